What follows belongs to an exercise in optimizing a design on an open flow for small area, a short achievable clock period and few clock cycles per item; a production flow would make more cautious choices. At most, simulation tests tie the RTL to the original design; equivalence was not proved. Runs are listed by start time; runs that overlapped did not see each other's results, and the first one shown may already differ from the original design. Some runs may be left out. An edit can pass the tests and still lose a function that they never use. For runs 2 to 7, only the layout was checked, not whether the RTL still works. No activity file was given, so power comes from the tool's default toggle rates.

===== design/flow/config.mk =====
export PLATFORM = sky130hd
export DESIGN_NAME = lzss_dec
export DESIGN_NICKNAME = lzss_dec
export VERILOG_FILES = /design/flow/design.v
export SDC_FILE = /design/flow/constraint.sdc
export NUM_CORES = 4
export LEC_CHECK = 0
export CAP_MARGIN = 20
export CORE_MARGIN = 2
export CORE_UTILIZATION = 40
export SLEW_MARGIN = 20

===== design/flow/constraint.sdc =====
create_clock -name core_clock -period 7.0 [get_ports {clk}]
set_input_delay 1.4000 -clock core_clock [delete_from_list [all_inputs] [get_ports {clk}]]
set_output_delay 1.4000 -clock core_clock [all_outputs]
set_load 0.01 [all_outputs]

===== design/flow/design.v =====
module lzss_dec (
    input  wire       clk,
    input  wire       rst,
    input  wire       in_valid,
    input  wire [7:0] in_data,
    input  wire       in_last,
    output wire       in_ready,
    output wire       out_valid,
    output wire [7:0] out_data,
    input  wire       out_ready,
    output wire       done
);
    localparam WINDOW_BITS = 9;
    localparam WINDOW_SIZE = 1 << WINDOW_BITS;
    localparam IMSB_BITS   = WINDOW_BITS - 8;
    localparam S_TAG  = 3'd0;
    localparam S_LIT  = 3'd1;
    localparam S_IMSB = 3'd2;
    localparam S_ILSB = 3'd3;
    localparam S_CMSB = 3'd4;
    localparam S_CLSB = 3'd5;
    localparam S_YBR  = 3'd6;
    localparam S_HALT = 3'd7;
    reg  [2:0]             st;
    reg  [15:0]            bbuf;       
    reg  [4:0]             bcnt;       
    reg                    last_seen;  
    reg  [WINDOW_BITS:0]   idx;        
    reg  [4:0]             cnt;        
    reg  [WINDOW_BITS-1:0] wc;         
    reg  [7:0]             win [0:WINDOW_SIZE-1];
    reg                    out_valid_r;
    reg  [7:0]             out_data_r;
    reg  [4:0] need;
    always @(*) begin
        case (st)
            S_TAG:   need = 5'd1;
            S_LIT:   need = 5'd8;
            S_IMSB:  need = IMSB_BITS;
            S_ILSB:  need = 5'd8;
            S_CLSB:  need = 5'd4;
            default: need = 5'd0;
        endcase
    end
    wire out_free   = !out_valid_r || out_ready;
    wire have_bits  = bcnt >= need;
    wire emits      = (st == S_LIT) || (st == S_YBR);
    wire step       = (st != S_HALT) && have_bits && (!emits || out_free);
    wire starve     = (st != S_HALT) && !have_bits && last_seen;
    wire [4:0] used = step ? need : 5'd0;
    assign in_ready = !last_seen && (bcnt <= 5'd8) && (st != S_HALT);
    wire   take_in  = in_valid && in_ready;
    wire [WINDOW_BITS-1:0] rd_addr  = wc - idx[WINDOW_BITS-1:0];
    wire [7:0]             win_byte = win[rd_addr];
    wire [7:0]             emit_byte = (st == S_LIT) ? bbuf[15:8] : win_byte;
    wire                   emit = step && emits;
    wire [4:0]  bcnt_used = bcnt - used;
    wire [15:0] bbuf_used = (bbuf << used) & ~(16'hFFFF >> bcnt_used);
    wire [15:0] bbuf_next = take_in ? (bbuf_used | ({in_data, 8'd0} >> bcnt_used))
                                    : bbuf_used;
    wire [4:0]  bcnt_next = take_in ? bcnt_used + 5'd8 : bcnt_used;
    assign done      = (st == S_HALT) && !out_valid_r;
    assign out_valid = out_valid_r;
    assign out_data  = out_data_r;
    always @(posedge clk) begin
        if (rst) begin
            st          <= S_TAG;
            bcnt        <= 5'd0;
            last_seen   <= 1'b0;
            wc          <= {WINDOW_BITS{1'b0}};
            out_valid_r <= 1'b0;
        end else begin
            bbuf <= bbuf_next;
            bcnt <= bcnt_next;
            if (take_in && in_last)
                last_seen <= 1'b1;
            if (emit) begin
                out_valid_r <= 1'b1;
                out_data_r  <= emit_byte;
            end else if (out_ready) begin
                out_valid_r <= 1'b0;
            end
            if (step) begin
                case (st)
                    S_TAG:  st <= bbuf[15] ? S_LIT : S_IMSB;
                    S_LIT:  st <= S_TAG;
                    S_IMSB: begin
                        idx <= {1'b0, bbuf[15 -: IMSB_BITS], 8'd0};
                        st  <= S_ILSB;
                    end
                    S_ILSB: begin
                        idx <= (idx | {{(WINDOW_BITS-7){1'b0}}, bbuf[15:8]}) + 1'b1;
                        st  <= S_CMSB;
                    end
                    S_CMSB: begin
                        cnt <= 5'd0;
                        st  <= S_CLSB;
                    end
                    S_CLSB: begin
                        cnt <= (cnt | {1'b0, bbuf[15:12]}) + 1'b1;
                        st  <= S_YBR;
                    end
                    S_YBR: begin
                        cnt <= cnt - 1'b1;
                        if (cnt == 5'd1)
                            st <= S_TAG;
                    end
                    default: st <= S_TAG;
                endcase
            end else if (starve) begin
                st <= S_HALT;
            end else if (done) begin
                st        <= S_TAG;
                bcnt      <= 5'd0;
                last_seen <= 1'b0;
                wc        <= {WINDOW_BITS{1'b0}};
            end
            if (emit)
                wc <= wc + 1'b1;
        end
    end
    always @(posedge clk) begin
        if (emit)
            win[wc] <= emit_byte;
    end
endmodule

===== design/flow/run.sh =====
#!/bin/bash
# synth_recipe.tcl (not shown) runs the flow's synth.tcl, then flattens the netlist and writes it again
# the make line also repeats each setting of config.mk as NAME=value (left out here)
make -C /OpenROAD-flow-scripts/flow DESIGN_CONFIG=/design/flow/config.mk WORK_HOME=/design/flow/orfs CLKGATE_MAP_FILE= SYNTH_SCRIPT=/design/flow/synth_recipe.tcl finish

==> impl_metrics.py, run 1 <==
metrics = {
    "placement": {
        "place_congestion": 0.837,
        "pre_cts_slack_ns": 0.757,
        "dp_hpwl_mm": 257,
        "portBuffers": 23,
    },
    "grt": {
        "grt-ovfl-total": 0,
        "grt_max_degree": 158,
        "grt_pass1_vias": 82500,
        "grt_pass1_wl_mm": 612,
        "antenna_found_initial": 12,
        "grtUsageTotal_pct": 20.3,
    },
    "yosys": {
        "synth_ff_type": "edfxtp_1",
        "synth.most_common_cell": "edfxtp_1",
        "ys_ff_latch": 4153,
        "yosys.area.top_type_share_pct": 75.9,
        "synth_area_leaders": "edfxtp_1 (76%), mux4_2 (15%), nor2_1 (1.4%)",
        "synth_largest_area_cell": "edfxtp_1",
        "syn_inst": 7971,
        "yosysWarnings": 1,
        "synth_edf_count": 4134,
        "ys_types": 76,
        "synthArstFlopShare_pct": 0,
        "syn_area_um2": 164000,
        "synth.net_count": 8008,
        "synth-seq-area-share_pct": 76.1,
        "syn_avg_cell_area_um2": 20.5,
        "synth_common_cells": "edfxtp_1 (4134), mux4_2 (1102), nor2_1 (597)",
    },
    "clock_network": {
        "worstSkewPairLatency_ns": 0.98,
        "cts-resized-gates": 0,
        "postCtsHoldBufs": 0,
        "cts_tree": "done",
        "cts.sinks": 4153,
        "cts_root_buf": "clkbuf_16",
        "clockBufferDepth": 4,
        "numCtsBuffers": 421,
        "htreeDepth": 5,
        "clkSlewWorstSetupHoldPaths_ns": 0.06,
        "postCtsSetupRepairBufs": 0,
    },
    "setup_path": {
        "end_kind": "register",
        "worst_setup_path_start_kind": "register",
        "r2r_start": "wc[0]$_SDFFE_PP0P_",
        "crit_arrival_ns": 6.86,
        "cp_max_fo": 148,
        "crit_type": "reg -> reg",
        "setup.worst_path.start": "wc[0]$_SDFFE_PP0P_",
        "cp.required_ns": 7.46,
    },
    "floorplan": {
        "coreArea_um2": 407000,
        "die_h_um": 644,
        "start_util_pct": 40.2,
        "ios": 24,
        "dieArea_um2": 414000,
        "fp-row-count": 234,
        "die_x_um": 644,
    },
    "job": {
        "maxCapViolCount": 0,
    },
    "timing": {
        "whs_ns": 0.593,
        "tns_ns": 0,
        "setup-violations-final": 0,
        "report.final.slew_viol_count": 0,
        "fmax_mhz": 156,
        "finalCritPeriodShare_pct": 91.4,
        "slew_headroom_pct": 19.1,
        "worst_slew_pin_slew_ns": 1.20,
        "period_needed_ns": 6.40,
        "fin_skew_ns": 0.0560,
        "worst_slack_ns": 0.600,
        "hold_violations": 0,
        "rsz0062_at_grt": "no",
    },
    "worst_hold_path": {
        "hp-class": "reg -> reg",
        "holdCritStartpoint": "last_seen$_SDFF_PP0_",
    },
    "detailed_routing": {
        "detail-route-antenna-nets": 0,
        "routed_via_density": 5.85,
        "drc": 0,
        "first_pass_iters": 5,
        "drt_wl_total_mm": 428,
        "vias": 81700,
        "wl_per_cell_um": 30.6,
        "drt_iter0_markers": 10400,
    },
    "layout": {
        "nNetsFinal": 8219,
        "drive_above_1_share_pct": 24.1,
        "area_growth_pct": 13.1,
    },
    "power_and_ir_drop": {
        "irDropWorstVdd_uv": 839,
        "pwr_density_cell_nw_per_um2": 463,
        "p_leak_nw": 57.5,
        "power_mw": 85.8,
    },
    "run_status": {
        "status": "finished clean",
    },
}
final cells by class:
type                    instances  area [µm²]
fillers                     33900      222000
inverters                      24        92.6
clock inverters               279        2530
flip-flops and latches       4153      125000
clock buffers                 499       10900
well taps                    5428        6790
multi-input cells            3296       36900
diodes                         10        25.0
repair buffers                286        3270
layout by cell type, fill, tap and decap left out, types with 8 or more instances in the layout:
cell type and n:
nor2_2 11, bufinv_16 37, xor2_1 8, nand4_1 36, mux2_2 8, nand2_1 564
clkdlybuf4s50_1 23, diode_2 10, a21oi_1 81, clkbuf_16 424, buf_12 85, inv_1 21
clkbuf_1 71, and3_1 42, ha_1 21, mux2i_1 148, o211ai_1 34, clkinvlp_4 12
a311o_1 12, nand3_1 316, inv_6 11, o22ai_1 9, nand2_4 16, nor3_1 12
buf_4 178, a311oi_1 38, clkinv_2 99, or4_1 10, nor2_1 583, o21ai_0 32
dfxtp_1 18, clkinv_1 99, a31oi_1 36, edfxtp_1 4134, mux4_2 1102, a22oi_1 25
metal layers:
metal	share of wire, %	track usage [%]	up-vias
met4	2.5	5.48	6
met2	49	32.8	3576
met3	7.8	3.47	605
met1	41	28.6	44200
li1	-	-	33300
met5	0.011	0	-
stage by stage:
step	instance area, µm²	utilization [%]	cells
after detailed placement	172000	42.2	13200
after floorplan	164000	-	7971
after global placement	172000	42.2	13200
final	185000	45.5	14000
after global routing	185000	45.5	14000
after CTS	185000	45.5	14000
report_power, final:
group / switching (mW) / internal, mW / leakage [nW]
sequential: 0.191 / 34.9 / 37.5
combinational: 18.9 / 9.73 / 13.5
clock: 9.54 / 12.5 / 6.62
total: 28.6 / 57.1 / 57.5
worst paths after layout:
check	to	slack, ns	cells past startpoint
max	win[406][0]$_DFFE_PP_	0.60	15
min	last_seen$_SDFF_PP0_	0.59	2
max reg2reg	win[406][0]$_DFFE_PP_	0.60	15
min reg2reg	last_seen$_SDFF_PP0_	0.59	2
critical path, cell delays in order, from the launching register on:
cell and delay (ns):
dfxtp_4 0.38, inv_4 0.08, ha_4 0.13, inv_2 0.04, fa_4 0.52, a211oi_4 0.38, or2_0 0.46, nand2_8 0.42
nor2_4 0.43, buf_4 0.49, a22oi_1 0.19, and3_1 0.25, nor4_1 0.89, o21a_1 0.25, a41oi_4 0.26, buf_12 0.33
sequential cells by signal, indices dropped and copies added, names as in the netlist:
signal       flops
idx              9
out_data_r       8
last_seen        1
cnt              5
bcnt             5
win           4096
out_valid_r      1
wc               9
bbuf            16
st               3
kinds of logic after synthesis:
logic type	after synthesis	synth area share [%]
flip-flops	4153	76.1
AND/OR/NAND/NOR	1643	4.25
multiplexers	1262	16.2
buffers and inverters	522	1.68
AO/OA/AOI/OAI	345	1.47
adder cells (fa/ha/maj)	24	0.188
XOR/XNOR	22	0.132
Testbench counts, summed over its fixed seeds: cycles 126,693, items 77,597.
==> run 2, diff against run 1 <==
==> design/flow/design.v (replaced) <==
module lzss_dec (
    input  wire       clk,
    input  wire       rst,
    input  wire       in_valid,
    input  wire [7:0] in_data,
    input  wire       in_last,
    output wire       in_ready,
    output wire       out_valid,
    output wire [7:0] out_data,
    input  wire       out_ready,
    output wire       done
);
    reg  [31:0]   bb;         
    reg  [5:0]    bcnt;       
    reg           last_seen;  
    reg           a_v;        
    reg           a_lit;
    reg  [7:0]    a_byte;     
    reg  [3:0]    a_cnt;      
    reg  [8:0]    a_pos;      
    reg           a_fix;      
    reg           a_d1;       
    reg           b_v;
    reg           b_lit;
    reg  [7:0]    b_byte;
    reg           b_d1;
    reg  [3:0]    b_lo;
    reg  [127:0]  b_blk;      
    reg  [4095:0] win;        
    reg           ov, sv;
    reg  [7:0]    od, sd;
    wire emit   = b_v && !sv;
    wire b_free = !b_v || emit;
    wire issue  = a_v && b_free;
    wire a_done = issue && (a_lit || a_cnt == 4'd0);
    wire [7:0] blk_byte = b_blk[{b_lo, 3'b000} +: 8];
    wire [7:0] ebyte    = b_lit ? b_byte : (b_d1 ? win[7:0] : blk_byte);
    wire       top    = bb[31];
    wire       tok_ok = (bcnt >= 6'd9) && (top || bcnt >= 6'd14);
    wire       a_load = tok_ok && (!a_v || a_done);
    wire [5:0] used   = a_load ? (top ? 6'd9 : 6'd14) : 6'd0;
    wire [8:0] t_idx  = bb[30:22];
    wire [3:0] t_cnt  = bb[21:18];
    wire       b_v_next = (b_v && !emit) || issue;
    assign in_ready = !last_seen && (bcnt <= 6'd24);
    wire   take_in  = in_valid && in_ready;
    wire [5:0]  cnt_u  = bcnt - used;
    wire [31:0] bb_u   = bb << used;
    wire [31:0] ins    = {in_data, 24'd0} >> cnt_u;
    wire [31:0] imask  = {8'hFF, 24'd0} >> cnt_u;
    wire [31:0] bb_n   = take_in ? ((bb_u & ~imask) | ins) : bb_u;
    wire [5:0]  bcnt_n = take_in ? cnt_u + 6'd8 : cnt_u;
    wire ended = last_seen && !tok_ok;
    assign done = ended && !a_v && !b_v && !sv && !ov;
    wire [127:0] blk_rd = win[{a_pos[8:4], 7'd0} +: 128];
    assign out_valid = ov;
    assign out_data  = od;
    always @(posedge clk) begin
        if (rst) begin
            bcnt      <= 6'd0;
            last_seen <= 1'b0;
            a_v       <= 1'b0;
            b_v       <= 1'b0;
            ov        <= 1'b0;
            sv        <= 1'b0;
        end else begin
            bb   <= bb_n;
            bcnt <= bcnt_n;
            if (take_in && in_last)
                last_seen <= 1'b1;
            if (done) begin
                bcnt      <= 6'd0;
                last_seen <= 1'b0;
            end
            if (a_load) begin
                a_v   <= 1'b1;
                a_lit <= top;
                a_byte <= bb[30:23];
                a_cnt <= t_cnt;
                a_d1  <= (t_idx == 9'd0);
                a_pos <= t_idx - {8'd0, b_v_next};
                a_fix <= !b_v_next;
            end else if (issue) begin
                a_cnt <= a_cnt - 4'd1;
                if (a_fix)
                    a_pos <= a_pos - 9'd1;
                a_fix <= 1'b0;
                if (a_done)
                    a_v <= 1'b0;
            end
            if (issue)
                b_v <= 1'b1;
            else if (emit)
                b_v <= 1'b0;
            if (ov && !out_ready) begin
                if (emit)
                    sv <= 1'b1;
            end else if (sv) begin
                ov <= 1'b1;
                sv <= 1'b0;
            end else begin
                ov <= emit;
            end
        end
    end
    always @(posedge clk) begin
        if (issue) begin
            b_lit  <= a_lit;
            b_byte <= a_byte;
            b_d1   <= a_d1;
            b_lo   <= a_pos[3:0];
            b_blk  <= blk_rd;
        end
        if (emit)
            win <= {win[4087:0], ebyte};
        if (ov && !out_ready) begin
            if (emit)
                sd <= ebyte;
        end else if (sv) begin
            od <= sd;
        end else if (emit) begin
            od <= ebyte;
        end
    end
endmodule
==> impl_metrics.py, run 2 <==
metrics = {
    "layout": {
        "largest_register_ffs": 4096,
        "drive_above_1_share_pct": 30.5,
        "nNetsFinal": 6779,
        "postLayoutCoreUtil_pct": 45.3,
        "reg_top3": "win x4096, b_blk x128, bb x32",
        "fill_cells": 33400,
        "stdcell_count": 12600,
        "area_growth_pct": 12.5,
        "final_common_cell": "edfxtp_1",
        "mostFrequentLayoutCells": "edfxtp_1 (4310), mux4_2 (1314), clkbuf_16 (423)",
        "regMostFlops": "win",
    },
    "yosys": {
        "syn_area_um2": 165000,
        "ys_ff_latch": 4321,
        "synth.net_count": 6573,
        "synth_area_leaders": "edfxtp_1 (78%), mux4_2 (18%), mux2_2 (0.96%)",
        "yosys.area.top_type_share_pct": 78.4,
        "synth-seq-area-share_pct": 78.6,
        "ys_types": 53,
        "synth.most_common_cell": "edfxtp_1",
        "synth_common_cells": "edfxtp_1 (4310), mux4_2 (1314), clkbuf_1 (201)",
        "syn_avg_cell_area_um2": 25.2,
        "synth_ff_type": "edfxtp_1",
        "yosysWarnings": 1,
        "synthArstFlopShare_pct": 0,
        "synth_largest_area_cell": "edfxtp_1",
        "synth_edf_count": 4310,
        "syn_inst": 6549,
    },
    "clock_network": {
        "postCtsHoldBufs": 0,
        "cts_root_buf": "clkbuf_16",
        "postCtsSetupRepairBufs": 0,
        "worstSkewPairLatency_ns": 0.96,
        "cts.sinks": 4321,
        "cts_tree": "done",
        "cts-resized-gates": 0,
        "htreeDepth": 5,
        "clkSlewWorstSetupHoldPaths_ns": 0.06,
        "clockBufferDepth": 4,
        "numCtsBuffers": 419,
    },
    "floorplan": {
        "fp-row-count": 235,
        "coreArea_um2": 410000,
        "dieArea_um2": 418000,
        "ios": 24,
        "start_util_pct": 40.2,
        "die_x_um": 646,
        "die_h_um": 646,
    },
    "placement": {
        "portBuffers": 23,
        "dp_hpwl_mm": 193,
        "placedCellCount": 11800,
        "place_congestion": 0.807,
    },
    "timing": {
        "hold_violations": 0,
        "setup-violations-final": 0,
        "finalCritPeriodShare_pct": 66.4,
        "period_needed_ns": 4.65,
        "slew_headroom_pct": 23.8,
        "fmax_mhz": 215,
        "worst_slew_pin_slew_ns": 1.14,
        "report.final.slew_viol_count": 0,
        "rsz0062_at_grt": "no",
        "tns_ns": 0,
        "fin_skew_ns": 0.0432,
    },
    "detailed_routing": {
        "routed_via_density": 5.57,
        "first_pass_iters": 6,
        "detail-route-antenna-nets": 0,
        "drc": 0,
        "vias": 70000,
        "wl_per_cell_um": 25.8,
        "drt_iter0_markers": 7893,
        "drt_wl_total_mm": 324,
    },
    "power_and_ir_drop": {
        "p_int_mw": 56.2,
        "switching_share_pct": 28.0,
        "p_leak_nw": 56.9,
        "seqPwrFrac_pct": 48.0,
        "p_comb_share_pct": 23.5,
        "p_clk_share_pct": 28.5,
        "pwr_density_cell_nw_per_um2": 421,
        "switchingPower_mw": 21.9,
        "irDropWorstVdd_uv": 429,
    },
    "setup_path": {
        "cp.required_ns": 7.69,
        "crit_slowest_cell": "xnor2_1",
        "worst_setup_path_start_kind": "register",
        "crit_buf_inv": 1,
        "crit_type": "reg -> reg",
        "cpLargestDelayFamily": "simple AND/OR/NAND/NOR gates",
        "cp_max_fo": 41,
        "slowest_delay_ns": 0.81,
        "crit_arrival_ns": 5.34,
        "end_kind": "register",
        "crit_chain": "and2_1, o311a_1, nor2_2, inv_2, ha_1, nor2_1, a21oi_1, xnor2_1, nand2_1, o211ai_1, o21ai_0",
    },
    "run_status": {
        "status": "finished clean",
    },
    "grt": {
        "grt_pass1_wl_mm": 483,
        "antenna_found_initial": 6,
        "grt_pass1_vias": 72000,
        "grt_max_degree": 198,
        "grtUsageTotal_pct": 15.3,
        "grt-ovfl-total": 0,
    },
    "worst_hold_path": {
        "hp-class": "reg -> reg",
    },
    "job": {
        "maxCapViolCount": 0,
    },
}
## run 2: layout make-up
class	count	area [µm²]	area share, %
clock inverter	267	2650	1.43
sequential	4321	130000	69.8
multi-input combinational	1860	33800	18.2
timing repair buffer	133	1710	0.923
antenna	1	2.50	0.00135
clock buffer	508	10900	5.87
inverter	20	75.1	0.0404
tap	5451	6820	3.67
## run 2: routing by layer
metal | vias to the layer above | wire (µm) | global-route usage [%]
met2 | 2299 | 156000 | 24.2
met3 | 401 | 20800 | 2.64
met5 | - | 41 | 0
met4 | 8 | 5910 | 3.17
met1 | 38200 | 142000 | 22.5
li1 | 29000 | - | -
## run 2: stage by stage
stage | cell area (µm²) | hold WS (ns) | total power [mW] | worst slack (ns)
floorplan | 165000 | 0.400 | 46.9 | -54.92
finish | 186000 | 0.413 | 78.1 | 2.35
detailed placement | 172000 | 0.405 | 56.6 | 2.47
global placement | 172000 | 0.404 | 56.2 | 2.05
CTS | 186000 | 0.401 | 79.1 | 2.45
global route | 186000 | 0.425 | 81.4 | 2.08
## run 2: power by group through the flow
stage	clock (mW)	sequential (mW)	combinational [mW]
6_report	22.3	37.5	18.3
5_1_grt	23.8	37.9	19.7
4_1_cts	22.9	37.5	18.7
3_5_place_dp	0	37.9	18.7
3_3_place_gp	0	37.8	18.4
2_1_floorplan	0	35.4	11.5
## run 2: kinds of logic (layout without fill, tap and decap cells)
family / after synthesis / in the layout / share of synthesized area [%]
compound gates: 158 / 158 / 0.607
xor+xnor: 27 / 27 / 0.143
flops: 4321 / 4321 / 78.6
other cells: 0 / 1 / 0
mux: 1497 / 1497 / 19.2
fa+ha+maj: 11 / 11 / 0.0880
simple gates: 167 / 167 / 0.486
buf+inv: 368 / 928 / 0.943
## run 2: worst paths after layout
kind,startpoint,end,slack [ns],cells past startpoint
worst min register to register,win[2495]$_DFFE_PP_,win[2503]$_DFFE_PP_,0.41,0
worst max register to register,sv$_SDFFE_PP0P_,bb[3]$_DFFE_PN_,2.35,11
worst max-delay path,sv$_SDFFE_PP0P_,bb[3]$_DFFE_PN_,2.35,11
worst min-delay path,win[2495]$_DFFE_PP_,win[2503]$_DFFE_PP_,0.41,0
==> run 3, diff against run 2 <==
==> design/flow/design.v (replaced) <==
module lzss_dec (
    input  wire       clk,
    input  wire       rst,
    input  wire       in_valid,
    input  wire [7:0] in_data,
    input  wire       in_last,
    output wire       in_ready,
    output wire       out_valid,
    output wire [7:0] out_data,
    input  wire       out_ready,
    output wire       done
);
    reg  [31:0]   bb;         
    reg  [5:0]    bcnt;       
    reg           last_seen;  
    reg           in_rdy;
    reg           done_r;
    reg           a_v;        
    reg           a_lit;
    reg           a_last;     
    reg  [7:0]    a_byte;     
    reg  [3:0]    a_cnt;      
    reg  [8:0]    a_pos;      
    reg           a_fix;      
    reg           a_d1;       
    reg           b_v;
    reg           b_lit;
    reg  [7:0]    b_byte;
    reg           b_d1;
    reg  [3:0]    b_lo;
    reg  [127:0]  b_blk;      
    reg  [4095:0] win;        
    reg           ov, sv;
    reg  [7:0]    od, sd;
    wire emit   = b_v && !sv;
    wire b_free = !b_v || !sv;
    wire issue  = a_v && b_free;
    wire a_done = issue && a_last;
    wire a_free = !a_v || a_done;
    wire b_v_n  = (b_v && sv) || issue;
    wire [7:0] blk_byte = b_blk[{b_lo, 3'b000} +: 8];
    wire [7:0] ebyte    = b_lit ? b_byte : (b_d1 ? win[7:0] : blk_byte);
    wire       top    = bb[31];
    wire       tok_ok = (bcnt >= 6'd9) && (top || bcnt >= 6'd14);
    wire       a_load = tok_ok && a_free;
    wire       ld_lit = a_load && top;
    wire       ld_ref = a_load && !top;
    wire [8:0] t_idx  = bb[30:22];
    wire [8:0] t_idx1 = t_idx - 9'd1;
    wire [3:0] t_cnt  = bb[21:18];
    wire   take_in = in_valid && in_rdy;
    wire [31:0] ins    = {in_data, 24'd0} >> bcnt;
    wire [31:0] imask  = {8'hFF, 24'd0} >> bcnt;
    wire [31:0] bb_i   = take_in ? ((bb & ~imask) | ins) : bb;
    wire [31:0] bb_n   = ld_lit ? {bb_i[22:0], 9'd0}
                       : ld_ref ? {bb_i[17:0], 14'd0} : bb_i;
    wire [5:0]  bcnt_i = take_in ? bcnt + 6'd8 : bcnt;
    wire [5:0]  bcnt_n = bcnt_i - (ld_lit ? 6'd9 : ld_ref ? 6'd14 : 6'd0);
    wire fin = last_seen && !tok_ok && !a_v && !b_v && !sv && (!ov || out_ready);
    wire last_n = !fin && (last_seen || (take_in && in_last));
    assign in_ready  = in_rdy;
    assign done      = done_r;
    assign out_valid = ov;
    assign out_data  = od;
    wire [31:0]  hsel = 32'd1 << a_pos[8:4];
    reg  [127:0] blk_rd;
    integer h;
    always @(*) begin
        blk_rd = 128'd0;
        for (h = 0; h < 32; h = h + 1)
            blk_rd = blk_rd | (win[h*128 +: 128] & {128{hsel[h]}});
    end
    always @(posedge clk) begin
        if (rst) begin
            bcnt      <= 6'd0;
            last_seen <= 1'b0;
            in_rdy    <= 1'b1;
            done_r    <= 1'b0;
            a_v       <= 1'b0;
            b_v       <= 1'b0;
            ov        <= 1'b0;
            sv        <= 1'b0;
        end else begin
            bb        <= bb_n;
            bcnt      <= fin ? 6'd0 : bcnt_n;
            last_seen <= last_n;
            in_rdy    <= !last_n && (fin || bcnt_n <= 6'd24);
            done_r    <= fin;
            if (a_load) begin
                a_v    <= 1'b1;
                a_lit  <= top;
                a_last <= top || (t_cnt == 4'd0);
                a_byte <= bb[30:23];
                a_cnt  <= t_cnt;
                a_d1   <= (t_idx == 9'd0);
                a_pos  <= b_v_n ? t_idx1 : t_idx;
                a_fix  <= !b_v_n;
            end else if (issue) begin
                a_cnt  <= a_cnt - 4'd1;
                a_last <= (a_cnt == 4'd1);
                if (a_fix)
                    a_pos <= a_pos - 9'd1;
                a_fix  <= 1'b0;
                if (a_done)
                    a_v <= 1'b0;
            end
            b_v <= b_v_n;
            if (ov && !out_ready) begin
                if (emit)
                    sv <= 1'b1;
            end else if (sv) begin
                ov <= 1'b1;
                sv <= 1'b0;
            end else begin
                ov <= emit;
            end
        end
    end
    always @(posedge clk) begin
        if (issue) begin
            b_lit  <= a_lit;
            b_byte <= a_byte;
            b_d1   <= a_d1;
            b_lo   <= a_pos[3:0];
            b_blk  <= blk_rd;
        end
        if (emit)
            win <= {win[4087:0], ebyte};
        if (ov && !out_ready) begin
            if (emit)
                sd <= ebyte;
        end else if (sv) begin
            od <= sd;
        end else if (emit) begin
            od <= ebyte;
        end
    end
endmodule
--- a/design/flow/config.mk
+++ b/design/flow/config.mk
@@ -5,7 +5,9 @@
 export SDC_FILE = /design/flow/constraint.sdc
 export NUM_CORES = 4
 export LEC_CHECK = 0
+export ABC_CLOCK_PERIOD_IN_PS = 3000
 export CAP_MARGIN = 20
 export CORE_MARGIN = 2
 export CORE_UTILIZATION = 40
+export SETUP_SLACK_MARGIN = 3.5
 export SLEW_MARGIN = 20
==> impl_metrics.py, run 3 <==
metrics = {
    "worst_hold_path": {
        "min_to": "win[2043]$_DFFE_PP_",
        "holdCritStartpoint": "win[2035]$_DFFE_PP_",
        "hp-class": "reg -> reg",
        "worstHoldPathCells": 0,
    },
    "layout": {
        "drive_above_1_share_pct": 10.4,
        "stdcell_count": 14100,
        "fill_cells": 32800,
        "area_growth_pct": 12.8,
        "regMostFlops": "win",
        "mostFrequentLayoutCells": "edfxtp_1 (4311), a22oi_1 (1935), clkbuf_16 (434)",
        "fin_area_um2": 177000,
        "nNetsFinal": 8529,
        "final_common_cell": "edfxtp_1",
        "largest_register_ffs": 4096,
        "reg_top3": "win x4096, b_blk x128, bb x32",
    },
    "floorplan": {
        "die_h_um": 630,
        "coreArea_um2": 390000,
        "die_x_um": 630,
        "dieArea_um2": 397000,
        "fp-row-count": 229,
        "start_util_pct": 40.2,
        "ios": 24,
    },
    "placement": {
        "placedCellCount": 13300,
        "portBuffers": 23,
        "dp_hpwl_mm": 277,
        "placed_cell_area_um2": 163000,
        "place_congestion": 0.893,
    },
    "power_and_ir_drop": {
        "p_leak_nw": 55.0,
        "power_mw": 71.4,
        "pwr_density_cell_nw_per_um2": 403,
        "irDropWorstVdd_uv": 248,
    },
    "yosys": {
        "synth_area_leaders": "edfxtp_1 (83%), a22oi_1 (9.3%), nand4_1 (1.4%)",
        "synth.net_count": 8378,
        "syn_area_um2": 157000,
        "synth_ff_type": "edfxtp_1",
        "yosysWarnings": 1,
        "synthArstFlopShare_pct": 0,
        "ys_ff_latch": 4324,
        "ys_types": 79,
        "synth-seq-area-share_pct": 82.7,
        "syn_avg_cell_area_um2": 18.8,
        "synth.most_common_cell": "edfxtp_1",
        "syn_inst": 8348,
        "yosys.area.top_type_share_pct": 82.6,
        "synth_common_cells": "edfxtp_1 (4311), a22oi_1 (1935), nand2_1 (356)",
        "synth_edf_count": 4311,
        "synth_largest_area_cell": "edfxtp_1",
    },
    "timing": {
        "slew_headroom_pct": 18.4,
        "tns_ns": 0,
        "finalCritPeriodShare_pct": 50.0,
        "worst_slew_pin_slew_ns": 1.19,
        "hold_violations": 0,
        "setup-violations-final": 0,
        "rsz0062_at_grt": "yes",
        "period_needed_ns": 3.50,
        "report.final.slew_viol_count": 0,
        "fin_skew_ns": 0.123,
        "fmax_mhz": 286,
    },
    "setup_path": {
        "crit_buf_inv": 1,
        "crit_slowest_cell": "mux2i_1",
        "cp.depth": 7,
        "slowest_delay_ns": 1.03,
        "r2r-end": "od[5]$_DFFE_PP_",
        "ff2ff_path_depth": 7,
        "worst_setup_path_start_kind": "register",
        "end_kind": "register",
        "crit_type": "reg -> reg",
        "r2r_setup_slack_ns": 3.50,
        "crit_arrival_ns": 4.25,
        "r2r_start": "b_lo[0]$_DFFE_PP_",
        "cpLargestDelayFamily": "multiplexers",
        "cp.required_ns": 7.75,
        "cp_max_fo": 30,
        "crit_chain": "buf_12, mux2i_1, a21oi_1, nand3_1, o211ai_1, o21a_1, mux2_2",
    },
    "grt": {
        "grt-ovfl-total": 0,
        "grtUsageMet1_pct": 31.2,
        "grt_use_met3_pct": 6.69,
        "grt_use_met2_pct": 35.9,
        "grt_pass1_wl_mm": 662,
        "grtUsageTotal_pct": 23.1,
        "busiest_layer": "met2",
        "grt_pass1_vias": 87300,
        "grt_max_degree": 212,
        "antenna_found_initial": 18,
    },
    "clock_network": {
        "htreeDepth": 5,
        "numCtsBuffers": 422,
        "clockBufferDepth": 4,
        "cts_root_buf": "clkbuf_16",
        "clkSlewWorstSetupHoldPaths_ns": 0.06,
        "postCtsHoldBufs": 0,
        "cts_tree": "done",
        "worstSkewPairLatency_ns": 0.99,
        "cts.sinks": 4324,
    },
    "run_status": {
        "status": "finished clean",
    },
    "detailed_routing": {
        "wl_per_cell_um": 33.9,
        "routed_via_density": 6.43,
        "vias": 90300,
        "first_pass_iters": 7,
        "drt_wl_total_mm": 477,
        "detail-route-antenna-nets": 0,
        "drt_iter0_markers": 16100,
        "drc": 0,
    },
    "job": {
        "maxCapViolCount": 0,
    },
}
run 3: cell count changes in the layout (fill, tap and decap cells not counted), moves of 66 or more:
cell and delta:
a22oi_1 +1932, mux4_2 -1296, nand4_1 +347, nand2_1 +311, mux2_2 -127, nor2_1 +92
buf_4 +76, a22o_1 +66
run 3: logic make-up (layout without fill, tap and decap cells):
logic type / after synthesis / in the layout / share of synthesized area [%]
flops: 4324 / 4324 / 82.7
compound gates: 2232 / 2232 / 10.8
simple gates: 1157 / 1158 / 3.88
buf+inv: 517 / 1021 / 1.66
mux: 80 / 80 / 0.666
xor+xnor: 21 / 21 / 0.117
fa+ha+maj: 17 / 17 / 0.140
other cells: 0 / 10 / 0
run 3: metrics by stage:
stage / util, % / hold WS, ns / setup slack, ns
finish: 45.4 / 0.382 / 3.50
global route: 45.4 / 0.394 / 3.30
CTS: 45.3 / 0.391 / 3.37
detailed placement: 41.9 / 0.410 / 2.39
global placement: 41.9 / 0.413 / 2.19
floorplan: - / 0.400 / -56.87
run 3: final cells by class:
class / instances / area (µm²) / area share (%)
multi-input combinational: 3508 / 24700 / 14.0
clock inverter: 252 / 2150 / 1.22
sequential: 4324 / 130000 / 73.3
inverter: 21 / 83.8 / 0.0474
timing repair buffer: 222 / 2470 / 1.40
tap: 5197 / 6500 / 3.68
clock buffer: 526 / 11200 / 6.33
antenna: 10 / 25.0 / 0.0141
run 3: what timing repair did:
action	CTS	global route
cloned	1	0
endpoints found under the setup margin	142	58
resized for setup	13	15
setup buffers	6	6
pin swaps	1	1
run 3: worst max path at each step:
stage	from	slack [ns]	end
2_1_floorplan	b_v$_SDFF_PP0_	-56.87	sd[0]$_DFFE_PP_
3_3_place_gp	bcnt[2]$_SDFF_PP0_	2.19	in_rdy$_SDFF_PP1_
3_5_place_dp	bcnt[2]$_SDFF_PP0_	2.39	in_rdy$_SDFF_PP1_
4_1_cts	sv$_SDFFE_PP0P_	3.37	in_rdy$_SDFF_PP1_
5_1_grt	bcnt[2]$_SDFF_PP0_	3.30	in_rdy$_SDFF_PP1_
6_report	b_lo[0]$_DFFE_PP_	3.50	od[5]$_DFFE_PP_
run 3: routing by layer:
| layer | vias to the layer above | routed length (µm) |
|---|---|---|
| li1 | 35400 | - |
| met1 | 46400 | 179000 |
| met2 | 7383 | 218000 |
| met3 | 1166 | 62800 |
| met4 | 22 | 17300 |
| met5 | - | 133 |
run 3: power by group:
part	switching [mW]	internal [mW]	leakage (nW)
clock	9.76	12.4	6.51
combinational	8.04	3.07	8.71
sequential	3.18	34.9	39.8
total	21.0	50.4	55.0
run 3: worst register-to-register path, cell delays in order (launching register included):
cell and delay, ns:
edfxtp_1 0.41, buf_12 0.41, mux2i_1 1.13, a21oi_1 0.41, nand3_1 0.19, o211ai_1 0.16
o21a_1 0.29, mux2_2 0.33
==> run 4, diff against run 3 <==
--- a/design/flow/design.v
+++ b/design/flow/design.v
@@ -27,13 +27,13 @@
     reg           b_lit;
     reg  [7:0]    b_byte;
     reg           b_d1;
-    reg  [3:0]    b_lo;
-    reg  [127:0]  b_blk;      
+    reg  [2:0]    b_lo;
+    reg  [63:0]   b_blk;      
     reg  [4095:0] win;        
     reg           ov, sv;
     reg  [7:0]    od, sd;
     wire emit   = b_v && !sv;
-    wire b_free = !b_v || !sv;
+    wire b_free = !(b_v && sv);
     wire issue  = a_v && b_free;
     wire a_done = issue && a_last;
     wire a_free = !a_v || a_done;
@@ -54,21 +54,27 @@
     wire [31:0] bb_i   = take_in ? ((bb & ~imask) | ins) : bb;
     wire [31:0] bb_n   = ld_lit ? {bb_i[22:0], 9'd0}
                        : ld_ref ? {bb_i[17:0], 14'd0} : bb_i;
-    wire [5:0]  bcnt_i = take_in ? bcnt + 6'd8 : bcnt;
-    wire [5:0]  bcnt_n = bcnt_i - (ld_lit ? 6'd9 : ld_ref ? 6'd14 : 6'd0);
+    wire [5:0]  bc_p8  = bcnt + 6'd8;
+    wire [5:0]  bc_m1  = bcnt - 6'd1;
+    wire [5:0]  bc_m6  = bcnt - 6'd6;
+    wire [5:0]  bc_m9  = bcnt - 6'd9;
+    wire [5:0]  bc_m14 = bcnt - 6'd14;
+    wire [5:0]  bcnt_n = take_in ? (ld_lit ? bc_m1 : ld_ref ? bc_m6 : bc_p8)
+                                 : (ld_lit ? bc_m9 : ld_ref ? bc_m14 : bcnt);
+    wire        room_n = a_load || (take_in ? (bcnt <= 6'd16) : (bcnt <= 6'd24));
     wire fin = last_seen && !tok_ok && !a_v && !b_v && !sv && (!ov || out_ready);
     wire last_n = !fin && (last_seen || (take_in && in_last));
     assign in_ready  = in_rdy;
     assign done      = done_r;
     assign out_valid = ov;
     assign out_data  = od;
-    wire [31:0]  hsel = 32'd1 << a_pos[8:4];
-    reg  [127:0] blk_rd;
+    wire [63:0]  hsel = 64'd1 << a_pos[8:3];
+    reg  [63:0]  blk_rd;
     integer h;
     always @(*) begin
-        blk_rd = 128'd0;
-        for (h = 0; h < 32; h = h + 1)
-            blk_rd = blk_rd | (win[h*128 +: 128] & {128{hsel[h]}});
+        blk_rd = 64'd0;
+        for (h = 0; h < 64; h = h + 1)
+            blk_rd = blk_rd | (win[h*64 +: 64] & {64{hsel[h]}});
     end
     always @(posedge clk) begin
         if (rst) begin
@@ -84,7 +90,7 @@
             bb        <= bb_n;
             bcnt      <= fin ? 6'd0 : bcnt_n;
             last_seen <= last_n;
-            in_rdy    <= !last_n && (fin || bcnt_n <= 6'd24);
+            in_rdy    <= !last_n && (fin || room_n);
             done_r    <= fin;
             if (a_load) begin
                 a_v    <= 1'b1;
@@ -121,7 +127,7 @@
             b_lit  <= a_lit;
             b_byte <= a_byte;
             b_d1   <= a_d1;
-            b_lo   <= a_pos[3:0];
+            b_lo   <= a_pos[2:0];
             b_blk  <= blk_rd;
         end
         if (emit)
==> impl_metrics.py, run 4 <==
metrics = {
    "setup_path": {
        "worst_setup_path_start_kind": "register",
        "crit_slowest_cell": "and2_4",
        "end_kind": "register",
        "cp_max_fo": 37,
        "crit_chain": "buf_12, nor4b_4, buf_4, and2_4, buf_8, a22oi_1, o21ai_2, nor4_2, nand4_1",
        "r2r-end": "b_blk[55]$_DFFE_PP_",
        "cp.required_ns": 7.83,
        "slowest_delay_ns": 0.50,
        "r2r_setup_slack_ns": 3.27,
        "crit_type": "reg -> reg",
        "cpLargestDelayFamily": "simple AND/OR/NAND/NOR gates",
        "crit_buf_inv": 3,
        "ff2ff_path_depth": 9,
        "r2r_start": "a_pos[7]$_DFFE_PP_",
        "crit_arrival_ns": 4.56,
    },
    "detailed_routing": {
        "wl_per_cell_um": 47.2,
        "first_pass_iters": 7,
        "drt_wl_total_mm": 676,
        "vias": 99600,
        "routed_via_density": 6.95,
        "detail-route-antenna-nets": 0,
        "drc": 0,
        "drt_iter0_markers": 23100,
    },
    "yosys": {
        "synth_largest_area_cell": "edfxtp_1",
        "synth_edf_count": 4246,
        "synth.most_common_cell": "edfxtp_1",
        "synthArstFlopShare_pct": 0,
        "syn_inst": 8440,
        "yosys.area.top_type_share_pct": 82.4,
        "syn_avg_cell_area_um2": 18.3,
        "ys_ff_latch": 4259,
        "synth_common_cells": "edfxtp_1 (4246), a22oi_1 (1855), nand2_1 (450)",
        "synth.net_count": 8478,
        "syn_area_um2": 155000,
        "yosysWarnings": 1,
        "synth-seq-area-share_pct": 82.6,
        "synth_area_leaders": "edfxtp_1 (82%), a22oi_1 (9.0%), nand4_1 (1.2%)",
        "ys_types": 68,
        "synth_ff_type": "edfxtp_1",
    },
    "power_and_ir_drop": {
        "irDropWorstVdd_uv": 220,
        "pwr_density_cell_nw_per_um2": 387,
        "power_mw": 68.9,
        "p_leak_nw": 56.5,
    },
    "floorplan": {
        "ios": 24,
        "die_h_um": 626,
        "fp-row-count": 228,
        "die_x_um": 626,
        "dieArea_um2": 392000,
        "start_util_pct": 40.1,
        "coreArea_um2": 385000,
    },
    "clock_network": {
        "cts_tree": "done",
        "clockBufferDepth": 4,
        "cts.sinks": 4259,
        "clkSlewWorstSetupHoldPaths_ns": 0.06,
        "worstSkewPairLatency_ns": 1.00,
        "numCtsBuffers": 433,
        "htreeDepth": 5,
        "cts_root_buf": "clkbuf_16",
        "postCtsHoldBufs": 0,
    },
    "grt": {
        "grt-ovfl-total": 0,
        "grt_pass1_vias": 91200,
        "grt_pass1_wl_mm": 859,
        "grtUsageTotal_pct": 33.0,
        "grt_max_degree": 194,
        "antenna_found_initial": 65,
    },
    "timing": {
        "setup-violations-final": 0,
        "fin_skew_ns": 0.0420,
        "fmax_mhz": 268,
        "report.final.slew_viol_count": 0,
        "tns_ns": 0,
        "period_needed_ns": 3.73,
        "worst_slew_pin_slew_ns": 1.30,
        "slew_headroom_pct": 13.0,
        "finalCritPeriodShare_pct": 53.3,
        "hold_violations": 0,
        "rsz0062_at_grt": "yes",
    },
    "placement": {
        "placed_cell_area_um2": 162000,
        "dp_hpwl_mm": 443,
        "place_congestion": 1.01,
        "portBuffers": 23,
        "placedCellCount": 13400,
    },
    "run_status": {
        "status": "finished clean",
    },
    "worst_hold_path": {
        "worstHoldPathCells": 0,
        "min_to": "b_byte[5]$_DFFE_PP_",
        "holdCritStartpoint": "a_byte[5]$_DFFE_PP_",
        "hp-class": "reg -> reg",
    },
    "layout": {
        "stdcell_count": 14300,
        "fin_area_um2": 178000,
        "regMostFlops": "win",
        "nNetsFinal": 8780,
        "fill_cells": 32500,
        "largest_register_ffs": 4096,
        "reg_top3": "win x4096, b_blk x64, bb x32",
        "area_growth_pct": 15.0,
        "mostFrequentLayoutCells": "edfxtp_1 (4246), a22oi_1 (1836), nand2_1 (450)",
        "drive_above_1_share_pct": 12.9,
        "final_common_cell": "edfxtp_1",
    },
    "job": {
        "maxCapViolCount": 0,
    },
}
## run 4: per-layer routing
metal	share of wire, %	global-route usage, %	wire length, µm	vias to the layer above
met2	42	47.4	284000	10300
li1	-	-	-	36000
met1	35	44.2	239000	51200
met3	16	11.0	105000	2009
met5	0.029	0	199	-
met4	6.9	18.3	47000	30
## run 4: worst register-to-register path, stage by stage (launching register included)
cell	delay, ns
edfxtp_1	0.47
buf_12	0.23
nor4b_4	0.49
buf_4	0.33
and2_4	0.51
buf_8	0.48
a22oi_1	0.54
o21ai_2	0.29
nor4_2	0.12
nand4_1	0.12
## run 4: timing repair
action / 4_1_cts / 5_1_grt
resized for setup: 67 / 50
pin swaps: 20 / 20
setup buffers: 55 / 43
setup endpoints to repair: 101 / 68
cloned: 9 / 12
## run 4: area by class of cell
cell class                 count  area, µm²  share of cell area (%)
sequential                  4259     128000                    71.8
multi-input combinational   3691      25900                    14.5
clock buffer                 514      11200                    6.28
tap                         5175       6470                    3.64
timing repair buffer         335       3560                    2.00
clock inverter               283       2850                    1.60
antenna                       52        130                  0.0731
inverter                      22       82.6                  0.0464
## run 4: how the worst max path moves through the flow
stage | cells past startpoint | start | to | slack (ns)
2_1_floorplan | 2 | b_v$_SDFF_PP0_ | sd[0]$_DFFE_PP_ | -56.71
3_3_place_gp | 9 | a_pos[8]$_DFFE_PP_ | b_blk[60]$_DFFE_PP_ | 2.04
3_5_place_dp | 9 | a_pos[8]$_DFFE_PP_ | b_blk[5]$_DFFE_PP_ | 2.34
4_1_cts | 9 | a_pos[7]$_DFFE_PP_ | b_blk[55]$_DFFE_PP_ | 3.28
5_1_grt | 9 | a_pos[7]$_DFFE_PP_ | b_blk[55]$_DFFE_PP_ | 3.34
6_report | 9 | a_pos[7]$_DFFE_PP_ | b_blk[55]$_DFFE_PP_ | 3.27
## run 4: logic make-up (layout without fill, tap and decap cells)
| group | count (synthesis) | count (layout) | synth area share (%) |
|---|---|---|---|
| xor+xnor | 18 | 18 | 0.102 |
| compound gates | 2157 | 2157 | 10.4 |
| buf+inv | 510 | 1154 | 1.29 |
| simple gates | 1353 | 1373 | 4.43 |
| other cells | 0 | 52 | 0 |
| fa+ha+maj | 25 | 25 | 0.202 |
| mux | 118 | 118 | 0.954 |
| flops | 4259 | 4259 | 82.6 |
## run 4: per-stage QoR
| step | worst slack [ns] | util (%) | hold WS [ns] |
|---|---|---|---|
| 3_5_place_dp | 2.34 | 42.1 | 0.406 |
| 5_1_grt | 3.34 | 46.1 | 0.426 |
| 3_3_place_gp | 2.04 | 42.0 | 0.403 |
| 6_report | 3.27 | 46.2 | 0.419 |
| 4_1_cts | 3.28 | 45.9 | 0.420 |
| 2_1_floorplan | -56.71 | - | 0.400 |
## run 4: power breakdown
part | switching, mW | total, mW | leakage (nW) | internal (mW)
clock | 10.3 | 23.6 | 6.84 | 13.3
combinational | 6.15 | 8.21 | 10.7 | 2.05
sequential | 3.66 | 37.2 | 39.0 | 33.5
total | 20.1 | 68.9 | 56.5 | 48.9
==> run 5, diff against run 4 <==
--- a/design/flow/design.v
+++ b/design/flow/design.v
@@ -23,12 +23,13 @@
     reg  [8:0]    a_pos;      
     reg           a_fix;      
     reg           a_d1;       
+    reg  [31:0]   a_hsel;     
     reg           b_v;
     reg           b_lit;
     reg  [7:0]    b_byte;
     reg           b_d1;
-    reg  [2:0]    b_lo;
-    reg  [63:0]   b_blk;      
+    reg  [3:0]    b_lo;
+    reg  [127:0]  b_blk;      
     reg  [4095:0] win;        
     reg           ov, sv;
     reg  [7:0]    od, sd;
@@ -68,14 +69,15 @@
     assign done      = done_r;
     assign out_valid = ov;
     assign out_data  = od;
-    wire [63:0]  hsel = 64'd1 << a_pos[8:3];
-    reg  [63:0]  blk_rd;
+    reg  [127:0] blk_rd;
     integer h;
     always @(*) begin
-        blk_rd = 64'd0;
-        for (h = 0; h < 64; h = h + 1)
-            blk_rd = blk_rd | (win[h*64 +: 64] & {64{hsel[h]}});
+        blk_rd = 128'd0;
+        for (h = 0; h < 32; h = h + 1)
+            blk_rd = blk_rd | (win[h*128 +: 128] & {128{a_hsel[h]}});
     end
+    wire [8:0] a_pos_n = a_load ? (b_v_n ? t_idx1 : t_idx)
+                       : (issue && a_fix) ? a_pos - 9'd1 : a_pos;
     always @(posedge clk) begin
         if (rst) begin
             bcnt      <= 6'd0;
@@ -99,13 +101,10 @@
                 a_byte <= bb[30:23];
                 a_cnt  <= t_cnt;
                 a_d1   <= (t_idx == 9'd0);
-                a_pos  <= b_v_n ? t_idx1 : t_idx;
                 a_fix  <= !b_v_n;
             end else if (issue) begin
                 a_cnt  <= a_cnt - 4'd1;
                 a_last <= (a_cnt == 4'd1);
-                if (a_fix)
-                    a_pos <= a_pos - 9'd1;
                 a_fix  <= 1'b0;
                 if (a_done)
                     a_v <= 1'b0;
@@ -127,9 +126,11 @@
             b_lit  <= a_lit;
             b_byte <= a_byte;
             b_d1   <= a_d1;
-            b_lo   <= a_pos[2:0];
+            b_lo   <= a_pos[3:0];
             b_blk  <= blk_rd;
         end
+        a_pos  <= a_pos_n;
+        a_hsel <= 32'd1 << a_pos_n[8:4];
         if (emit)
             win <= {win[4087:0], ebyte};
         if (ov && !out_ready) begin
--- a/design/flow/config.mk
+++ b/design/flow/config.mk
@@ -9,5 +9,7 @@
 export CAP_MARGIN = 20
 export CORE_MARGIN = 2
 export CORE_UTILIZATION = 40
-export SETUP_SLACK_MARGIN = 3.5
+export CTS_CLUSTER_DIAMETER = 100
+export CTS_CLUSTER_SIZE = 30
+export SETUP_SLACK_MARGIN = 3.8
 export SLEW_MARGIN = 20
==> impl_metrics.py, run 5 <==
metrics = {
    "power_and_ir_drop": {
        "p_leak_nw": 50.7,
        "pwr_density_cell_nw_per_um2": 417,
        "irDropWorstVdd_uv": 280,
    },
    "placement": {
        "dp_hpwl_mm": 284,
        "portBuffers": 23,
        "pre_cts_slack_ns": 2.63,
        "place_congestion": 0.875,
        "placedCellCount": 13000,
    },
    "yosys": {
        "synth_ff_type": "edfxtp_1",
        "synth_common_cells": "edfxtp_1 (4306), a22oi_1 (1539), clkbuf_1 (388)",
        "ys_ff_latch": 4356,
        "ys_types": 92,
        "synth_largest_area_cell": "edfxtp_1",
        "synth-seq-area-share_pct": 83.1,
        "yosysWarnings": 1,
        "synthArstFlopShare_pct": 0,
        "synth_edf_count": 4306,
        "synth.most_common_cell": "edfxtp_1",
        "syn_inst": 8148,
        "syn_avg_cell_area_um2": 19.2,
        "yosys.area.top_type_share_pct": 82.5,
        "syn_area_um2": 157000,
        "synth.net_count": 8186,
        "synth_area_leaders": "edfxtp_1 (83%), a22oi_1 (7.4%), a22o_1 (1.5%)",
    },
    "layout": {
        "mostFrequentLayoutCells": "edfxtp_1 (4306), a22oi_1 (1539), nand3_1 (266)",
        "nNetsFinal": 8073,
        "regMostFlops": "win",
        "stdcell_count": 13300,
        "area_growth_pct": 7.67,
        "postLayoutCoreUtil_pct": 43.3,
        "final_common_cell": "edfxtp_1",
        "drive_above_1_share_pct": 6.57,
        "reg_top3": "win x4096, b_blk x128",
        "largest_register_ffs": 4096,
    },
    "setup_path": {
        "crit_arrival_ns": 1.84,
        "r2r_start": "bcnt[2]$_SDFFE_PP0P_",
        "cp.depth": 1,
        "ff2ff_path_depth": 10,
        "crit_chain": "buf_2",
        "cp.required_ns": 5.60,
        "worst_setup_path_start_kind": "register",
        "end_kind": "output port",
        "setup.worst_path.start": "od[0]$_DFFE_PP_",
        "cp_max_fo": 1,
        "cpLargestDelayFamily": "flip-flops",
        "crit_type": "reg -> out",
        "r2r-end": "a_hsel[20]$_SDFF_PN0_",
        "r2r_setup_slack_ns": 3.84,
        "crit_slowest_cell": "edfxtp_1",
        "crit_buf_inv": 1,
        "critPathCapture": "out_data[0]",
        "slowest_delay_ns": 0.68,
    },
    "floorplan": {
        "coreArea_um2": 390000,
        "start_util_pct": 40.2,
        "ios": 24,
        "die_x_um": 630,
        "dieArea_um2": 397000,
        "die_h_um": 630,
        "fp-row-count": 229,
    },
    "grt": {
        "grtUsageTotal_pct": 23.1,
        "grt_max_degree": 180,
        "grt_pass1_vias": 85300,
        "grt-ovfl-total": 0,
        "antenna_found_initial": 16,
        "grt_pass1_wl_mm": 658,
    },
    "run_status": {
        "status": "finished clean",
    },
    "timing": {
        "report.final.slew_viol_count": 0,
        "hold_violations": 0,
        "setup-violations-final": 0,
        "rsz0062_at_grt": "yes",
        "tns_ns": 0,
        "period_needed_ns": 3.24,
        "finalCritPeriodShare_pct": 46.2,
        "worst_slew_pin_slew_ns": 1.18,
        "slew_headroom_pct": 21.5,
        "fmax_mhz": 309,
        "fin_skew_ns": 0.0882,
        "worst_slack_ns": 3.76,
    },
    "detailed_routing": {
        "drt_wl_total_mm": 477,
        "drt_iter0_markers": 15400,
        "routed_via_density": 6.66,
        "met3_length_mm": 56.2,
        "wl_met1_mm": 182,
        "drc": 0,
        "detail-route-antenna-nets": 0,
        "first_pass_iters": 6,
        "wl_per_cell_um": 35.9,
        "top_layer": "met5",
        "wl_met2_mm": 219,
        "vias": 88400,
    },
    "clock_network": {
        "htreeDepth": 4,
        "cts_root_buf": "clkbuf_16",
        "clkSlewWorstSetupHoldPaths_ns": 0.11,
        "postCtsHoldBufs": 0,
        "clockBufferDepth": 4,
        "worstSkewPairLatency_ns": 0.99,
        "numCtsBuffers": 173,
        "cts.sinks": 4356,
        "cts_tree": "done",
    },
    "worst_hold_path": {
        "worstHoldPathCells": 0,
        "hp-class": "reg -> reg",
    },
    "job": {
        "maxCapViolCount": 0,
    },
}
## run 5: changes by cell type after synthesis, moves of 49 or more
cell / delta
nor3_1: -57
nor4_1: -78
a22oi_1: -316
a221oi_1: +242
mux2_2: -49
and3_1: -61
edfxtp_1: +60
a222oi_1: -55
a22o_1: +239
nor2_1: -67
nand3_1: +174
nand2_1: -392
or4_1: +120
## run 5: cell families (layout without fill, tap and decap cells)
kind of cell	count (synthesis)	count (layout)	share of synthesized area [%]
buffers and inverters	519	434	1.29
adders and majority gates	25	25	0.200
DFF	4356	4356	83.1
other	0	10	0
xor gates and xnor gates	21	21	0.122
and+or+nand+nor	908	910	3.33
AOI/OAI and AO/OA	2248	2248	11.2
muxes	71	71	0.738
## run 5: what timing repair did
item	4_1_cts	5_1_grt
setup endpoints to repair	124	63
pin swaps	0	4
cloned	0	3
hold endpoints to repair	0	0
gates resized for setup	54	11
setup buffers	0	6
## run 5: how the worst min path moves through the flow
| stage | from | slack [ns] | endpoint |
|---|---|---|---|
| global placement | a_d1$_DFFE_PP_ | 0.41 | b_d1$_DFFE_PP_ |
| detailed placement | a_byte[1]$_DFFE_PP_ | 0.42 | b_byte[1]$_DFFE_PP_ |
| CTS | win[3587]$_DFFE_PP_ | 0.39 | win[3595]$_DFFE_PP_ |
| global route | win[2958]$_DFFE_PP_ | 0.42 | win[2966]$_DFFE_PP_ |
| floorplan | a_byte[0]$_DFFE_PP_ | 0.40 | b_byte[0]$_DFFE_PP_ |
| finish | win[3587]$_DFFE_PP_ | 0.39 | win[3595]$_DFFE_PP_ |
## run 5: layout make-up
class                           count  area, µm²
Timing Repair Buffer              208       2370
Timing Repair inverter              1       5.00
Antenna cell                       10       25.0
Multi-Input combinational cell   3275      24600
Sequential cell                  4356     130000
Inverter                           20       80.1
Tap cell                         5197       6500
Clock buffer                      184       4390
Fill cell                       33500     221000
Clock inverter                     21        394
## run 5: power breakdown
| group | total [mW] | switching [mW] | internal, mW | leakage, nW |
|---|---|---|---|---|
| clock | 12.5 | 7.81 | 4.67 | 2.33 |
| sequential | 40.2 | 4.38 | 35.8 | 40.0 |
| combinational | 17.6 | 12.2 | 5.43 | 8.39 |
## run 5: through the flow
step                area (µm²)  power, mW  hold WS, ns
CTS                     169000       69.9        0.385
finish                  169000       70.3        0.390
floorplan               157000       45.4        0.400
global route            169000       72.3        0.418
global placement        164000       57.6        0.407
detailed placement      164000       57.6        0.416
## run 5: metal layers
layer / up-vias / track usage [%]
met3: 1118 / 5.46
li1: 34200 / -
met2: 6830 / 36.4
met4: 4 / 8.14
met5: - / 0
met1: 46300 / 31.3
==> run 6, diff against run 5 <==
==> design/flow/design.v (replaced) <==
module lzss_dec (
    input  wire       clk,
    input  wire       rst,
    input  wire       in_valid,
    input  wire [7:0] in_data,
    input  wire       in_last,
    output wire       in_ready,
    output wire       out_valid,
    output wire [7:0] out_data,
    input  wire       out_ready,
    output wire       done
);
    reg  [31:0]   bb;         
    reg  [5:0]    bcnt;       
    reg           last_seen;  
    reg           in_rdy;
    reg           done_r;
    reg           a_v;        
    reg           a_lit;
    reg           a_last;     
    reg  [7:0]    a_byte;     
    reg  [3:0]    a_cnt;      
    reg  [8:0]    a_idx;      
    reg  [31:0]   a_hsel;     
    reg  [15:0]   a_lsel;     
    reg  [4095:0] win;        
    reg           ov, sv;
    reg  [7:0]    od, sd;
    reg  [127:0] blk;
    reg  [7:0]   rd;
    integer h, l;
    always @(*) begin
        blk = 128'd0;
        for (h = 0; h < 32; h = h + 1)
            blk = blk | (win[h*128 +: 128] & {128{a_hsel[h]}});
        rd = 8'd0;
        for (l = 0; l < 16; l = l + 1)
            rd = rd | (blk[l*8 +: 8] & {8{a_lsel[l]}});
    end
    wire emit   = a_v && !sv;
    wire a_done = emit && a_last;
    wire a_free = !a_v || a_done;
    wire [7:0] ebyte = a_lit ? a_byte : rd;
    wire       top    = bb[31];
    wire       tok_ok = (bcnt >= 6'd9) && (top || bcnt >= 6'd14);
    wire       a_load = tok_ok && a_free;
    wire       ld_lit = a_load && top;
    wire       ld_ref = a_load && !top;
    wire [8:0] t_idx  = bb[30:22];
    wire [3:0] t_cnt  = bb[21:18];
    wire [8:0] idx_n  = a_load ? t_idx : a_idx;
    wire   take_in = in_valid && in_rdy;
    wire [31:0] ins    = {in_data, 24'd0} >> bcnt;
    wire [31:0] imask  = {8'hFF, 24'd0} >> bcnt;
    wire [31:0] bb_i   = take_in ? ((bb & ~imask) | ins) : bb;
    wire [31:0] bb_n   = ld_lit ? {bb_i[22:0], 9'd0}
                       : ld_ref ? {bb_i[17:0], 14'd0} : bb_i;
    wire [5:0]  bc_p8  = bcnt + 6'd8;
    wire [5:0]  bc_m1  = bcnt - 6'd1;
    wire [5:0]  bc_m6  = bcnt - 6'd6;
    wire [5:0]  bc_m9  = bcnt - 6'd9;
    wire [5:0]  bc_m14 = bcnt - 6'd14;
    wire [5:0]  bcnt_n = take_in ? (ld_lit ? bc_m1 : ld_ref ? bc_m6 : bc_p8)
                                 : (ld_lit ? bc_m9 : ld_ref ? bc_m14 : bcnt);
    wire        room_n = a_load || (take_in ? (bcnt <= 6'd16) : (bcnt <= 6'd24));
    wire fin = last_seen && !tok_ok && !a_v && !sv && (!ov || out_ready);
    wire last_n = !fin && (last_seen || (take_in && in_last));
    assign in_ready  = in_rdy;
    assign done      = done_r;
    assign out_valid = ov;
    assign out_data  = od;
    always @(posedge clk) begin
        if (rst) begin
            bcnt      <= 6'd0;
            last_seen <= 1'b0;
            in_rdy    <= 1'b1;
            done_r    <= 1'b0;
            a_v       <= 1'b0;
            ov        <= 1'b0;
            sv        <= 1'b0;
        end else begin
            bb        <= bb_n;
            bcnt      <= fin ? 6'd0 : bcnt_n;
            last_seen <= last_n;
            in_rdy    <= !last_n && (fin || room_n);
            done_r    <= fin;
            if (a_load) begin
                a_v    <= 1'b1;
                a_lit  <= top;
                a_last <= top || (t_cnt == 4'd0);
                a_byte <= bb[30:23];
                a_cnt  <= t_cnt;
            end else if (emit) begin
                a_cnt  <= a_cnt - 4'd1;
                a_last <= (a_cnt == 4'd1);
                if (a_done)
                    a_v <= 1'b0;
            end
            if (ov && !out_ready) begin
                if (emit)
                    sv <= 1'b1;
            end else if (sv) begin
                ov <= 1'b1;
                sv <= 1'b0;
            end else begin
                ov <= emit;
            end
        end
    end
    always @(posedge clk) begin
        a_idx  <= idx_n;
        a_hsel <= 32'd1 << idx_n[8:4];
        a_lsel <= 16'd1 << idx_n[3:0];
        if (emit)
            win <= {win[4087:0], ebyte};
        if (ov && !out_ready) begin
            if (emit)
                sd <= ebyte;
        end else if (sv) begin
            od <= sd;
        end else if (emit) begin
            od <= ebyte;
        end
    end
endmodule
==> design/flow/flow/run.sh (new file) <==
#!/bin/bash
set -euo pipefail
export BUFFER_PORTS_ARGS="-buffer_cell sky130_fd_sc_hd__buf_2"
bash standard.sh > standard_make.log 2>&1
==> design/flow/standard.sh (new file) <==
#!/bin/bash
# synth_recipe.tcl (not shown) runs the flow's synth.tcl, then flattens the netlist and writes it again
# the make line also repeats each setting of config.mk as NAME=value (left out here)
make -C /OpenROAD-flow-scripts/flow DESIGN_CONFIG=/design/flow/config.mk WORK_HOME=/design/flow/orfs CLKGATE_MAP_FILE= SYNTH_SCRIPT=/design/flow/synth_recipe.tcl "${@:-finish}"
removed: design/flow/run.sh
==> impl_metrics.py, run 6 <==
metrics = {
    "timing": {
        "worst_slew_pin_slew_ns": 1.20,
        "fmax_mhz": 303,
        "rsz0062_at_grt": "yes",
        "tns_ns": 0,
        "finalCritPeriodShare_pct": 47.1,
        "report.final.slew_viol_count": 0,
        "hold_violations": 0,
        "slew_headroom_pct": 20.0,
        "period_needed_ns": 3.30,
        "fin_skew_ns": 0.0679,
        "setup-violations-final": 0,
        "whs_ns": 0.424,
    },
    "setup_path": {
        "cp.required_ns": 7.52,
        "end_kind": "register",
        "cp_common_cell": "buf_16",
        "slowest_delay_ns": 0.83,
        "crit_chain": "nand2b_2, clkinvlp_4, buf_12, buf_4, buf_16, buf_16",
        "crit_type": "reg -> reg",
        "crit_arrival_ns": 3.82,
        "ff2ff_path_depth": 6,
        "worst_setup_path_start_kind": "register",
        "r2r_start": "sv$_SDFFE_PP0P_",
        "setup.worst_path.start": "sv$_SDFFE_PP0P_",
        "crit_slowest_cell": "dfxtp_2",
        "cp_max_fo": 151,
    },
    "detailed_routing": {
        "drc": 0,
        "detail-route-antenna-nets": 0,
        "first_pass_iters": 9,
        "routed_via_density": 6.92,
        "wl_per_cell_um": 40.0,
        "vias": 90000,
        "drt_wl_total_mm": 520,
        "drt_iter0_markers": 18700,
    },
    "layout": {
        "drive_above_1_share_pct": 9.55,
        "reg_top3": "win x4096, a_hsel x32, bb x32",
        "postLayoutCoreUtil_pct": 44.3,
        "mostFrequentLayoutCells": "edfxtp_1 (4158), a22oi_1 (1822), nand4_1 (483)",
        "area_growth_pct": 10.2,
        "final_common_cell": "edfxtp_1",
        "fill_cells": 31800,
        "largest_register_ffs": 4096,
        "nNetsFinal": 7972,
        "regMostFlops": "win",
    },
    "yosys": {
        "synth_edf_count": 4158,
        "synth_common_cells": "edfxtp_1 (4158), a22oi_1 (1841), nand4_1 (483)",
        "ys_types": 56,
        "synth_area_leaders": "edfxtp_1 (83%), a22oi_1 (9.1%), nand4_1 (2.0%)",
        "synth-seq-area-share_pct": 83.4,
        "syn_inst": 7904,
        "synth.most_common_cell": "edfxtp_1",
        "synth.net_count": 7940,
        "synthArstFlopShare_pct": 0,
        "yosysWarnings": 1,
        "ys_ff_latch": 4227,
        "syn_area_um2": 151000,
        "yosys.area.top_type_share_pct": 82.5,
        "synth_ff_type": "edfxtp_1",
        "syn_avg_cell_area_um2": 19.1,
        "synth_largest_area_cell": "edfxtp_1",
    },
    "grt": {
        "grtUsageTotal_pct": 25.9,
        "grt_pass1_vias": 83300,
        "grt_pass1_wl_mm": 692,
        "antenna_found_initial": 23,
        "grt-ovfl-total": 0,
        "grt_max_degree": 219,
    },
    "run_status": {
        "status": "finished clean",
    },
    "floorplan": {
        "ios": 24,
        "dieArea_um2": 383000,
        "die_h_um": 619,
        "coreArea_um2": 376000,
        "die_x_um": 619,
        "fp-row-count": 225,
        "start_util_pct": 40.2,
    },
    "clock_network": {
        "worstSkewPairLatency_ns": 0.94,
        "postCtsHoldBufs": 0,
        "cts.sinks": 4227,
        "clkSlewWorstSetupHoldPaths_ns": 0.11,
        "cts_root_buf": "clkbuf_16",
        "numCtsBuffers": 166,
        "cts_tree": "done",
        "clockBufferDepth": 4,
        "htreeDepth": 4,
    },
    "placement": {
        "portBuffers": 23,
        "place_congestion": 0.913,
        "dp_hpwl_mm": 293,
    },
    "power_and_ir_drop": {
        "irDropWorstVdd_uv": 384,
        "power_mw": 83.5,
        "pwr_density_cell_nw_per_um2": 501,
        "p_leak_nw": 50.9,
    },
    "worst_hold_path": {
        "hp-class": "reg -> reg",
        "worstHoldPathCells": 0,
        "holdCritStartpoint": "win[12]$_DFFE_PP_",
    },
    "job": {
        "maxCapViolCount": 0,
    },
}
run 6: cell types whose count changed in the layout (fill, tap and decap cells not counted), moves of 32 or more:
cell      before   now
a221oi_1     260   108
a22o_1       261   121
a22oi_1     1539  1822
buf_6          1    42
edfxtp_1    4306  4158
mux4_2        35     3
nand3_1      266    39
nand4_1      256   483
o41ai_2        0    37
o41ai_4        0    34
or4_1        128     7
run 6: cells by family (layout without fill, tap and decap cells):
logic type	after synthesis	count (layout)	share of synthesized area, %
AND/OR/NAND/NOR	750	750	2.81
AO/OA/AOI/OAI	2331	2331	11.8
adder cells (fa/ha/maj)	23	23	0.190
buffers and inverters	525	612	1.44
other	0	17	0
multiplexers	41	41	0.311
flip-flops	4227	4227	83.4
XOR/XNOR	7	7	0.0405
run 6: report_power, final:
group          total (mW)  internal, mW  switching (mW)
Combinational        22.7          6.28            16.4
Sequential           48.7          41.1            7.58
Clock                12.1          4.59            7.53
Total                83.5          52.0            31.5
run 6: repair_timing:
| item | in CTS | in global routing |
|---|---|---|
| pin swaps | 14 | 39 |
| resized for setup | 231 | 139 |
| hold endpoints to repair | 0 | 0 |
| endpoints found under the setup margin | 3375 | 982 |
| setup buffers | 79 | 53 |
| cloned | 18 | 11 |
run 6: path summary, 6_finish.rpt:
| check | end | slack [ns] |
|---|---|---|
| worst max-delay path | win[251]$_DFFE_PP_ | 3.70 |
| worst max register to register | win[251]$_DFFE_PP_ | 3.70 |
| worst min-delay path | win[20]$_DFFE_PP_ | 0.42 |
| worst min register to register | win[20]$_DFFE_PP_ | 0.42 |
run 6: worst max-delay path: cells and delay by family (launching register included):
| family | cells | cell delay [ns] |
|---|---|---|
| buffers and inverters | 5 | 1.30 |
| AND/OR/NAND/NOR | 1 | 0.45 |
| flip-flops | 1 | 0.83 |
run 6: cell type report:
| class | instances | area (µm²) | area share [%] |
|---|---|---|---|
| Antenna cell | 17 | 42.5 | 0.0255 |
| Clock buffer | 207 | 4390 | 2.63 |
| Clock inverter | 16 | 239 | 0.143 |
| Inverter | 34 | 133 | 0.0796 |
| Multi-Input combinational cell | 3152 | 24200 | 14.5 |
| Sequential cell | 4227 | 126000 | 75.8 |
| Tap cell | 4994 | 6250 | 3.75 |
| Timing Repair Buffer | 354 | 5030 | 3.02 |
| Timing Repair inverter | 1 | 5.00 | 0.00300 |
run 6: per-stage QoR:
stage               std cells  worst slack (ns)  cell area (µm²)
detailed placement      12600              2.87           158000
global route            13000              3.71           167000
floorplan                7904            -55.88           151000
global placement        12600              2.88           158000
CTS                     12900              3.65           165000
finish                  13000              3.70           167000
run 6: routing by layer:
| layer | vias up | wire length [µm] | global-route usage [%] |
|---|---|---|---|
| li1 | 33600 | - | - |
| met3 | 1336 | 81100 | 7.80 |
| met2 | 8843 | 225000 | 38.1 |
| met5 | - | 161 | 0.354 |
| met1 | 46200 | 187000 | 35.6 |
| met4 | 14 | 26200 | 10.9 |
==> run 7, diff against run 6 <==
--- a/design/flow/design.v
+++ b/design/flow/design.v
@@ -25,7 +25,8 @@
     reg  [15:0]   a_lsel;     
     reg  [4095:0] win;        
     reg           ov, sv;
-    reg  [7:0]    od, sd;
+    reg           go;         
+    reg  [7:0]    od;
     reg  [127:0] blk;
     reg  [7:0]   rd;
     integer h, l;
@@ -37,7 +38,7 @@
         for (l = 0; l < 16; l = l + 1)
             rd = rd | (blk[l*8 +: 8] & {8{a_lsel[l]}});
     end
-    wire emit   = a_v && !sv;
+    wire emit   = go;
     wire a_done = emit && a_last;
     wire a_free = !a_v || a_done;
     wire [7:0] ebyte = a_lit ? a_byte : rd;
@@ -48,13 +49,15 @@
     wire       ld_ref = a_load && !top;
     wire [8:0] t_idx  = bb[30:22];
     wire [3:0] t_cnt  = bb[21:18];
-    wire [8:0] idx_n  = a_load ? t_idx : a_idx;
     wire   take_in = in_valid && in_rdy;
     wire [31:0] ins    = {in_data, 24'd0} >> bcnt;
     wire [31:0] imask  = {8'hFF, 24'd0} >> bcnt;
-    wire [31:0] bb_i   = take_in ? ((bb & ~imask) | ins) : bb;
-    wire [31:0] bb_n   = ld_lit ? {bb_i[22:0], 9'd0}
-                       : ld_ref ? {bb_i[17:0], 14'd0} : bb_i;
+    wire [31:0] bb_w   = (bb & ~imask) | ins;
+    wire [31:0] bb_nw  = ld_lit ? {bb_w[22:0], 9'd0}
+                       : ld_ref ? {bb_w[17:0], 14'd0} : bb_w;
+    wire [31:0] bb_nn  = ld_lit ? {bb[22:0], 9'd0}
+                       : ld_ref ? {bb[17:0], 14'd0} : bb;
+    wire [31:0] bb_n   = take_in ? bb_nw : bb_nn;
     wire [5:0]  bc_p8  = bcnt + 6'd8;
     wire [5:0]  bc_m1  = bcnt - 6'd1;
     wire [5:0]  bc_m6  = bcnt - 6'd6;
@@ -63,6 +66,10 @@
     wire [5:0]  bcnt_n = take_in ? (ld_lit ? bc_m1 : ld_ref ? bc_m6 : bc_p8)
                                  : (ld_lit ? bc_m9 : ld_ref ? bc_m14 : bcnt);
     wire        room_n = a_load || (take_in ? (bcnt <= 6'd16) : (bcnt <= 6'd24));
+    wire stall  = ov && !out_ready;
+    wire a_v_n  = a_load || (a_v && !a_done);
+    wire sv_n   = stall && (sv || emit);
+    wire ov_n   = stall || sv || emit;
     wire fin = last_seen && !tok_ok && !a_v && !sv && (!ov || out_ready);
     wire last_n = !fin && (last_seen || (take_in && in_last));
     assign in_ready  = in_rdy;
@@ -78,14 +85,18 @@
             a_v       <= 1'b0;
             ov        <= 1'b0;
             sv        <= 1'b0;
+            go        <= 1'b0;
         end else begin
             bb        <= bb_n;
             bcnt      <= fin ? 6'd0 : bcnt_n;
             last_seen <= last_n;
             in_rdy    <= !last_n && (fin || room_n);
             done_r    <= fin;
+            a_v <= a_v_n;
+            sv  <= sv_n;
+            ov  <= ov_n;
+            go  <= a_v_n && !sv_n;
             if (a_load) begin
-                a_v    <= 1'b1;
                 a_lit  <= top;
                 a_last <= top || (t_cnt == 4'd0);
                 a_byte <= bb[30:23];
@@ -93,33 +104,18 @@
             end else if (emit) begin
                 a_cnt  <= a_cnt - 4'd1;
                 a_last <= (a_cnt == 4'd1);
-                if (a_done)
-                    a_v <= 1'b0;
-            end
-            if (ov && !out_ready) begin
-                if (emit)
-                    sv <= 1'b1;
-            end else if (sv) begin
-                ov <= 1'b1;
-                sv <= 1'b0;
-            end else begin
-                ov <= emit;
             end
         end
     end
     always @(posedge clk) begin
-        a_idx  <= idx_n;
-        a_hsel <= 32'd1 << idx_n[8:4];
-        a_lsel <= 16'd1 << idx_n[3:0];
+        a_idx  <= a_load ? t_idx : a_idx;
+        a_hsel <= a_load ? 32'd1 << t_idx[8:4] : 32'd1 << a_idx[8:4];
+        a_lsel <= a_load ? 16'd1 << t_idx[3:0] : 16'd1 << a_idx[3:0];
         if (emit)
             win <= {win[4087:0], ebyte};
-        if (ov && !out_ready) begin
-            if (emit)
-                sd <= ebyte;
-        end else if (sv) begin
-            od <= sd;
-        end else if (emit) begin
-            od <= ebyte;
-        end
+        if (stall)
+            od <= sv ? win[15:8] : win[7:0];
+        else
+            od <= sv ? win[7:0] : ebyte;
     end
 endmodule
--- a/design/flow/config.mk
+++ b/design/flow/config.mk
@@ -10,6 +10,6 @@
 export CORE_MARGIN = 2
 export CORE_UTILIZATION = 40
 export CTS_CLUSTER_DIAMETER = 100
-export CTS_CLUSTER_SIZE = 30
-export SETUP_SLACK_MARGIN = 3.8
+export CTS_CLUSTER_SIZE = 24
+export SETUP_SLACK_MARGIN = 4.0
 export SLEW_MARGIN = 20
==> impl_metrics.py, run 7 <==
metrics = {
    "run_status": {
        "status": "finished clean",
    },
    "timing": {
        "worst_slew_pin_slew_ns": 1.29,
        "rsz0062_at_grt": "yes",
        "fin_skew_ns": 0.103,
        "period_needed_ns": 3.14,
        "slew_headroom_pct": 14.3,
        "fmax_mhz": 318,
        "worst_slack_ns": 3.86,
        "setup-violations-final": 0,
        "finalCritPeriodShare_pct": 44.9,
        "hold_violations": 0,
        "tns_ns": 0,
        "report.final.slew_viol_count": 0,
    },
    "yosys": {
        "synthSimpleGateAreaFrac_pct": 2.57,
        "syn_inst": 7918,
        "synth_edf_count": 4151,
        "synth.most_common_cell": "edfxtp_1",
        "synth_ff_type": "edfxtp_1",
        "synthMuxAreaShare_pct": 0.275,
        "ys_ff_latch": 4220,
        "yosys.area.top_type_share_pct": 81.9,
        "synth_compound_area_share_pct": 12.5,
        "synth_common_cells": "edfxtp_1 (4151), a22oi_1 (1123), a22o_1 (472)",
        "synth-seq-area-share_pct": 82.8,
        "synthArstFlopShare_pct": 0,
        "syn_avg_cell_area_um2": 19.2,
        "ys_types": 60,
        "synth.net_count": 7954,
        "synth_comb_area_leader": "compound AO/OA/AOI/OAI gates",
        "yosysWarnings": 1,
        "synth_xor_area_share_pct": 0.0403,
        "syn_area_um2": 152000,
        "synth_fa_ha_area_share_pct": 0.189,
        "synth_area_leaders": "edfxtp_1 (82%), a22oi_1 (5.5%), a22o_1 (2.7%)",
        "synth_largest_area_cell": "edfxtp_1",
    },
    "grt": {
        "grt_use_met2_pct": 40.2,
        "antenna_found_initial": 29,
        "grt_use_met3_pct": 9.29,
        "grt_pass1_wl_mm": 731,
        "grtUsageMet1_pct": 35.9,
        "grt_max_degree": 204,
        "grt-ovfl-total": 0,
        "grt_pass1_vias": 85400,
        "busiest_layer": "met2",
        "grtUsageTotal_pct": 27.6,
    },
    "job": {
        "maxCapViolCount": 0,
    },
    "power_and_ir_drop": {
        "power_mw": 84.6,
        "pwr_density_cell_nw_per_um2": 494,
        "p_leak_nw": 53.8,
        "irDropWorstVdd_uv": 371,
    },
    "setup_path": {
        "cp_max_fo": 23,
        "r2r-end": "od[6]$_DFF_P_",
        "worst_setup_path_start_kind": "register",
        "r2r_setup_slack_ns": 3.86,
        "crit_arrival_ns": 3.96,
        "end_kind": "register",
        "ff2ff_path_depth": 11,
        "r2r_start": "a_hsel[25]$_SDFF_PN0_",
        "cp.required_ns": 7.82,
        "crit_type": "reg -> reg",
    },
    "clock_network": {
        "cts.sinks": 4220,
        "clkSlewWorstSetupHoldPaths_ns": 0.10,
        "cts_tree": "done",
        "worstSkewPairLatency_ns": 0.99,
        "htreeDepth": 4,
        "numCtsBuffers": 201,
        "clockBufferDepth": 4,
        "postCtsHoldBufs": 0,
        "cts_root_buf": "clkbuf_16",
    },
    "layout": {
        "postLayoutCoreUtil_pct": 45.2,
        "reg_top3": "win x4096, a_hsel x32, bb x32",
        "area_growth_pct": 12.4,
        "final_common_cell": "edfxtp_1",
        "nNetsFinal": 8115,
        "largest_register_ffs": 4096,
        "drive_above_1_share_pct": 12.0,
        "regMostFlops": "win",
        "mostFrequentLayoutCells": "edfxtp_1 (4151), a22oi_1 (1110), a22o_1 (471)",
    },
    "floorplan": {
        "die_x_um": 621,
        "start_util_pct": 40.2,
        "fp-row-count": 226,
        "dieArea_um2": 385000,
        "die_h_um": 621,
        "ios": 24,
        "coreArea_um2": 379000,
    },
    "worst_hold_path": {
        "min_to": "win[3912]$_DFFE_PP_",
        "holdCritStartpoint": "win[3904]$_DFFE_PP_",
        "worstHoldPathCells": 0,
        "hp-class": "reg -> reg",
    },
    "placement": {
        "pre_cts_slack_ns": 2.92,
        "portBuffers": 23,
        "dp_hpwl_mm": 285,
        "place_congestion": 0.897,
    },
    "detailed_routing": {
        "drc": 0,
        "routed_via_density": 7.02,
        "wl_per_cell_um": 42.2,
        "vias": 92700,
        "drt_wl_total_mm": 558,
        "detail-route-antenna-nets": 0,
        "drt_iter0_markers": 19100,
        "first_pass_iters": 8,
    },
}
-- run 7: layer usage --
metal | part of all wire [%] | routed length (µm)
met1 | 34 | 192000
met2 | 43 | 240000
met3 | 16 | 87000
met4 | 6.9 | 38400
met5 | 0.037 | 209
-- run 7: kinds of logic (layout without fill, tap and decap cells) --
| family | count (synthesis) | count (layout) |
|---|---|---|
| other cells | 0 | 31 |
| simple gates | 735 | 735 |
| mux | 35 | 35 |
| xor+xnor | 7 | 7 |
| buf+inv | 522 | 763 |
| compound gates | 2376 | 2377 |
| fa+ha+maj | 23 | 23 |
| flops | 4220 | 4220 |
-- run 7: power breakdown --
| part | internal, mW | total, mW | switching, mW |
|---|---|---|---|
| logic | 6.48 | 22.2 | 15.7 |
| clock network | 5.41 | 13.3 | 7.87 |
| registers | 41.2 | 49.1 | 7.86 |
-- run 7: worst max path at each step --
stage	startpoint	to	slack, ns	cells past startpoint
finish	a_hsel[25]$_SDFF_PN0_	od[6]$_DFF_P_	3.86	11
global route	a_hsel[1]$_SDFF_PP0_	od[1]$_DFF_P_	3.86	10
CTS	a_hsel[18]$_SDFF_PN0_	od[3]$_DFF_P_	3.96	9
detailed placement	bcnt[1]$_SDFFE_PP0P_	bb[30]$_DFFE_PP_	2.92	12
global placement	bcnt[1]$_SDFFE_PP0P_	bb[30]$_DFFE_PP_	2.94	12
floorplan	go$_SDFF_PP0_	a_cnt[0]$_DFFE_PP_	-23.15	8
-- run 7: cell type report --
| cell class | instances | area [µm²] |
|---|---|---|
| antenna | 31 | 77.6 |
| clock inverter | 21 | 313 |
| clock buffer | 263 | 5280 |
| tap | 5016 | 6280 |
| multi-input combinational | 3177 | 25600 |
| sequential | 4220 | 126000 |
| inverter | 21 | 83.8 |
| timing repair buffer | 458 | 7300 |
| fill | 31600 | 208000 |
-- run 7: what timing repair did --
action / 4_1_cts / 5_1_grt
setup buffers: 166 / 45
resized for setup: 425 / 129
gates cloned: 55 / 16
endpoints found under the hold margin: 0 / 0
setup endpoints to repair: 2588 / 861
pin swaps: 71 / 74
-- run 7: per-stage QoR --
step / instance area, µm² / instances / hold WS, ns
floorplan: 152000 / 7918 / 0.426
global placement: 158000 / 12600 / 0.431
detailed placement: 158000 / 12600 / 0.434
CTS: 170000 / 13100 / 0.416
global route: 171000 / 13200 / 0.424
finish: 171000 / 13200 / 0.412
-- run 7: critical path, stage by stage, from the launching register on --
cell and delay, ns:
dfxtp_4 0.43, buf_4 0.19, buf_12 0.17, buf_12 0.21, a22o_1 0.23, a221oi_2 0.29
nand3_1 0.14, o41ai_2 0.30, nand4_1 0.15, or3_4 0.42, o22a_1 0.21, o21a_1 0.20
==> run 8, diff against run 7 <==
--- a/design/flow/design.v
+++ b/design/flow/design.v
@@ -25,7 +25,6 @@
     reg  [15:0]   a_lsel;     
     reg  [4095:0] win;        
     reg           ov, sv;
-    reg           go;         
     reg  [7:0]    od;
     reg  [127:0] blk;
     reg  [7:0]   rd;
@@ -38,7 +37,7 @@
         for (l = 0; l < 16; l = l + 1)
             rd = rd | (blk[l*8 +: 8] & {8{a_lsel[l]}});
     end
-    wire emit   = go;
+    wire emit   = a_v && !sv;
     wire a_done = emit && a_last;
     wire a_free = !a_v || a_done;
     wire [7:0] ebyte = a_lit ? a_byte : rd;
@@ -66,10 +65,6 @@
     wire [5:0]  bcnt_n = take_in ? (ld_lit ? bc_m1 : ld_ref ? bc_m6 : bc_p8)
                                  : (ld_lit ? bc_m9 : ld_ref ? bc_m14 : bcnt);
     wire        room_n = a_load || (take_in ? (bcnt <= 6'd16) : (bcnt <= 6'd24));
-    wire stall  = ov && !out_ready;
-    wire a_v_n  = a_load || (a_v && !a_done);
-    wire sv_n   = stall && (sv || emit);
-    wire ov_n   = stall || sv || emit;
     wire fin = last_seen && !tok_ok && !a_v && !sv && (!ov || out_ready);
     wire last_n = !fin && (last_seen || (take_in && in_last));
     assign in_ready  = in_rdy;
@@ -85,18 +80,14 @@
             a_v       <= 1'b0;
             ov        <= 1'b0;
             sv        <= 1'b0;
-            go        <= 1'b0;
         end else begin
             bb        <= bb_n;
             bcnt      <= fin ? 6'd0 : bcnt_n;
             last_seen <= last_n;
             in_rdy    <= !last_n && (fin || room_n);
             done_r    <= fin;
-            a_v <= a_v_n;
-            sv  <= sv_n;
-            ov  <= ov_n;
-            go  <= a_v_n && !sv_n;
             if (a_load) begin
+                a_v    <= 1'b1;
                 a_lit  <= top;
                 a_last <= top || (t_cnt == 4'd0);
                 a_byte <= bb[30:23];
@@ -104,6 +95,17 @@
             end else if (emit) begin
                 a_cnt  <= a_cnt - 4'd1;
                 a_last <= (a_cnt == 4'd1);
+                if (a_done)
+                    a_v <= 1'b0;
+            end
+            if (ov && !out_ready) begin
+                if (emit)
+                    sv <= 1'b1;
+            end else if (sv) begin
+                ov <= 1'b1;
+                sv <= 1'b0;
+            end else begin
+                ov <= emit;
             end
         end
     end
@@ -113,7 +115,7 @@
         a_lsel <= a_load ? 16'd1 << t_idx[3:0] : 16'd1 << a_idx[3:0];
         if (emit)
             win <= {win[4087:0], ebyte};
-        if (stall)
+        if (ov && !out_ready)
             od <= sv ? win[15:8] : win[7:0];
         else
             od <= sv ? win[7:0] : ebyte;
==> impl_metrics.py, run 8 <==
metrics = {
    "yosys": {
        "synth.net_count": 7985,
        "syn_area_um2": 152000,
        "ys_ff_latch": 4219,
        "synthArstFlopShare_pct": 0,
        "yosysWarnings": 1,
        "synth-seq-area-share_pct": 82.7,
        "syn_avg_cell_area_um2": 19.2,
        "syn_inst": 7949,
        "synth_edf_count": 4151,
        "synth_largest_area_cell": "edfxtp_1",
        "yosys.area.top_type_share_pct": 81.8,
        "synth_area_leaders": "edfxtp_1 (82%), a22oi_1 (5.9%), a22o_1 (2.5%)",
        "synth_ff_type": "edfxtp_1",
        "synth.most_common_cell": "edfxtp_1",
        "ys_types": 67,
        "synth_common_cells": "edfxtp_1 (4151), a22oi_1 (1195), a22o_1 (438)",
    },
    "detailed_routing": {
        "wl_per_cell_um": 41.3,
        "drt_iter0_markers": 19000,
        "met3_length_mm": 83.4,
        "top_layer": "met5",
        "vias": 91900,
        "drc": 0,
        "wl_met1_mm": 191,
        "first_pass_iters": 9,
        "drt_wl_total_mm": 544,
        "detail-route-antenna-nets": 0,
        "wl_met2_mm": 238,
        "routed_via_density": 6.98,
    },
    "timing": {
        "report.final.slew_viol_count": 0,
        "finalCritPeriodShare_pct": 43.8,
        "rsz0062_at_grt": "yes",
        "fmax_mhz": 326,
        "worst_slew_pin_slew_ns": 1.27,
        "period_needed_ns": 3.07,
        "tns_ns": 0,
        "hold_violations": 0,
        "fin_skew_ns": 0.0899,
        "slew_headroom_pct": 15.3,
        "worst_slack_ns": 3.93,
        "setup-violations-final": 0,
    },
    "layout": {
        "area_growth_pct": 11.2,
        "nNetsFinal": 8087,
        "regArea_um2": 126000,
        "reg_top3": "win x4096, a_hsel x32, bb x32",
        "mostFrequentLayoutCells": "edfxtp_1 (4151), a22oi_1 (1185), a22o_1 (438)",
        "final_common_cell": "edfxtp_1",
        "multi_input_area_um2": 25300,
        "regMostFlops": "win",
        "drive_above_1_share_pct": 11.0,
        "fill_cells": 31800,
        "largest_register_ffs": 4096,
    },
    "clock_network": {
        "worstSkewPairLatency_ns": 0.97,
        "cts_root_buf": "clkbuf_16",
        "cts_tree": "done",
        "clkSlewWorstSetupHoldPaths_ns": 0.10,
        "cts.sinks": 4219,
        "clockBufferDepth": 4,
        "postCtsHoldBufs": 0,
        "numCtsBuffers": 201,
        "htreeDepth": 4,
    },
    "power_and_ir_drop": {
        "p_leak_nw": 52.9,
        "pwr_density_cell_nw_per_um2": 482,
        "irDropWorstVdd_uv": 320,
    },
    "setup_path": {
        "ff2ff_path_depth": 9,
        "crit_arrival_ns": 3.78,
        "crit_buf_inv": 2,
        "crit_slowest_cell": "dfxtp_4",
        "worst_setup_path_start_kind": "register",
        "r2r-end": "win[0]$_DFFE_PP_",
        "cp.depth": 9,
        "crit_chain": "buf_12, a22o_1, a221oi_4, nand3_1, o41ai_4, nand4_1, or3_1, o22ai_1, inv_1",
        "r2r_setup_slack_ns": 3.93,
        "cp_max_fo": 53,
        "end_kind": "register",
        "slowest_delay_ns": 0.45,
        "crit_type": "reg -> reg",
        "r2r_start": "a_hsel[1]$_SDFF_PP0_",
        "cp.required_ns": 7.72,
        "cpLargestDelayFamily": "compound AO/OA/AOI/OAI gates",
    },
    "floorplan": {
        "ios": 24,
        "coreArea_um2": 379000,
        "die_x_um": 621,
        "die_h_um": 621,
        "dieArea_um2": 386000,
        "fp-row-count": 226,
        "start_util_pct": 40.2,
    },
    "placement": {
        "dp_hpwl_mm": 283,
        "portBuffers": 23,
        "pre_cts_slack_ns": 2.47,
        "place_congestion": 0.897,
    },
    "grt": {
        "grt_pass1_vias": 85100,
        "grt_max_degree": 201,
        "grtUsageTotal_pct": 26.3,
        "antenna_found_initial": 34,
        "grt_pass1_wl_mm": 712,
        "grt-ovfl-total": 0,
    },
    "run_status": {
        "status": "finished clean",
    },
    "worst_hold_path": {
        "worstHoldPathCells": 0,
        "holdCritStartpoint": "win[2234]$_DFFE_PP_",
        "min_to": "win[2242]$_DFFE_PP_",
        "hp-class": "reg -> reg",
    },
    "job": {
        "maxCapViolCount": 0,
    },
}
## run 8: changes by cell type after synthesis, sizes merged, moves of 11 or more
cell    delta
a22oi     +72
a22o      -34
a221oi    -30
nand3     +20
mux2      +16
o22a      -15
o22ai     +15
buf       +14
clkbuf    -11
## run 8: how the worst max path moves through the flow
stage / from / endpoint / slack, ns
6_report: a_hsel[1]$_SDFF_PP0_ / win[0]$_DFFE_PP_ / 3.93
5_1_grt: a_hsel[3]$_SDFF_PP0_ / win[2]$_DFFE_PP_ / 3.93
4_1_cts: a_last$_DFFE_PP_ / a_hsel[1]$_SDFF_PP0_ / 3.81
3_5_place_dp: bcnt[1]$_SDFFE_PP0P_ / a_hsel[12]$_SDFF_PP0_ / 2.47
3_3_place_gp: bcnt[1]$_SDFFE_PP0P_ / a_hsel[10]$_SDFF_PP0_ / 2.67
2_1_floorplan: a_v$_SDFFE_PP0P_ / win[0]$_DFFE_PP_ / -54.62
## run 8: timing repair
item	CTS	global route
endpoints found under the setup margin	1578	89
cloned	28	21
resized for setup	259	136
pin swaps	13	50
setup buffers	99	74
## run 8: power by group
group	internal (mW)	total, mW	switching (mW)
Clock	5.49	13.3	7.84
Combinational	5.76	20.3	14.6
Sequential	40.4	47.9	7.54
## run 8: through the flow
stage | hold WS, ns | cell area (µm²) | std cells | utilization [%] | power [mW]
global placement | 0.428 | 158000 | 12600 | 41.7 | 63.6
CTS | 0.420 | 167000 | 13100 | 44.2 | 79.2
detailed placement | 0.434 | 158000 | 12600 | 41.8 | 63.7
global route | 0.429 | 169000 | 13200 | 44.7 | 83.3
floorplan | 0.424 | 152000 | 7949 | - | 42.3
finish | 0.421 | 169000 | 13200 | 44.7 | 81.6
## run 8: cells by family (layout without fill, tap and decap cells)
kind of cell | after synthesis | in the layout | synth area share [%]
DFF | 4219 | 4219 | 82.7
AOI/OAI and AO/OA | 2375 | 2376 | 12.5
and+or+nand+nor | 747 | 749 | 2.62
buffers and inverters | 533 | 727 | 1.64
muxes | 44 | 44 | 0.322
adders and majority gates | 23 | 23 | 0.189
xor gates and xnor gates | 8 | 8 | 0.0460
other | 0 | 16 | 0
## run 8: layer usage
metal / vias up / global-route usage [%]
li1: 34100 / -
met4: 22 / 12.9
met2: 8897 / 39.1
met3: 1487 / 8.42
met5: - / 0
met1: 47400 / 34.9
## run 8: cell type report
type | instances | area share (%)
flip-flops and latches | 4219 | 74.5
multi-input cells | 3200 | 14.9
well taps | 5016 | 3.71
repair buffers | 400 | 3.40
clock buffers | 284 | 3.22
clock inverters | 14 | 0.109
inverters | 29 | 0.0842
diodes | 16 | 0.0236
## run 8: worst register-to-register path, stage by stage, from the launching register on
cell	delay, ns
dfxtp_4	0.45
buf_12	0.26
a22o_1	0.39
a221oi_4	0.27
nand3_1	0.18
o41ai_4	0.41
nand4_1	0.22
or3_1	0.34
o22ai_1	0.21
inv_1	0.08
Testbench counts for the RTL of run 8, summed over its fixed seeds: cycles 78,221, items 77,597.
==> run 9, diff against run 8 <==
--- a/design/flow/design.v
+++ b/design/flow/design.v
@@ -12,6 +12,7 @@
 );
     reg  [31:0]   bb;         
     reg  [5:0]    bcnt;       
+    reg           tok_ok;     
     reg           last_seen;  
     reg           in_rdy;
     reg           done_r;
@@ -25,6 +26,7 @@
     reg  [15:0]   a_lsel;     
     reg  [4095:0] win;        
     reg           ov, sv;
+    reg           go;         
     reg  [7:0]    od;
     reg  [127:0] blk;
     reg  [7:0]   rd;
@@ -37,12 +39,11 @@
         for (l = 0; l < 16; l = l + 1)
             rd = rd | (blk[l*8 +: 8] & {8{a_lsel[l]}});
     end
-    wire emit   = a_v && !sv;
+    wire emit   = go;
     wire a_done = emit && a_last;
     wire a_free = !a_v || a_done;
     wire [7:0] ebyte = a_lit ? a_byte : rd;
     wire       top    = bb[31];
-    wire       tok_ok = (bcnt >= 6'd9) && (top || bcnt >= 6'd14);
     wire       a_load = tok_ok && a_free;
     wire       ld_lit = a_load && top;
     wire       ld_ref = a_load && !top;
@@ -65,6 +66,10 @@
     wire [5:0]  bcnt_n = take_in ? (ld_lit ? bc_m1 : ld_ref ? bc_m6 : bc_p8)
                                  : (ld_lit ? bc_m9 : ld_ref ? bc_m14 : bcnt);
     wire        room_n = a_load || (take_in ? (bcnt <= 6'd16) : (bcnt <= 6'd24));
+    wire stall  = ov && !out_ready;
+    wire a_v_n  = a_load || (a_v && !a_done);
+    wire sv_n   = stall && (sv || emit);
+    wire ov_n   = stall || sv || emit;
     wire fin = last_seen && !tok_ok && !a_v && !sv && (!ov || out_ready);
     wire last_n = !fin && (last_seen || (take_in && in_last));
     assign in_ready  = in_rdy;
@@ -74,20 +79,26 @@
     always @(posedge clk) begin
         if (rst) begin
             bcnt      <= 6'd0;
+            tok_ok    <= 1'b0;
             last_seen <= 1'b0;
             in_rdy    <= 1'b1;
             done_r    <= 1'b0;
             a_v       <= 1'b0;
             ov        <= 1'b0;
             sv        <= 1'b0;
+            go        <= 1'b0;
         end else begin
             bb        <= bb_n;
             bcnt      <= fin ? 6'd0 : bcnt_n;
+            tok_ok    <= !fin && (bcnt_n >= 6'd9) && (bb_n[31] || bcnt_n >= 6'd14);
             last_seen <= last_n;
             in_rdy    <= !last_n && (fin || room_n);
             done_r    <= fin;
+            a_v <= a_v_n;
+            sv  <= sv_n;
+            ov  <= ov_n;
+            go  <= a_v_n && !sv_n;
             if (a_load) begin
-                a_v    <= 1'b1;
                 a_lit  <= top;
                 a_last <= top || (t_cnt == 4'd0);
                 a_byte <= bb[30:23];
@@ -95,17 +106,6 @@
             end else if (emit) begin
                 a_cnt  <= a_cnt - 4'd1;
                 a_last <= (a_cnt == 4'd1);
-                if (a_done)
-                    a_v <= 1'b0;
-            end
-            if (ov && !out_ready) begin
-                if (emit)
-                    sv <= 1'b1;
-            end else if (sv) begin
-                ov <= 1'b1;
-                sv <= 1'b0;
-            end else begin
-                ov <= emit;
             end
         end
     end
@@ -115,7 +115,7 @@
         a_lsel <= a_load ? 16'd1 << t_idx[3:0] : 16'd1 << a_idx[3:0];
         if (emit)
             win <= {win[4087:0], ebyte};
-        if (ov && !out_ready)
+        if (stall)
             od <= sv ? win[15:8] : win[7:0];
         else
             od <= sv ? win[7:0] : ebyte;
==> impl_metrics.py, run 9 <==
metrics = {
    "worst_hold_path": {
        "hp-class": "reg -> reg",
        "min_to": "win[1577]$_DFFE_PP_",
        "holdCritStartpoint": "win[1569]$_DFFE_PP_",
        "worstHoldPathCells": 0,
    },
    "detailed_routing": {
        "drt_wl_total_mm": 583,
        "vias": 95300,
        "routed_via_density": 7.11,
        "wl_per_cell_um": 43.5,
        "drt_iter0_markers": 20600,
        "detail-route-antenna-nets": 0,
        "drc": 0,
        "first_pass_iters": 6,
    },
    "grt": {
        "grt_pass1_vias": 87000,
        "grt_max_degree": 208,
        "antenna_found_initial": 54,
        "grt-ovfl-total": 0,
        "grt_pass1_wl_mm": 763,
        "grtUsageTotal_pct": 28.7,
    },
    "power_and_ir_drop": {
        "irDropWorstVdd_uv": 320,
        "p_comb_share_pct": 21.7,
        "switchingPower_mw": 24.6,
        "p_clk_share_pct": 18.6,
        "p_leak_nw": 54.6,
        "pwr_density_cell_nw_per_um2": 413,
        "switching_share_pct": 34.4,
        "p_int_mw": 47.0,
        "seqPwrFrac_pct": 59.7,
    },
    "placement": {
        "portBuffers": 23,
        "placed_cell_area_um2": 158000,
        "placedCellCount": 12700,
        "dp_hpwl_mm": 293,
        "place_congestion": 0.933,
    },
    "clock_network": {
        "clkSlewWorstSetupHoldPaths_ns": 0.10,
        "numCtsBuffers": 200,
        "cts.sinks": 4221,
        "postCtsHoldBufs": 0,
        "worstSkewPairLatency_ns": 0.97,
        "cts_tree": "done",
        "htreeDepth": 4,
        "clockBufferDepth": 4,
        "cts_root_buf": "clkbuf_16",
    },
    "timing": {
        "hold_violations": 0,
        "slew_headroom_pct": 13.4,
        "fmax_mhz": 305,
        "report.final.slew_viol_count": 0,
        "period_needed_ns": 3.28,
        "setup-violations-final": 0,
        "worst_slew_pin_slew_ns": 1.30,
        "finalCritPeriodShare_pct": 46.9,
        "tns_ns": 0,
        "fin_skew_ns": 0.0583,
        "rsz0062_at_grt": "yes",
    },
    "yosys": {
        "syn_area_um2": 152000,
        "synth-seq-area-share_pct": 82.8,
        "yosysWarnings": 1,
        "yosys.area.top_type_share_pct": 81.8,
        "ys_ff_latch": 4221,
        "synth.most_common_cell": "edfxtp_1",
        "synthArstFlopShare_pct": 0,
        "ys_types": 58,
        "synth_largest_area_cell": "edfxtp_1",
        "synth_edf_count": 4151,
        "synth_area_leaders": "edfxtp_1 (82%), a22oi_1 (6.9%), a22o_1 (1.9%)",
        "syn_inst": 8002,
        "syn_avg_cell_area_um2": 19.0,
        "synth_ff_type": "edfxtp_1",
        "synth_common_cells": "edfxtp_1 (4151), a22oi_1 (1400), a22o_1 (334)",
        "synth.net_count": 8037,
    },
    "layout": {
        "fin_area_um2": 173000,
        "nNetsFinal": 8281,
        "largest_register_ffs": 4096,
        "fill_cells": 31400,
        "stdcell_count": 13400,
        "final_common_cell": "edfxtp_1",
        "mostFrequentLayoutCells": "edfxtp_1 (4151), a22oi_1 (1354), a22o_1 (332)",
        "area_growth_pct": 13.9,
        "reg_top3": "win x4096, a_hsel x32, bb x32",
        "regMostFlops": "win",
        "drive_above_1_share_pct": 13.8,
    },
    "setup_path": {
        "r2r_setup_slack_ns": 3.72,
        "ff2ff_path_depth": 10,
        "crit_type": "reg -> reg",
        "crit_chain": "buf_16, buf_16, a22o_1, a221oi_2, nand3_1, o41ai_4, nand4_1, or3_4, o22a_1, a221o_1",
        "cpLargestDelayFamily": "compound AO/OA/AOI/OAI gates",
        "end_kind": "register",
        "slowest_delay_ns": 0.55,
        "r2r-end": "od[7]$_DFF_P_",
        "cp_common_cell": "buf_16",
        "crit_arrival_ns": 4.12,
        "crit_slowest_cell": "o41ai_4",
        "r2r_start": "a_hsel[4]$_SDFF_PP0_",
        "cp.required_ns": 7.84,
        "crit_buf_inv": 2,
        "worst_setup_path_start_kind": "register",
        "cp_max_fo": 6,
    },
    "floorplan": {
        "die_h_um": 621,
        "ios": 24,
        "coreArea_um2": 379000,
        "start_util_pct": 40.2,
        "dieArea_um2": 386000,
        "fp-row-count": 226,
        "die_x_um": 621,
    },
    "job": {
        "maxCapViolCount": 0,
    },
    "run_status": {
        "status": "finished clean",
    },
}
-- run 9: cell count changes after synthesis, sizes merged, moves of 11 or more --
| cell | delta |
|---|---|
| a221oi | -108 |
| a22o | -104 |
| a22oi | +205 |
| mux2 | -13 |
| nand3 | +30 |
| nor2 | +22 |
| nor3 | -14 |
| o21ai | -11 |
| o22ai | -14 |
| o41ai | +18 |
-- run 9: worst max-delay path by stage --
stage	start	end	slack, ns	cells past startpoint
after global placement	a_hsel[21]$_SDFF_PN0_	win[6]$_DFFE_PP_	2.98	9
after CTS	a_hsel[0]$_SDFF_PP0_	od[4]$_DFF_P_	3.84	9
final	a_hsel[4]$_SDFF_PP0_	od[7]$_DFF_P_	3.72	10
after global routing	a_hsel[4]$_SDFF_PP0_	od[7]$_DFF_P_	3.79	10
after floorplan	go$_SDFF_PP0_	a_cnt[0]$_DFFE_PP_	-26.18	7
after detailed placement	a_hsel[4]$_SDFF_PP0_	od[7]$_DFF_P_	3.05	10
-- run 9: cells by family after synthesis --
group	synth area share, %
flops	82.8
compound gates	12.4
simple gates	2.76
buf+inv	1.64
mux	0.233
fa+ha+maj	0.181
xor+xnor	0.0403
-- run 9: per-stage QoR --
step	setup slack, ns	hold slack [ns]	total power, mW	util (%)
finish	3.72	0.421	71.6	45.8
CTS	3.84	0.435	69.9	45.3
global route	3.79	0.447	72.8	45.8
detailed placement	3.05	0.433	53.8	41.8
floorplan	-26.18	0.426	42.0	-
global placement	2.98	0.430	53.8	41.8
-- run 9: layout make-up --
type	instances	area [µm²]	share of cell area (%)
diodes	32	80.1	0.0462
clock buffers	303	5480	3.16
clock inverters	11	140	0.0808
inverters	27	116	0.0671
multi-input cells	3246	26400	15.2
flip-flops and latches	4221	126000	72.8
well taps	5016	6280	3.62
repair buffers	550	8780	5.06
-- run 9: power by group through the flow --
stage	sequential, mW	combinational, mW	clock (mW)
after global placement	42.9	10.9	0
after global routing	42.8	15.9	14.1
after CTS	42.2	14.4	13.3
final	42.7	15.6	13.3
after detailed placement	42.8	11.0	0
after floorplan	37.1	4.96	0
-- run 9: metal layers --
metal,wire [µm],vias to the layer above,global-route usage [%],part of all wire (%)
met1,196000,48200,37.4,34
met3,97800,2068,10.7,17
li1,-,34600,-,-
met2,242000,10400,40.4,42
met5,288,-,0.0125,0.049
met4,46200,40,18.2,7.9
-- run 9: repair_timing --
item / 4_1_cts / 5_1_grt
setup buffers: 224 / 63
pin swaps: 144 / 94
gates resized for setup: 503 / 129
gates cloned: 76 / 9
setup endpoints to repair: 1353 / 636
Testbench counts for the RTL of run 9, summed over its fixed seeds: cycles 78,221, items 77,597.
==> run 10, diff against run 9 <==
--- a/design/flow/design.v
+++ b/design/flow/design.v
@@ -21,34 +21,36 @@
     reg           a_last;     
     reg  [7:0]    a_byte;     
     reg  [3:0]    a_cnt;      
-    reg  [8:0]    a_idx;      
+    reg  [8:0]    a_pos;      
+    reg           a_fix;      
+    reg           a_d1;       
     reg  [31:0]   a_hsel;     
-    reg  [15:0]   a_lsel;     
+    reg           b_v;
+    reg           b_lit;
+    reg  [7:0]    b_byte;
+    reg           b_d1;
+    reg  [3:0]    b_lo;
+    reg  [127:0]  b_blk;      
     reg  [4095:0] win;        
     reg           ov, sv;
     reg           go;         
     reg  [7:0]    od;
-    reg  [127:0] blk;
-    reg  [7:0]   rd;
-    integer h, l;
-    always @(*) begin
-        blk = 128'd0;
-        for (h = 0; h < 32; h = h + 1)
-            blk = blk | (win[h*128 +: 128] & {128{a_hsel[h]}});
-        rd = 8'd0;
-        for (l = 0; l < 16; l = l + 1)
-            rd = rd | (blk[l*8 +: 8] & {8{a_lsel[l]}});
-    end
     wire emit   = go;
-    wire a_done = emit && a_last;
+    wire b_free = !(b_v && sv);
+    wire issue  = a_v && b_free;
+    wire a_done = issue && a_last;
     wire a_free = !a_v || a_done;
-    wire [7:0] ebyte = a_lit ? a_byte : rd;
+    wire b_v_n  = (b_v && sv) || issue;
+    wire [7:0] blk_byte = b_blk[{b_lo, 3'b000} +: 8];
+    wire [7:0] ebyte    = b_lit ? b_byte : (b_d1 ? win[7:0] : blk_byte);
     wire       top    = bb[31];
     wire       a_load = tok_ok && a_free;
     wire       ld_lit = a_load && top;
     wire       ld_ref = a_load && !top;
     wire [8:0] t_idx  = bb[30:22];
+    wire [8:0] t_idx1 = t_idx - 9'd1;
     wire [3:0] t_cnt  = bb[21:18];
+    wire [8:0] a_pos1 = a_pos - 9'd1;
     wire   take_in = in_valid && in_rdy;
     wire [31:0] ins    = {in_data, 24'd0} >> bcnt;
     wire [31:0] imask  = {8'hFF, 24'd0} >> bcnt;
@@ -67,15 +69,21 @@
                                  : (ld_lit ? bc_m9 : ld_ref ? bc_m14 : bcnt);
     wire        room_n = a_load || (take_in ? (bcnt <= 6'd16) : (bcnt <= 6'd24));
     wire stall  = ov && !out_ready;
-    wire a_v_n  = a_load || (a_v && !a_done);
     wire sv_n   = stall && (sv || emit);
     wire ov_n   = stall || sv || emit;
-    wire fin = last_seen && !tok_ok && !a_v && !sv && (!ov || out_ready);
+    wire fin = last_seen && !tok_ok && !a_v && !b_v && !sv && (!ov || out_ready);
     wire last_n = !fin && (last_seen || (take_in && in_last));
     assign in_ready  = in_rdy;
     assign done      = done_r;
     assign out_valid = ov;
     assign out_data  = od;
+    reg  [127:0] blk_rd;
+    integer h;
+    always @(*) begin
+        blk_rd = 128'd0;
+        for (h = 0; h < 32; h = h + 1)
+            blk_rd = blk_rd | (win[h*128 +: 128] & {128{a_hsel[h]}});
+    end
     always @(posedge clk) begin
         if (rst) begin
             bcnt      <= 6'd0;
@@ -84,6 +92,7 @@
             in_rdy    <= 1'b1;
             done_r    <= 1'b0;
             a_v       <= 1'b0;
+            b_v       <= 1'b0;
             ov        <= 1'b0;
             sv        <= 1'b0;
             go        <= 1'b0;
@@ -94,25 +103,42 @@
             last_seen <= last_n;
             in_rdy    <= !last_n && (fin || room_n);
             done_r    <= fin;
-            a_v <= a_v_n;
-            sv  <= sv_n;
-            ov  <= ov_n;
-            go  <= a_v_n && !sv_n;
             if (a_load) begin
+                a_v    <= 1'b1;
                 a_lit  <= top;
                 a_last <= top || (t_cnt == 4'd0);
                 a_byte <= bb[30:23];
                 a_cnt  <= t_cnt;
-            end else if (emit) begin
+                a_d1   <= (t_idx == 9'd0);
+                a_pos  <= b_v_n ? t_idx1 : t_idx;
+                a_fix  <= !b_v_n;
+            end else if (issue) begin
                 a_cnt  <= a_cnt - 4'd1;
                 a_last <= (a_cnt == 4'd1);
+                if (a_fix)
+                    a_pos <= a_pos1;
+                a_fix  <= 1'b0;
+                if (a_done)
+                    a_v <= 1'b0;
             end
+            b_v <= b_v_n;
+            sv  <= sv_n;
+            ov  <= ov_n;
+            go  <= b_v_n && !sv_n;
         end
     end
     always @(posedge clk) begin
-        a_idx  <= a_load ? t_idx : a_idx;
-        a_hsel <= a_load ? 32'd1 << t_idx[8:4] : 32'd1 << a_idx[8:4];
-        a_lsel <= a_load ? 16'd1 << t_idx[3:0] : 16'd1 << a_idx[3:0];
+        if (a_load)
+            a_hsel <= b_v_n ? 32'd1 << t_idx1[8:4] : 32'd1 << t_idx[8:4];
+        else
+            a_hsel <= (issue && a_fix) ? 32'd1 << a_pos1[8:4] : 32'd1 << a_pos[8:4];
+        if (issue) begin
+            b_lit  <= a_lit;
+            b_byte <= a_byte;
+            b_d1   <= a_d1;
+            b_lo   <= a_pos[3:0];
+            b_blk  <= blk_rd;
+        end
         if (emit)
             win <= {win[4087:0], ebyte};
         if (stall)
==> impl_metrics.py, run 10 <==
metrics = {
    "yosys": {
        "synth_compound_area_share_pct": 11.3,
        "synth_xor_area_share_pct": 0.156,
        "synth_edf_count": 4295,
        "synth_common_cells": "edfxtp_1 (4295), a22oi_1 (1549), clkbuf_1 (413)",
        "ys_types": 76,
        "ys_ff_latch": 4350,
        "synth.most_common_cell": "edfxtp_1",
        "synthArstFlopShare_pct": 0,
        "syn_inst": 8221,
        "synth_area_leaders": "edfxtp_1 (82%), a22oi_1 (7.4%), a22o_1 (1.5%)",
        "yosysWarnings": 1,
        "synth.net_count": 8258,
        "synth-seq-area-share_pct": 82.8,
        "synthMuxAreaShare_pct": 1.04,
        "synth_comb_area_leader": "compound AO/OA/AOI/OAI gates",
        "synth_largest_area_cell": "edfxtp_1",
        "synth_fa_ha_area_share_pct": 0.191,
        "synthSimpleGateAreaFrac_pct": 3.21,
        "syn_area_um2": 157000,
        "yosys.area.top_type_share_pct": 82.1,
        "synth_ff_type": "edfxtp_1",
        "syn_avg_cell_area_um2": 19.1,
    },
    "clock_network": {
        "numCtsBuffers": 205,
        "worstSkewPairLatency_ns": 0.97,
        "postCtsHoldBufs": 0,
        "cts_root_buf": "clkbuf_16",
        "cts.sinks": 4350,
        "cts_tree": "done",
        "htreeDepth": 4,
        "clkSlewWorstSetupHoldPaths_ns": 0.10,
        "clockBufferDepth": 4,
    },
    "detailed_routing": {
        "routed_via_density": 6.66,
        "drt_iter0_markers": 14800,
        "detail-route-antenna-nets": 0,
        "drc": 0,
        "first_pass_iters": 6,
        "wl_per_cell_um": 35.3,
        "vias": 89000,
        "drt_wl_total_mm": 472,
    },
    "setup_path": {
        "cp.depth": 6,
        "ff2ff_path_depth": 6,
        "crit_slowest_cell": "or4_1",
        "crit_buf_inv": 2,
        "end_kind": "register",
        "cpLargestDelayFamily": "buffers and inverters",
        "slowest_delay_ns": 0.59,
        "crit_type": "reg -> reg",
        "worst_setup_path_start_kind": "register",
        "cp_max_fo": 86,
        "crit_chain": "buf_12, buf_4, a22o_1, a221oi_1, nand3_1, or4_1",
        "crit_arrival_ns": 3.67,
        "cp.required_ns": 7.67,
    },
    "grt": {
        "grt-ovfl-total": 0,
        "grt_max_degree": 203,
        "grt_pass1_wl_mm": 653,
        "grtUsageTotal_pct": 22.8,
        "grt_pass1_vias": 85600,
        "antenna_found_initial": 12,
    },
    "worst_hold_path": {
        "hp-class": "reg -> reg",
        "worstHoldPathCells": 0,
    },
    "floorplan": {
        "ios": 24,
        "dieArea_um2": 398000,
        "die_x_um": 631,
        "die_h_um": 631,
        "coreArea_um2": 392000,
        "start_util_pct": 40.1,
        "fp-row-count": 230,
    },
    "power_and_ir_drop": {
        "irDropWorstVdd_uv": 308,
        "power_mw": 60.6,
        "pwr_density_cell_nw_per_um2": 358,
        "p_leak_nw": 51.0,
    },
    "layout": {
        "fill_cells": 33300,
        "largest_register_ffs": 4096,
        "fin_area_um2": 169000,
        "regMostFlops": "win",
        "reg_top3": "win x4096, b_blk x128",
        "drive_above_1_share_pct": 6.45,
        "mostFrequentLayoutCells": "edfxtp_1 (4295), a22oi_1 (1549), nand3_1 (273)",
        "nNetsFinal": 8132,
        "final_common_cell": "edfxtp_1",
        "area_growth_pct": 7.76,
    },
    "job": {
        "maxCapViolCount": 0,
    },
    "timing": {
        "worst_slew_pin_slew_ns": 1.17,
        "fmax_mhz": 333,
        "slew_headroom_pct": 21.9,
        "finalCritPeriodShare_pct": 42.9,
        "fin_skew_ns": 0.0817,
        "tns_ns": 0,
        "period_needed_ns": 3.00,
        "report.final.slew_viol_count": 0,
        "setup-violations-final": 0,
        "hold_violations": 0,
        "rsz0062_at_grt": "yes",
        "whs_ns": 0.393,
    },
    "run_status": {
        "status": "finished clean",
    },
    "placement": {
        "dp_hpwl_mm": 278,
        "placed_cell_area_um2": 164000,
        "place_congestion": 0.899,
        "portBuffers": 23,
    },
}
-- run 10: cell count changes after synthesis, sizes merged, moves of 41 or more --
cell / before / now
a221oi: 339 / 258
a22o: 334 / 261
a22oi: 1400 / 1557
buf: 357 / 103
clkbuf: 152 / 413
edfxtp: 4151 / 4295
mux4: 4 / 45
nor2: 109 / 56
o41ai: 111 / 0
or4: 0 / 128
-- run 10: kinds of logic (layout without fill, tap and decap cells) --
logic type | Yosys count | count (layout)
DFF | 4350 | 4350
AOI/OAI and AO/OA | 2292 | 2292
and+or+nand+nor | 891 | 891
buffers and inverters | 541 | 472
muxes | 95 | 95
xor gates and xnor gates | 28 | 28
adders and majority gates | 24 | 24
other | 0 | 2
-- run 10: through the flow --
stage	utilization, %	cells	worst slack (ns)
3_3_place_gp	41.8	13100	3.37
6_report	43.2	13400	4.00
2_1_floorplan	-	8221	-22.50
5_1_grt	43.2	13400	3.98
3_5_place_dp	41.8	13100	3.44
4_1_cts	43.2	13400	4.00
-- run 10: area by class of cell --
type	count	area (µm²)	area share, %
Sequential cell	4350	130000	76.9
Clock buffer	247	5310	3.14
Inverter	25	103	0.0606
Antenna cell	2	5.00	0.00296
Timing Repair Buffer	183	1870	1.10
Clock inverter	17	269	0.159
Tap cell	5220	6530	3.86
Multi-Input combinational cell	3330	25000	14.8
-- run 10: final timing paths --
| kind | start | end | slack [ns] |
|---|---|---|---|
| worst max-delay path | a_hsel[1]$_SDFF_PP0_ | b_blk[84]$_DFFE_PP_ | 4.00 |
| worst min-delay path | win[928]$_DFFE_PP_ | win[936]$_DFFE_PP_ | 0.39 |
| worst max register to register | a_hsel[1]$_SDFF_PP0_ | b_blk[84]$_DFFE_PP_ | 4.00 |
| worst min register to register | win[928]$_DFFE_PP_ | win[936]$_DFFE_PP_ | 0.39 |
-- run 10: routing by layer --
metal	part of all wire (%)	global-route usage [%]
met1	37	30.5
met2	46	36.0
met3	13	6.03
met4	4.1	8.26
met5	0.013	0
-- run 10: what timing repair did --
item	4_1_cts	5_1_grt
hold endpoints to repair	0	0
cloned	0	0
pin swaps	0	1
endpoints found under the setup margin	78	65
setup buffers	1	6
resized for setup	15	11
-- run 10: worst reg2reg max path, cell delays in order (launching register included) --
cell      delay, ns
dfxtp_4        0.47
buf_12         0.28
buf_4          0.72
a22o_1         0.32
a221oi_1       0.25
nand3_1        0.13
or4_1          0.59
-- run 10: power by group --
part           leakage [nW]  switching, mW  internal [mW]
logic                  8.46           7.32           3.45
registers              39.9           3.09           33.4
clock network          2.71           7.85           5.46
Testbench counts for the RTL of run 10, summed over its fixed seeds: cycles 78,269, items 77,597.
==> run 11, diff against run 10 <==
--- a/design/flow/config.mk
+++ b/design/flow/config.mk
@@ -8,8 +8,9 @@
 export ABC_CLOCK_PERIOD_IN_PS = 3000
 export CAP_MARGIN = 20
 export CORE_MARGIN = 2
-export CORE_UTILIZATION = 40
+export CORE_UTILIZATION = 45
 export CTS_CLUSTER_DIAMETER = 100
 export CTS_CLUSTER_SIZE = 24
+export PLACE_DENSITY = 0.7
 export SETUP_SLACK_MARGIN = 4.0
 export SLEW_MARGIN = 20
==> impl_metrics.py, run 11 <==
metrics = {
    "detailed_routing": {
        "drt_wl_total_mm": 456,
        "drc": 0,
        "met3_length_mm": 70.2,
        "drt_iter0_markers": 18600,
        "wl_met2_mm": 205,
        "top_layer": "met5",
        "first_pass_iters": 7,
        "wl_met1_mm": 158,
        "detail-route-antenna-nets": 0,
        "vias": 90400,
        "wl_per_cell_um": 35.7,
        "routed_via_density": 7.08,
    },
    "worst_hold_path": {
        "hp-class": "reg -> reg",
        "worstHoldPathCells": 0,
    },
    "clock_network": {
        "postCtsHoldBufs": 0,
        "clkSlewWorstSetupHoldPaths_ns": 0.09,
        "cts.sinks": 4350,
        "htreeDepth": 4,
        "clockBufferDepth": 4,
        "worstSkewPairLatency_ns": 0.93,
        "cts_tree": "done",
        "cts_root_buf": "clkbuf_16",
        "numCtsBuffers": 211,
    },
    "setup_path": {
        "crit_arrival_ns": 3.80,
        "cp.required_ns": 7.78,
        "crit_slowest_cell": "buf_4",
        "end_kind": "register",
        "cp_max_fo": 44,
        "slowest_delay_ns": 0.95,
        "worst_setup_path_start_kind": "register",
        "crit_chain": "buf_4, buf_4, a22oi_1, nand4_1, or4_1",
        "crit_buf_inv": 2,
        "crit_type": "reg -> reg",
        "ff2ff_path_depth": 5,
        "cp.depth": 5,
        "cpLargestDelayFamily": "buffers and inverters",
        "cp_common_cell": "buf_4",
    },
    "run_status": {
        "status": "finished clean",
    },
    "yosys": {
        "yosys.area.top_type_share_pct": 82.1,
        "synth_edf_count": 4295,
        "syn_inst": 8221,
        "syn_area_um2": 157000,
        "synth_area_leaders": "edfxtp_1 (82%), a22oi_1 (7.4%), a22o_1 (1.5%)",
        "synth_largest_area_cell": "edfxtp_1",
        "ys_types": 76,
        "synth.net_count": 8258,
        "synth-seq-area-share_pct": 82.8,
        "yosysWarnings": 1,
        "synthArstFlopShare_pct": 0,
        "ys_ff_latch": 4350,
        "synth.most_common_cell": "edfxtp_1",
        "synth_common_cells": "edfxtp_1 (4295), a22oi_1 (1549), clkbuf_1 (413)",
        "syn_avg_cell_area_um2": 19.1,
        "synth_ff_type": "edfxtp_1",
    },
    "timing": {
        "fmax_mhz": 331,
        "slew_headroom_pct": 23.0,
        "tns_ns": 0,
        "period_needed_ns": 3.02,
        "rsz0062_at_grt": "yes",
        "report.final.slew_viol_count": 0,
        "worst_slew_pin_slew_ns": 1.15,
        "hold_violations": 0,
        "fin_skew_ns": 0.0685,
        "whs_ns": 0.399,
        "setup-violations-final": 0,
        "finalCritPeriodShare_pct": 43.2,
    },
    "layout": {
        "mostFrequentLayoutCells": "edfxtp_1 (4295), a22oi_1 (1547), nand3_1 (273)",
        "final_common_cell": "edfxtp_1",
        "regMostFlops": "win",
        "area_growth_pct": 7.43,
        "nNetsFinal": 8130,
        "largest_register_ffs": 4096,
        "reg_top3": "win x4096, b_blk x128",
        "fin_area_um2": 169000,
        "drive_above_1_share_pct": 6.37,
    },
    "floorplan": {
        "fp-row-count": 216,
        "ios": 24,
        "die_x_um": 595,
        "coreArea_um2": 347000,
        "dieArea_um2": 354000,
        "die_h_um": 595,
        "start_util_pct": 45.3,
    },
    "power_and_ir_drop": {
        "power_mw": 60.7,
        "p_comb_share_pct": 17.8,
        "pwr_density_cell_nw_per_um2": 360,
        "p_int_mw": 42.5,
        "seqPwrFrac_pct": 60.0,
        "irDropWorstVdd_uv": 308,
        "p_leak_nw": 51.1,
        "switchingPower_mw": 18.2,
        "switching_share_pct": 30.0,
        "p_clk_share_pct": 22.2,
    },
    "placement": {
        "dp_hpwl_mm": 264,
        "place_congestion": 0.927,
        "portBuffers": 23,
        "placed_cell_area_um2": 163000,
    },
    "grt": {
        "grt-ovfl-total": 0,
        "grt_pass1_vias": 86200,
        "grt_max_degree": 221,
        "grtUsageTotal_pct": 24.7,
        "antenna_found_initial": 19,
        "grt_pass1_wl_mm": 633,
    },
    "job": {
        "maxCapViolCount": 0,
    },
}
-- run 11: worst register-to-register path: stages, from the launching register on --
cell     delay, ns
dfxtp_4       0.85
buf_4         0.98
buf_4         0.54
a22oi_1       0.18
nand4_1       0.16
or4_1         0.16
-- run 11: area by class of cell --
type / count / area, µm²
fill: 27500 / 178000
sequential: 4350 / 130000
multi-input combinational: 3330 / 25000
tap: 4578 / 5730
clock buffer: 281 / 5590
timing repair buffer: 175 / 1920
clock inverter: 12 / 191
inverter: 25 / 100
antenna: 19 / 47.5
-- run 11: cells by family after synthesis --
logic type	synth area share (%)
XOR/XNOR	0.156
AND/OR/NAND/NOR	3.21
multiplexers	1.04
adder cells (fa/ha/maj)	0.191
buffers and inverters	1.33
AO/OA/AOI/OAI	11.3
flip-flops	82.8
-- run 11: final timing paths --
check | end | startpoint | slack (ns)
worst max register to register | b_blk[40]$_DFFE_PP_ | a_hsel[3]$_SDFF_PP0_ | 3.98
worst min-delay path | win[850]$_DFFE_PP_ | win[842]$_DFFE_PP_ | 0.40
worst min register to register | win[850]$_DFFE_PP_ | win[842]$_DFFE_PP_ | 0.40
worst max-delay path | b_blk[40]$_DFFE_PP_ | a_hsel[3]$_SDFF_PP0_ | 3.98
-- run 11: power by group through the flow --
| stage | registers, mW | clock network, mW | logic [mW] |
|---|---|---|---|
| after global placement | 36.7 | 0 | 10.2 |
| final | 36.4 | 13.5 | 10.8 |
| after CTS | 36.2 | 13.5 | 10.5 |
| after floorplan | 38.2 | 0 | 5.64 |
| after detailed placement | 36.7 | 0 | 10.4 |
| after global routing | 36.5 | 14.3 | 11.4 |
-- run 11: repair_timing --
item	CTS	global route
setup endpoints to repair	27	80
gates resized for setup	12	12
setup buffers	6	4
cloned	0	0
hold endpoints to repair	0	0
-- run 11: per-stage QoR --
step,util (%),std cells,setup WS (ns)
4_1_cts,48.6,12700,4.00
3_5_place_dp,46.9,12400,3.27
6_report,48.7,12800,3.98
3_3_place_gp,46.9,12400,3.30
2_1_floorplan,-,8221,-22.50
5_1_grt,48.7,12800,3.99
-- run 11: layer usage --
metal	GRT usage, %	up-vias
li1	-	34500
met1	32.7	45600
met3	8.02	1514
met5	0	-
met4	9.30	18
met2	38.2	8675
==> run 12, diff against run 11 <==
--- a/design/flow/config.mk
+++ b/design/flow/config.mk
@@ -11,6 +11,6 @@
 export CORE_UTILIZATION = 45
 export CTS_CLUSTER_DIAMETER = 100
 export CTS_CLUSTER_SIZE = 24
-export PLACE_DENSITY = 0.7
+export PLACE_DENSITY = 0.78
 export SETUP_SLACK_MARGIN = 4.0
 export SLEW_MARGIN = 20
==> impl_metrics.py, run 12 <==
metrics = {
    "setup_path": {
        "end_kind": "register",
        "r2r_setup_slack_ns": 3.93,
        "crit_arrival_ns": 3.86,
        "worst_setup_path_start_kind": "register",
        "crit_buf_inv": 2,
        "r2r_start": "a_hsel[7]$_SDFF_PP0_",
        "cp.required_ns": 7.80,
        "cpLargestDelayFamily": "buffers and inverters",
        "slowest_delay_ns": 0.91,
        "ff2ff_path_depth": 5,
        "crit_type": "reg -> reg",
        "cp_max_fo": 46,
        "crit_slowest_cell": "buf_4",
        "r2r-end": "b_blk[5]$_DFFE_PP_",
        "cp_common_cell": "buf_4",
        "setup.worst_path.start": "a_hsel[7]$_SDFF_PP0_",
        "crit_chain": "buf_4, buf_4, a221oi_1, nand3_1, or4_1",
    },
    "power_and_ir_drop": {
        "pwr_density_cell_nw_per_um2": 357,
        "irDropWorstVdd_uv": 301,
        "p_leak_nw": 51.0,
    },
    "detailed_routing": {
        "first_pass_iters": 9,
        "wl_per_cell_um": 34.9,
        "drc": 0,
        "detail-route-antenna-nets": 0,
        "drt_wl_total_mm": 445,
        "vias": 90900,
        "routed_via_density": 7.13,
        "drt_iter0_markers": 17600,
    },
    "layout": {
        "largest_register_ffs": 4096,
        "regMostFlops": "win",
        "postLayoutCoreUtil_pct": 48.6,
        "reg_top3": "win x4096, b_blk x128",
        "mostFrequentLayoutCells": "edfxtp_1 (4295), a22oi_1 (1547), nand3_1 (273)",
        "fill_cells": 26800,
        "area_growth_pct": 7.25,
        "drive_above_1_share_pct": 6.30,
        "final_common_cell": "edfxtp_1",
        "nNetsFinal": 8120,
    },
    "clock_network": {
        "cts_root_buf": "clkbuf_16",
        "clockBufferDepth": 4,
        "worstSkewPairLatency_ns": 0.95,
        "clkSlewWorstSetupHoldPaths_ns": 0.10,
        "postCtsHoldBufs": 0,
        "numCtsBuffers": 206,
        "htreeDepth": 4,
        "cts.sinks": 4350,
        "cts_tree": "done",
    },
    "floorplan": {
        "fp-row-count": 216,
        "start_util_pct": 45.3,
        "die_h_um": 595,
        "dieArea_um2": 354000,
        "die_x_um": 595,
        "coreArea_um2": 347000,
        "ios": 24,
    },
    "yosys": {
        "syn_avg_cell_area_um2": 19.1,
        "ys_ff_latch": 4350,
        "synth_edf_count": 4295,
        "synthArstFlopShare_pct": 0,
        "yosys.area.top_type_share_pct": 82.1,
        "yosysWarnings": 1,
        "synth.net_count": 8258,
        "synth-seq-area-share_pct": 82.8,
        "synth_largest_area_cell": "edfxtp_1",
        "synth.most_common_cell": "edfxtp_1",
        "synth_area_leaders": "edfxtp_1 (82%), a22oi_1 (7.4%), a22o_1 (1.5%)",
        "syn_area_um2": 157000,
        "syn_inst": 8221,
        "ys_types": 76,
        "synth_common_cells": "edfxtp_1 (4295), a22oi_1 (1549), clkbuf_1 (413)",
        "synth_ff_type": "edfxtp_1",
    },
    "job": {
        "maxCapViolCount": 0,
    },
    "placement": {
        "place_congestion": 0.909,
        "portBuffers": 23,
        "dp_hpwl_mm": 257,
    },
    "timing": {
        "slew_headroom_pct": 22.7,
        "tns_ns": 0,
        "period_needed_ns": 3.07,
        "rsz0062_at_grt": "no",
        "finalCritPeriodShare_pct": 43.8,
        "report.final.slew_viol_count": 0,
        "fin_skew_ns": 0.0626,
        "hold_violations": 0,
        "fmax_mhz": 326,
        "worst_slew_pin_slew_ns": 1.16,
        "setup-violations-final": 0,
    },
    "grt": {
        "grt_max_degree": 221,
        "antenna_found_initial": 9,
        "grt_pass1_vias": 87600,
        "grt_pass1_wl_mm": 621,
        "grtUsageTotal_pct": 24.1,
        "grt-ovfl-total": 0,
    },
    "worst_hold_path": {
        "holdCritStartpoint": "a_byte[3]$_DFFE_PP_",
        "hp-class": "reg -> reg",
        "min_to": "b_byte[3]$_DFFE_PP_",
        "worstHoldPathCells": 0,
    },
    "run_status": {
        "status": "finished clean",
    },
}
run 12: cell type report:
type | count | area (µm²) | area share [%]
Tap cell | 4578 | 5730 | 3.40
Antenna cell | 8 | 20.0 | 0.0119
Clock inverter | 11 | 178 | 0.105
Inverter | 25 | 103 | 0.0609
Timing Repair Buffer | 170 | 1820 | 1.08
Sequential cell | 4350 | 130000 | 77.3
Clock buffer | 268 | 5430 | 3.22
Multi-Input combinational cell | 3330 | 25000 | 14.8
run 12: per-layer routing:
metal	part of all wire (%)	GRT usage (%)	vias up	wire [µm]
li1	-	-	34500	-
met1	32	30.3	44600	144000
met2	45	37.0	9760	199000
met3	17	8.68	1992	74800
met4	6.0	11.7	14	26900
met5	0.019	0	-	84
run 12: cells by family (layout without fill, tap and decap cells):
kind of cell	after synthesis	count (layout)	synth area share, %
xor gates and xnor gates	28	28	0.156
buffers and inverters	541	474	1.33
adders and majority gates	24	24	0.191
muxes	95	95	1.04
DFF	4350	4350	82.8
other	0	8	0
AOI/OAI and AO/OA	2292	2292	11.3
and+or+nand+nor	891	891	3.21
run 12: power by group:
group          total (mW)  switching, mW  internal, mW
Clock                13.2           7.70          5.49
Combinational        10.6           7.14          3.43
Sequential           36.4           2.97          33.4
Total                60.1           17.8          42.3
run 12: what timing repair did:
action | CTS | global route
cloned | 0 | 0
setup buffers | 4 | 2
resized for setup | 16 | 19
endpoints found under the setup margin | 35 | 112
run 12: through the flow:
step                instances  area [µm²]  setup WS (ns)  hold WS (ns)  power (mW)
floorplan                8221      157000         -22.50         0.400        43.8
global placement        12400      163000           3.35         0.404        46.5
detailed placement      12400      163000           3.44         0.405        46.8
CTS                     12700      168000           3.99         0.425        59.5
global route            12700      168000           4.01         0.435        61.6
finish                  12700      168000           3.93         0.409        60.1
run 12: worst reg2reg max path, cell delays in order (launching register included):
cell	delay, ns
dfxtp_4	0.78
buf_4	0.92
buf_4	0.65
a221oi_1	0.30
nand3_1	0.15
or4_1	0.13
run 12: worst max-delay path by stage:
stage / end / depth (start not counted)
global route: a_hsel[27]$_SDFF_PN0_ / 8
detailed placement: bb[30]$_DFFE_PP_ / 7
floorplan: go$_SDFF_PP0_ / 2
global placement: bb[30]$_DFFE_PP_ / 7
finish: b_blk[5]$_DFFE_PP_ / 5
CTS: od[0]$_DFF_P_ / 7

afterwards: timing with drivers on the ports:
How much do the figures lean on ideal ports? The routed layouts below were timed once more, with nothing changed but the port constraints.
Step 1 assumes that a clkbuf_16 drives the clock port and a buf_2 every other input.
Step 2 moves the port delays by t, midway between the first and last clock arrival at a register: inputs arrive t later, outputs are due t later. That takes back most of the time a late clock gives input paths.
Three values: ideal, step 1, step 2; two values: the first two.
| run | t (ns) | setup WS [ns] | worst setup path at the end | latest minus earliest clock arrival (ns) | worst register clock-pin slew, ns |
|---|---|---|---|---|---|
| run 1 | 1.055 | 0.600 / 0.600 / 0.600 | register to register | 0.056 / 0.056 | 0.07 / 0.07 |
| run 2 | 1.054 | 2.355 / 2.355 / 2.355 | register to register | 0.050 / 0.051 | 0.07 / 0.07 |
| run 3 | 1.038 | 3.499 / 3.491 / 2.654 | input to register | 0.134 / 0.133 | 0.07 / 0.07 |
| run 4 | 1.095 | 3.270 / 3.270 / 2.676 | input to register | 0.047 / 0.047 | 0.07 / 0.07 |
| run 5 | 1.042 | 3.763 / 3.654 / 2.924 | input to register | 0.115 / 0.116 | 0.12 / 0.12 |
| run 6 | 1.015 | 3.700 / 3.596 / 3.341 | input to register | 0.077 / 0.076 | 0.12 / 0.12 |
| run 7 | 1.046 | 3.856 / 3.856 / 3.169 | input to register | 0.111 / 0.111 | 0.11 / 0.11 |
| run 8 | 1.030 | 3.934 / 3.910 / 3.302 | input to register | 0.113 / 0.114 | 0.10 / 0.10 |
| run 9 | 1.047 | 3.718 / 3.718 / 3.391 | input to register | 0.069 / 0.069 | 0.11 / 0.11 |
| run 10 | 1.018 | 3.998 / 3.944 / 3.455 | input to register | 0.110 / 0.111 | 0.10 / 0.10 |
| run 11 | 1.007 | 3.978 / 3.955 / 3.378 | input to register | 0.095 / 0.095 | 0.10 / 0.10 |
| run 12 | 1.014 | 3.934 / 3.917 / 3.418 | input to register | 0.071 / 0.071 | 0.10 / 0.10 |
After both steps every run listed still meets setup and hold. The setup slack of run 3, which loses most, moves by -0.008 ns with the drivers and by -0.845 ns with both steps.
